This design comes from an exercise in tuning for small area, a short achievable clock period and few clock cycles per item on the open sky130 flow, not from production work.
The RTL was checked by simulation tests, not by an equivalence proof against the original design.
The runs stand in the order in which they began. Some may have run side by side, so a run need not build on the results above it, and the first need not be the original design.
The series may have gaps, and a smaller design here may also do less where the tests do not look.

File: run.sh
#!/bin/bash
# synth_recipe.tcl (not shown) runs the flow's synth.tcl, then flattens the netlist and writes it again
# the make line also repeats each setting of config.mk as NAME=value (left out here)
make -C /OpenROAD-flow-scripts/flow DESIGN_CONFIG=/design/flow/config.mk WORK_HOME=/design/flow/orfs CLKGATE_MAP_FILE= SYNTH_SCRIPT=/design/flow/synth_recipe.tcl finish
File: config.mk
export PLATFORM = sky130hd
export DESIGN_NAME = am_demod
export DESIGN_NICKNAME = am_demod
export VERILOG_FILES = /design/flow/design.v
export SDC_FILE = /design/flow/constraint.sdc
export NUM_CORES = 4
export LEC_CHECK = 0
export CAP_MARGIN = 20
export CORE_MARGIN = 2
export CORE_UTILIZATION = 22
export GPL_ROUTABILITY_DRIVEN = 1
export PLACE_DENSITY = 0.35
export SLEW_MARGIN = 20
File: constraint.sdc
create_clock -name core_clock -period 30.0 [get_ports {clk}]
set_input_delay 6.0000 -clock core_clock [delete_from_list [all_inputs] [get_ports {clk}]]
set_output_delay 6.0000 -clock core_clock [all_outputs]
set_load 0.01 [all_outputs]
File: design.v
module fp_lzc #(
    parameter W  = 64,
    parameter CW = 7
) (
    input  wire [W-1:0]  x,
    output reg  [CW-1:0] cnt
);
    localparam P = 1 << CW;
    reg [P-1:0] v;
    integer k;
    always @* begin
        v   = {x, 1'b1, {(P - W - 1){1'b0}}};
        cnt = {CW{1'b0}};
        for (k = CW - 1; k >= 0; k = k - 1) begin
            if ((v >> (P - (1 << k))) == 0) begin
                cnt = cnt | (1 << k);
                v   = v << (1 << k);
            end
        end
    end
endmodule
module fp_round (
    input  wire               sign,
    input  wire signed [13:0] exp,
    input  wire [63:0]        m,
    input  wire               st,
    output reg  [63:0]        res
);
    reg [63:0] ms;
    reg [63:0] mask;
    reg        sticky;
    reg [10:0] ef;
    reg [13:0] sh;
    reg        g, inc;
    reg [63:0] sum;
    always @* begin
        ms     = m;
        sticky = st;
        ef     = 11'd0;
        sh     = 14'd0;
        mask   = 64'd0;
        g      = 1'b0;
        inc    = 1'b0;
        sum    = 64'd0;
        if (m == 64'd0) begin
            res = {sign, 63'd0};
        end else if (exp >= 14'sd2047) begin
            res = {sign, 11'h7ff, 52'd0};
        end else begin
            if (exp >= 14'sd1) begin
                ef = exp[10:0];
            end else begin
                sh = 14'sd1 - exp;
                if (sh >= 14'd64) begin
                    sticky = sticky | (|m);
                    ms     = 64'd0;
                end else begin
                    mask   = ~(64'hffff_ffff_ffff_ffff << sh[5:0]);
                    sticky = sticky | (|(m & mask));
                    ms     = m >> sh[5:0];
                end
            end
            g      = ms[10];
            sticky = sticky | (|ms[9:0]);
            inc    = g & (sticky | ms[11]);
            sum    = {1'b0, ef, ms[62:11]} + {63'd0, inc};
            res    = {sign, sum[62:0]};
        end
    end
endmodule
module fp_mul64 (
    input  wire [63:0] a,
    input  wire [63:0] b,
    output reg  [63:0] y
);
    wire        sa = a[63];
    wire        sb = b[63];
    wire [10:0] ea = a[62:52];
    wire [10:0] eb = b[62:52];
    wire [51:0] fa = a[51:0];
    wire [51:0] fb = b[51:0];
    wire        sy = sa ^ sb;
    wire a_nan  = (ea == 11'h7ff) && (fa != 52'd0);
    wire b_nan  = (eb == 11'h7ff) && (fb != 52'd0);
    wire a_inf  = (ea == 11'h7ff) && (fa == 52'd0);
    wire b_inf  = (eb == 11'h7ff) && (fb == 52'd0);
    wire a_zero = (ea == 11'd0) && (fa == 52'd0);
    wire b_zero = (eb == 11'd0) && (fb == 52'd0);
    wire [52:0] ma = {ea != 11'd0, fa};
    wire [52:0] mb = {eb != 11'd0, fb};
    wire signed [13:0] xa = (ea == 11'd0) ? 14'sd1 : {3'd0, ea};
    wire signed [13:0] xb = (eb == 11'd0) ? 14'sd1 : {3'd0, eb};
    wire [105:0] prod = ma * mb;
    wire [6:0]   lz;
    fp_lzc #(.W(106), .CW(7)) u_lzc (.x(prod), .cnt(lz));
    wire [105:0] pn = prod << lz;
    wire signed [13:0] ex = xa + xb - 14'sd1023 + 14'sd1 - $signed({7'd0, lz});
    wire [63:0] r;
    fp_round u_rnd (
        .sign(sy),
        .exp (ex),
        .m   (pn[105:42]),
        .st  (|pn[41:0]),
        .res (r)
    );
    always @* begin
        if (a_nan || b_nan || (a_inf && b_zero) || (b_inf && a_zero))
            y = 64'h7ff8_0000_0000_0000;
        else if (a_inf || b_inf)
            y = {sy, 11'h7ff, 52'd0};
        else if (a_zero || b_zero)
            y = {sy, 63'd0};
        else
            y = r;
    end
endmodule
module fp_add64 (
    input  wire [63:0] a,
    input  wire [63:0] b,
    output reg  [63:0] y
);
    wire a_nan = (a[62:52] == 11'h7ff) && (a[51:0] != 52'd0);
    wire b_nan = (b[62:52] == 11'h7ff) && (b[51:0] != 52'd0);
    wire a_inf = (a[62:52] == 11'h7ff) && (a[51:0] == 52'd0);
    wire b_inf = (b[62:52] == 11'h7ff) && (b[51:0] == 52'd0);
    wire        swap = (b[62:0] > a[62:0]);
    wire [63:0] p    = swap ? b : a;
    wire [63:0] q    = swap ? a : b;
    wire        sp = p[63];
    wire        sq = q[63];
    wire [10:0] ep = p[62:52];
    wire [10:0] eq = q[62:52];
    wire [52:0] mp = {ep != 11'd0, p[51:0]};
    wire [52:0] mq = {eq != 11'd0, q[51:0]};
    wire [10:0] xp = (ep == 11'd0) ? 11'd1 : ep;
    wire [10:0] xq = (eq == 11'd0) ? 11'd1 : eq;
    wire [10:0] d  = xp - xq;
    wire [62:0] wp = {mp, 10'd0};
    wire [62:0] wq = {mq, 10'd0};
    reg  [62:0] aq;
    reg  [62:0] mask;
    always @* begin
        if (d >= 11'd63) begin
            aq = {62'd0, |wq};
        end else begin
            mask = ~(63'h7fff_ffff_ffff_ffff << d[5:0]);
            aq   = (wq >> d[5:0]) | {62'd0, |(wq & mask)};
        end
    end
    wire        sub = sp ^ sq;
    wire [63:0] s   = sub ? ({1'b0, wp} - {1'b0, aq}) : ({1'b0, wp} + {1'b0, aq});
    wire [6:0]  lz;
    fp_lzc #(.W(64), .CW(7)) u_lzc (.x(s), .cnt(lz));
    wire [63:0] sn = s << lz;
    wire signed [13:0] ex = $signed({3'd0, xp}) + 14'sd1 - $signed({7'd0, lz});
    wire [63:0] r;
    fp_round u_rnd (
        .sign(sp),
        .exp (ex),
        .m   (sn),
        .st  (1'b0),
        .res (r)
    );
    always @* begin
        if (a_nan || b_nan || (a_inf && b_inf && (a[63] != b[63])))
            y = 64'h7ff8_0000_0000_0000;
        else if (a_inf)
            y = a;
        else if (b_inf)
            y = b;
        else if (s == 64'd0)
            y = {a[63] & b[63], 63'd0};
        else
            y = r;
    end
endmodule
module fp_sqrt64 (
    input  wire        clk,
    input  wire        rst,
    input  wire        start,
    input  wire [63:0] x,
    output reg         busy,
    output reg         done,
    output reg  [63:0] y
);
    wire        sx   = x[63];
    wire [10:0] ex   = x[62:52];
    wire [51:0] fx   = x[51:0];
    wire        zero = (ex == 11'd0) && (fx == 52'd0);
    wire        nan  = (ex == 11'h7ff) && (fx != 52'd0);
    wire        inf  = (ex == 11'h7ff) && (fx == 52'd0);
    wire [52:0] mx = {ex != 11'd0, fx};
    wire [5:0]  lz;
    fp_lzc #(.W(53), .CW(6)) u_lzc (.x(mx), .cnt(lz));
    wire [52:0] mn = mx << lz;                        
    wire signed [12:0] ue = ((ex == 11'd0) ? 13'sd1 : $signed({2'd0, ex}))
                            - 13'sd1023 - $signed({7'd0, lz});
    wire               odd = ue[0];
    wire [53:0]        mi  = odd ? {mn, 1'b0} : {1'b0, mn};   
    wire signed [12:0] ue2 = odd ? (ue - 13'sd1) : ue;
    wire signed [12:0] he  = ue2 >>> 1;               
    reg [107:0] rad;       
    reg [55:0]  rem;
    reg [53:0]  root;
    reg [5:0]   cnt;
    reg [10:0]  rexp;
    wire [55:0] rem_sh = {rem[53:0], rad[107:106]};
    wire [55:0] trial  = {root, 2'b01};
    wire        ge     = (rem_sh >= trial);
    wire        g   = root[0];
    wire        stk = (rem != 56'd0);
    wire        inc = g & (stk | root[1]);
    wire [62:0] rounded = {rexp, root[52:1]} + {62'd0, inc};
    always @(posedge clk) begin
        if (rst) begin
            busy <= 1'b0;
            done <= 1'b0;
            y    <= 64'd0;
            cnt  <= 6'd0;
        end else begin
            done <= 1'b0;
            if (start) begin
                if (nan || (sx && !zero)) begin
                    y    <= 64'h7ff8_0000_0000_0000;
                    done <= 1'b1;
                end else if (zero || inf) begin
                    y    <= x;
                    done <= 1'b1;
                end else begin
                    rad  <= {mi, 54'd0};
                    rem  <= 56'd0;
                    root <= 54'd0;
                    rexp <= he[10:0] + 11'd1023;
                    cnt  <= 6'd54;
                    busy <= 1'b1;
                end
            end else if (busy) begin
                if (cnt != 6'd0) begin
                    rad  <= {rad[105:0], 2'b00};
                    rem  <= ge ? (rem_sh - trial) : rem_sh;
                    root <= {root[52:0], ge};
                    cnt  <= cnt - 6'd1;
                end else begin
                    y    <= {1'b0, rounded};
                    done <= 1'b1;
                    busy <= 1'b0;
                end
            end
        end
    end
endmodule
module am_demod (
    input  wire         clk,
    input  wire         rst,
    input  wire         in_valid,
    output wire         in_ready,
    input  wire [63:0]  in_re,
    input  wire [63:0]  in_im,
    output wire         out_valid,
    input  wire         out_ready,
    output wire [63:0]  out_re,
    output wire [63:0]  out_im
);
    localparam [63:0] C_0P9999 = 64'h3FEF_FF2E_48E8_A71E;
    localparam [63:0] C_0P0001 = 64'h3F1A_36E2_EB1C_432D;
    localparam [63:0] C_0P5    = 64'h3FE0_0000_0000_0000;
    localparam [3:0] S_IDLE = 4'd0,
                     S_SQRE = 4'd1,    
                     S_SQIM = 4'd2,    
                     S_SUM  = 4'd3,    
                     S_ROOT = 4'd4,    
                     S_DC1  = 4'd5,    
                     S_DC2  = 4'd6,    
                     S_DC3  = 4'd7,    
                     S_AC   = 4'd8,    
                     S_SM1  = 4'd9,    
                     S_SM2  = 4'd10,   
                     S_SM3  = 4'd11,   
                     S_OUTM = 4'd12,   
                     S_OUT  = 4'd13,   
                     S_SQST = 4'd14;   
    reg [3:0]  state;
    reg [63:0] re_q, im_q;
    reg [63:0] am_dc, am_smooth;
    reg [63:0] cur;
    reg [63:0] t1, t2;
    reg [63:0] y_q;
    reg  [63:0] mul_a, mul_b;
    wire [63:0] mul_y;
    fp_mul64 u_mul (.a(mul_a), .b(mul_b), .y(mul_y));
    always @* begin
        case (state)
            S_SQRE:  begin mul_a = re_q;      mul_b = re_q;     end
            S_SQIM:  begin mul_a = im_q;      mul_b = im_q;     end
            S_DC1:   begin mul_a = C_0P9999;  mul_b = am_dc;    end
            S_DC2:   begin mul_a = C_0P0001;  mul_b = cur;      end
            S_SM1:   begin mul_a = C_0P5;     mul_b = am_smooth; end
            S_SM2:   begin mul_a = C_0P5;     mul_b = t2;       end
            default: begin mul_a = am_smooth; mul_b = C_0P5;    end
        endcase
    end
    reg  [63:0] add_a, add_b;
    wire [63:0] add_y;
    fp_add64 u_add (.a(add_a), .b(add_b), .y(add_y));
    always @* begin
        case (state)
            S_SUM:   begin add_a = t1;  add_b = t2;                     end
            S_AC:    begin add_a = cur; add_b = {~am_dc[63], am_dc[62:0]}; end
            default: begin add_a = t1;  add_b = t2;                     end
        endcase
    end
    reg         sq_start;
    wire        sq_busy, sq_done;
    wire [63:0] sq_y;
    fp_sqrt64 u_sqrt (
        .clk  (clk),
        .rst  (rst),
        .start(sq_start),
        .x    (t1),
        .busy (sq_busy),
        .done (sq_done),
        .y    (sq_y)
    );
    always @* sq_start = (state == S_SQST);
    assign in_ready  = (state == S_IDLE);
    assign out_valid = (state == S_OUT);
    assign out_re    = y_q;
    assign out_im    = y_q;
    always @(posedge clk) begin
        if (rst) begin
            state     <= S_IDLE;
            am_dc     <= 64'd0;
            am_smooth <= 64'd0;
        end else begin
            case (state)
                S_IDLE: if (in_valid) begin
                    re_q  <= in_re;
                    im_q  <= in_im;
                    state <= S_SQRE;
                end
                S_SQRE: begin t1 <= mul_y; state <= S_SQIM; end
                S_SQIM: begin t2 <= mul_y; state <= S_SUM;  end
                S_SUM:  begin t1 <= add_y; state <= S_SQST; end
                S_SQST: state <= S_ROOT;               
                S_ROOT: if (sq_done) begin cur <= sq_y; state <= S_DC1; end
                S_DC1:  begin t1 <= mul_y; state <= S_DC2; end
                S_DC2:  begin t2 <= mul_y; state <= S_DC3; end
                S_DC3:  begin am_dc <= add_y; state <= S_AC; end
                S_AC:   begin t2 <= add_y; state <= S_SM1; end
                S_SM1:  begin t1 <= mul_y; state <= S_SM2; end
                S_SM2:  begin t2 <= mul_y; state <= S_SM3; end
                S_SM3:  begin am_smooth <= add_y; state <= S_OUTM; end
                S_OUTM: begin y_q <= mul_y; state <= S_OUT; end
                S_OUT:  if (out_ready) state <= S_IDLE;
                default: state <= S_IDLE;
            endcase
        end
    end
endmodule
==> reports/qor.yml, run 1 <==
status: "no timing/DRC/antenna violations"
root_cell_of_the_clock_tree: "sky130_fd_sc_hd__clkbuf_16"
rr_worst_depth: 76
crit_cells: 76
final_cell_mix: "sky130_fd_sc_hd__nor2_1 (3,266), sky130_fd_sc_hd__inv_1 (2,755), sky130_fd_sc_hd__fa_1 (2,613)"
tritoncts.num_buffers: 92
max_stage_delay_ns: 0.96
synth-main-ff-cell: "sky130_fd_sc_hd__edfxtp_1"
dieArea_sq_um: 832000
floorplan.initialDensity: 0.221
fillCellCount: 91100
synthDominantAreaCellType: "sky130_fd_sc_hd__fa_1"
area_growth_syn_to_layout_pct: 15.1
routed_wire_length_per_instance_um: 35.8
routed_wl_mm: 1230
drv.max_cap_violation_count: 0
timing.critical_path.required_ns: 30.75
critical_path_end_type: "flip-flop"
wire_length_of_the_first_global_routing_pass_mm: 1650
cts_hold_buffers: 0
final_clock_period_utilization_by_the_worst_path: 0.950
cp.buffers_inverters: 10
synth-seq-area-share: 0.115
numClockSinks: 761
postSynth.asyncResetShare: 0
post_synth.cell_area_avg_sq_um: 7.93
syn_area_sq_um: 182000
clk_pin_slew_worst_paths_ns: 0.06
grt_max_degree: 149
vias_in_the_first_global_route: 187000
postCtsSetupRepairBufs: 0
slew_headroom: 0.0683
hold_path_class: "reg -> reg"
post_drt_via_cell_ratio: 5.54
holdPathStages: 0
route.antenna.remaining_nets: 0
setup_viol: 0
clock_skew_ns: 0.166
dieWidth_um: 912
most_common_library_cell_in_the_layout_ignoring_fill_and_taps: "sky130_fd_sc_hd__nor2_1"
yosys_register_bits: 761
dr.max_layer_used: "met5"
max_freq_mhz: 35.1
worstSetupStartpointType: "flip-flop"
setup_repair_after_global_routing_missed_its_margin: "false"
antenna_found_initial: 118
yosys.area.top_type_share: 0.288
met2_length_mm: 524
worst_path_most_repeated_cell: "sky130_fd_sc_hd__fa_1"
critical-path-top-delay-family: "compound AO/OA/AOI/OAI gates"
global_route_congestion_overflow_total: 0
dieHeight_um: 912
bufs_on_longest_clock_path: 4
tritoncts_clock_tree: "built"
preCtsSetupSlack_ns: 2.13
synth_edf_count: 557
cp_data_arrival_time_ns: 29.24
route.detailed.drc: 0
crit_path_max_fanout: 39
finalHoldViolations: 0
htree_num_levels: 3
post_route_setup_tns_ns: 0
postSynthNetCount: 26400
grt.total_usage: 0.283
timing.final.max_slew_violations: 0
setup.worst_path.class: "reg -> reg"
minimum_clock_period_after_layout_ns: 28.50
synth.yosys.warnings: 8
worst_pin_slew_ns: 1.39
fin_nets: 26800
dr.pass1.iters: 7
detail_route.wirelength.met1_mm: 525
worst_path_max_delay_cell: "sky130_fd_sc_hd__a22oi_1"
dominant_cells_by_area_after_synthesis: "sky130_fd_sc_hd__fa_1 (29%), sky130_fd_sc_hd__edfxtp_1 (9.2%), sky130_fd_sc_hd__nor2_1 (6.8%)"
seqCellArea_sq_um: 20800
met3_wirelength_mm: 104
drt-initial-drc-count: 23300
setup_slack_ns: 1.50
synthCells: 22900
post_route_cells_drive_above_1_share: 0.104
synthDistinctLibCells: 124
multi_input_area_sq_um: 146000
dp_hpwl_mm: 988
portBuffers: 259
fp-row-count: 333
fp.coreArea_sq_um: 822000
cts-resized-gates: 0
num_io_pins: 262
clk_latency_ns: 0.94
routabilityCongestion: 1.03
via_count: 190000
==> through the flow <==
step           instance area [sq um]  std cells  hold slack, ns   util
5_1_grt                       209000      34200           0.399  0.254
3_5_place_dp                  206000      34100           0.412  0.250
4_1_cts                       209000      34200           0.378  0.254
6_report                      209000      34300           0.396  0.254
2_1_floorplan                 182000      22900           0.400      -
3_3_place_gp                  206000      34100           0.414  0.250
==> flip-flops by register name (all words and copies together), names as in the netlist, 63 cells and up <==
signal     flops
t2            64
y_q           64
am_dc         64
t1            64
re_q          63
cur           64
u_sqrt.y      64
am_smooth     64
im_q          63
==> final timing paths <==
check                                  start       to  slack (ns)
worst min-delay path            u_sqrt.y[51]  cur[51]        0.40
worst min register to register  u_sqrt.y[51]  cur[51]        0.40
worst max register to register      state[0]   t1[54]        1.50
worst max-delay path                state[0]   t1[54]        1.50
==> layout make-up <==
class	instances	share of cell area
diodes	47	0.000563
clock buffers	115	0.0120
clock inverters	50	0.00253
inverters	2783	0.0500
multi-input cells	17700	0.696
flip-flops and latches	761	0.0996
well taps	10900	0.0652
repair buffers	1894	0.0736
==> logic make-up (layout without fill, tap and decap cells) <==
family	after synthesis	in the layout	share of synthesized area
XOR/XNOR	420	420	0.0203
AND/OR/NAND/NOR	8117	8117	0.195
adder cells (fa/ha/maj)	3416	3416	0.344
multiplexers	701	701	0.0445
other	0	47	0
buffers and inverters	4398	4842	0.0931
AO/OA/AOI/OAI	5091	5091	0.188
flip-flops	761	761	0.115
==> Yosys cell counts (all sizes together), types with 114 or more instances <==
| library cell | number |
|---|---|
| nor2 | 3295 |
| inv | 2771 |
| fa | 2614 |
| nand2 | 2548 |
| clkbuf | 1238 |
| a21oi | 1194 |
| o21ai | 1002 |
| ha | 798 |
| edfxtp | 557 |
| nand3 | 547 |
| mux2i | 523 |
| nor3 | 454 |
| buf | 377 |
| a22oi | 297 |
| xnor2 | 295 |
| nand4 | 257 |
| a211oi | 234 |
| o211ai | 230 |
| o22ai | 216 |
| a21o | 212 |
| a31oi | 211 |
| dfxtp | 204 |
| nor4 | 179 |
| and2 | 162 |
| and3 | 148 |
| a221oi | 125 |
| xor2 | 125 |
| o21bai | 117 |
| o31ai | 114 |
==> worst register-to-register path, delay by kind of cell, from the launching register on <==
| kind | cells | cell delay [ns] |
|---|---|---|
| compound gates | 28 | 9.10 |
| simple gates | 21 | 8.10 |
| fa+ha+maj | 14 | 6.32 |
| buf+inv | 10 | 3.25 |
| flops | 1 | 0.92 |
| xor+xnor | 3 | 0.66 |
==> layer usage <==
layer	up-vias	global-route usage
met5	-	0
met3	2085	0.0579
met2	10000	0.429
met1	99200	0.385
li1	78700	-
met4	70	0.135
Testbench counts, summed over its fixed seeds: cycles 112,000, items 1,600.
Power of run 1 is not shown: default switching activity piles up to over one toggle a cycle in this logic, so the estimate is an artifact.
==> run 2, diff against run 1 <==
==> design.v (replaced) <==
module fp_lzc #(
    parameter W  = 64,
    parameter CW = 7
) (
    input  wire [W-1:0]  x,
    output reg  [CW-1:0] cnt
);
    localparam P = 1 << CW;
    reg [P-1:0] v;
    integer k;
    always @* begin
        v   = {x, 1'b1, {(P - W - 1){1'b0}}};
        cnt = {CW{1'b0}};
        for (k = CW - 1; k >= 0; k = k - 1) begin
            if ((v >> (P - (1 << k))) == 0) begin
                cnt = cnt | (1 << k);
                v   = v << (1 << k);
            end
        end
    end
endmodule
module fp_half (
    input  wire [63:0] x,
    output reg  [63:0] y
);
    always @* begin
        if (x[62:53] != 10'd0)
            y = {x[63], x[62:52] - 11'd1, x[51:0]};
        else
            y = {x[63], {11'd0, x[52:1]} + {62'd0, x[0] & x[1]}};
    end
endmodule
module fp_sq53 (
    input  wire [51:0] f,
    output wire [54:0] hi,
    output wire        st50
);
    wire [52:0] m = {1'b1, f};
    reg  [105:0] acc;
    integer i;
    always @* begin
        acc = 106'd0;
        for (i = 0; i < 53; i = i + 1)
            acc = acc + ((((({53'd0, m} >> (i + 1)) << (2 * i + 2)) | (106'd1 << (2 * i)))) & {106{m[i]}});
    end
    assign hi = acc[105:51];
    assign st50 = |m[25:0];
endmodule
module fp_rsq (
    input  wire [54:0] h,
    input  wire        st50,
    input  wire [10:0] e,
    input  wire        z,
    output reg  [62:0] p
);
    reg signed [13:0] E;
    reg [53:0] w, ws, mask;
    reg [13:0] sh;
    reg [10:0] fld;
    reg        st, inc;
    always @* begin
        if (h[54]) begin
            E  = $signed({2'b0, e, 1'b0}) - 14'sd1022;
            w  = h[54:1];
            st = h[0] | st50;
        end else begin
            E  = $signed({2'b0, e, 1'b0}) - 14'sd1023;
            w  = h[53:0];
            st = st50;
        end
        ws   = w;
        fld  = E[10:0];
        sh   = 14'd0;
        mask = 54'd0;
        if (E < 14'sd1) begin
            fld = 11'd0;
            sh  = 14'sd1 - E;
            if (sh >= 14'd54) begin
                ws = 54'd0;
                st = 1'b1;
            end else begin
                mask = ~({54{1'b1}} << sh[5:0]);
                st   = st | (|(w & mask));
                ws   = w >> sh[5:0];
            end
        end
        inc = ws[0] & (st | ws[1]);
        p   = {fld, ws[52:1]} + {62'd0, inc};
        if (z) p = 63'd0;
    end
endmodule
module fp_mulc2 (
    input  wire [52:0] q,
    input  wire        inc,
    output wire [54:0] hi
);
    wire [53:0]  x = {1'b0, q};
    wire [107:0] prod = ({54'd0,x} << 53) - ({54'd0,x} << 51) + ({54'd0,x} << 49) + ({54'd0,x} << 46) - ({54'd0,x} << 43) - ({54'd0,x} << 40) - ({54'd0,x} << 37) + ({54'd0,x} << 34) - ({54'd0,x} << 32) - ({54'd0,x} << 28) - ({54'd0,x} << 26) - ({54'd0,x} << 24) + ({54'd0,x} << 21) - ({54'd0,x} << 18) + ({54'd0,x} << 14) + ({54'd0,x} << 10) - ({54'd0,x} << 8) + ({54'd0,x} << 6) - ({54'd0,x} << 4) - ({54'd0,x} << 2) + ({54'd0,x} << 0)
                        + ({108{inc}} & 108'h1A36E2EB1C432D);
    assign hi = prod[105:51];
endmodule
module fp_rndc2 (
    input  wire [54:0] h,
    input  wire        stb,
    input  wire [10:0] rexp,
    input  wire        z,
    output reg  [62:0] p
);
    reg [10:0] E;
    reg [51:0] fr;
    reg        g, st;
    always @* begin
        if (h[54]) begin
            E = rexp - 11'd13; fr = h[53:2]; g = h[1]; st = h[0] | stb;
        end else begin
            E = rexp - 11'd14; fr = h[52:1]; g = h[0]; st = stb;
        end
        p = {E, fr} + {62'd0, g & (st | fr[0])};
        if (z) p = 63'd0;
    end
endmodule
module fp_mulc1 (
    input  wire [62:0] a,
    output reg  [62:0] p
);
    wire [10:0]  e  = a[62:52];
    wire [52:0]  m  = {e != 11'd0, a[51:0]};
    wire [53:0]  x  = {1'b0, m};
    wire [107:0] prod = ({54'd0,x} << 53) - ({54'd0,x} << 40) + ({54'd0,x} << 38) - ({54'd0,x} << 36) - ({54'd0,x} << 33) + ({54'd0,x} << 30) + ({54'd0,x} << 27) + ({54'd0,x} << 24) - ({54'd0,x} << 21) + ({54'd0,x} << 19) + ({54'd0,x} << 15) + ({54'd0,x} << 13) + ({54'd0,x} << 11) - ({54'd0,x} << 8) + ({54'd0,x} << 5) - ({54'd0,x} << 1);
    wire         e1 = (e[10:1] == 10'd0);           
    wire [10:0]  E  = e1 ? 11'd1 : e;
    wire         st51 = |m[50:0];
    wire         st50 = |m[49:0];
    reg  [10:0]  fld;
    reg  [51:0]  fr;
    reg          g, st;
    always @* begin
        if (prod[105] | e1) begin
            fr = prod[104:53]; g = prod[52]; st = st51;
            fld = prod[105] ? E : (E - 11'd1);
        end else begin
            fr = prod[103:52]; g = prod[51]; st = st50;
            fld = E - 11'd1;
        end
        p = {fld, fr} + {62'd0, g & (st | fr[0])};
    end
endmodule
module fp_align (
    input  wire [52:0] m,
    input  wire [10:0] d,
    output reg  [55:0] r
);
    reg [55:0] v;
    always @* begin
        v = {m, 3'b000};
        if (d >= 11'd56)
            r = {55'd0, |m};
        else
            r = (v >> d[5:0]) | {55'd0, |(v & ~({56{1'b1}} << d[5:0]))};
    end
endmodule
module fp_addp (
    input  wire [62:0] a,
    input  wire [62:0] b,
    output reg  [62:0] p
);
    wire        swap = (b[62:52] > a[62:52]);
    wire [62:0] A  = swap ? b : a;
    wire [62:0] B  = swap ? a : b;
    wire [10:0] EA = (A[62:52] == 11'd0) ? 11'd1 : A[62:52];
    wire [10:0] EB = (B[62:52] == 11'd0) ? 11'd1 : B[62:52];
    wire [52:0] MA = {A[62:52] != 11'd0, A[51:0]};
    wire [52:0] MB = {B[62:52] != 11'd0, B[51:0]};
    wire [55:0] bs;
    fp_align u_al (.m(MB), .d(EA - EB), .r(bs));
    wire [56:0] S = {1'b0, MA, 3'b000} + {1'b0, bs};
    reg  [51:0] fr;
    reg  [10:0] fld;
    reg         g, st;
    always @* begin
        if (S[56]) begin
            fr = S[55:4]; g = S[3]; st = |S[2:0]; fld = EA + 11'd1;
        end else begin
            fr = S[54:3]; g = S[2]; st = |S[1:0]; fld = S[55] ? EA : 11'd0;
        end
        p = {fld, fr} + {62'd0, g & (st | fr[0])};
    end
endmodule
module fp_adds1 (
    input  wire [63:0] a,
    input  wire [63:0] b,
    output wire [56:0] S,
    output wire [10:0] EA,
    output wire        sgn,
    output wire        zsgn
);
    wire        swap = (b[62:0] > a[62:0]);
    wire [63:0] A  = swap ? b : a;
    wire [63:0] B  = swap ? a : b;
    assign      EA = (A[62:52] == 11'd0) ? 11'd1 : A[62:52];
    wire [10:0] EB = (B[62:52] == 11'd0) ? 11'd1 : B[62:52];
    wire [52:0] MA = {A[62:52] != 11'd0, A[51:0]};
    wire [52:0] MB = {B[62:52] != 11'd0, B[51:0]};
    wire [55:0] bs;
    fp_align u_al (.m(MB), .d(EA - EB), .r(bs));
    wire        sub = a[63] ^ b[63];
    assign S    = sub ? ({1'b0, MA, 3'b000} - {1'b0, bs}) : ({1'b0, MA, 3'b000} + {1'b0, bs});
    assign sgn  = A[63];
    assign zsgn = a[63] & b[63];
endmodule
module fp_adds2 (
    input  wire [56:0] S,
    input  wire [10:0] EA,
    input  wire        sgn,
    input  wire        zsgn,
    output reg  [63:0] z
);
    wire [5:0]  lz;
    fp_lzc #(.W(56), .CW(6)) u_lzc (.x(S[55:0]), .cnt(lz));
    wire [10:0] lim = EA - 11'd1;
    wire [5:0]  sh  = (lim < {5'd0, lz}) ? lim[5:0] : lz;
    wire [55:0] T   = S[55:0] << sh;
    reg  [51:0] fr;
    reg  [10:0] fld;
    reg         g, st;
    always @* begin
        if (S[56]) begin
            fr = S[55:4]; g = S[3]; st = |S[2:0]; fld = EA + 11'd1;
        end else begin
            fr = T[54:3]; g = T[2]; st = |T[1:0]; fld = T[55] ? (EA - {5'd0, sh}) : 11'd0;
        end
        z = {sgn, {fld, fr} + {62'd0, g & (st | fr[0])}};
        if (S == 57'd0) z = {zsgn, 63'd0};
    end
endmodule
module sqrt_prep (
    input  wire [62:0] t,
    output wire [53:0] X,
    output wire [10:0] rexp,
    output wire        z
);
    wire [10:0] e  = t[62:52];
    wire [52:0] mx = {e != 11'd0, t[51:0]};
    wire [5:0]  lz;
    fp_lzc #(.W(53), .CW(6)) u_lzc (.x(mx), .cnt(lz));
    wire [52:0] mn = mx << lz;
    wire signed [12:0] ue = ((e == 11'd0) ? 13'sd1 : $signed({2'd0, e})) - 13'sd1023 - $signed({7'd0, lz});
    wire        odd = ue[0];
    assign X    = odd ? {mn, 1'b0} : {1'b0, mn};
    wire signed [12:0] he = (ue - $signed({12'd0, odd})) >>> 1;
    assign rexp = he[10:0] + 11'd1023;
    assign z    = (t == 63'd0);
endmodule
module sqrt_iter #(parameter N = 3) (
    input  wire [N:0]   rem,
    input  wire [N-1:0] q,
    input  wire [1:0]   d,
    output wire [N+1:0] rem_o,
    output wire [N:0]   q_o
);
    wire [N+2:0] rs = {rem, d};
    wire [N+2:0] tr = {1'b0, q, 2'b01};
    wire [N+2:0] df = rs - tr;
    wire         ge = (rs >= tr);
    assign rem_o = ge ? df[N+1:0] : rs[N+1:0];
    assign q_o   = {q, ge};
endmodule
module sqrt_stage #(parameter I = 0, parameter AW = 54) (
    input  wire [I+3:0]  rem,
    input  wire [I+2:0]  q,
    input  wire [AW-1:0] rad,
    output wire [I+6:0]  rem_o,
    output wire [I+5:0]  q_o,
    output wire [AW-1:0] rad_o
);
    wire [AW+5:0] rx = {rad, 6'd0};
    wire [I+4:0] r1; wire [I+3:0] q1;
    wire [I+5:0] r2; wire [I+4:0] q2;
    sqrt_iter #(.N(I+3)) u1 (.rem(rem), .q(q),  .d(rx[AW+5:AW+4]), .rem_o(r1), .q_o(q1));
    sqrt_iter #(.N(I+4)) u2 (.rem(r1),  .q(q1), .d(rx[AW+3:AW+2]), .rem_o(r2), .q_o(q2));
    sqrt_iter #(.N(I+5)) u3 (.rem(r2),  .q(q2), .d(rx[AW+1:AW]),   .rem_o(rem_o), .q_o(q_o));
    assign rad_o = rx[AW-1:0];
endmodule
module am_demod (
    input  wire         clk,
    input  wire         rst,
    input  wire         in_valid,
    output wire         in_ready,
    input  wire [63:0]  in_re,
    input  wire [63:0]  in_im,
    output wire         out_valid,
    input  wire         out_ready,
    output wire [63:0]  out_re,
    output wire [63:0]  out_im
);
    reg         ph;
    reg  [30:1] v;           
    reg         ovq;
    reg  [63:0] y;
    reg  [62:0] am_dc;
    wire stall = ph & v[30] & ovq;
    wire adv   = ~stall;
    wire enW   = ph & adv;
    wire enN   = ~ph;
    reg  [63:0] re_q, im_q;
    reg         inv_q;
    always @(posedge clk) begin
        re_q  <= in_re;
        im_q  <= in_im;
        inv_q <= in_valid;
    end
    assign in_ready  = ph & inv_q & ~stall;
    wire   xfer      = in_ready & in_valid;
    assign out_valid = ovq;
    assign out_re    = y;
    assign out_im    = y;
    wire [63:0] xs = ph ? re_q : im_q;
    wire [54:0] sq_h;
    wire        sq_st;
    fp_sq53 u_sq (.f(xs[51:0]), .hi(sq_h), .st50(sq_st));
    reg  [54:0] pq_h;
    reg         pq_st, pq_z;
    reg  [10:0] pq_e;
    always @(posedge clk)
        if (adv) begin
            pq_h  <= sq_h;
            pq_st <= sq_st;
            pq_e  <= xs[62:52];
            pq_z  <= (xs[62:52] == 11'd0);
        end
    wire [62:0] rsq;
    fp_rsq u_rsq (.h(pq_h), .st50(pq_st), .e(pq_e), .z(pq_z), .p(rsq));
    reg  [62:0] p1, p2, t_r;
    wire [62:0] tsum;
    fp_addp u_addt (.a(p1), .b(p2), .p(tsum));
    always @(posedge clk) begin
        if (enN) p1  <= rsq;
        if (enW) p2  <= rsq;
        if (enN) t_r <= tsum;
    end
    wire [53:0] X0;
    wire [10:0] rexp0;
    wire        z0;
    sqrt_prep u_prep (.t(t_r), .X(X0), .rexp(rexp0), .z(z0));
    wire [57:0] rem_b [0:9];
    wire [55:0] q_b   [0:9];
    wire [53:0] rad_b [0:9];     
    wire [10:0] rexp_b[0:9];
    wire        z_b   [0:9];
    assign rem_b[0]  = 58'd0;
    assign q_b[0]    = 56'd0;
    assign rad_b[0]  = X0;
    assign rexp_b[0] = rexp0;
    assign z_b[0]    = z0;
    genvar s;
    generate
        for (s = 0; s < 9; s = s + 1) begin : stg
            localparam integer I   = 6 * s;
            localparam integer AW0 = 54 - 2 * I;
            localparam integer AW  = (AW0 > 0) ? AW0 : 1;
            reg  [I+3:0]  rem;
            reg  [I+2:0]  q;
            reg  [AW-1:0] rad;
            reg  [10:0]   rexp;
            reg           z;
            wire [I+6:0]  rem_o;
            wire [I+5:0]  q_o;
            wire [AW-1:0] rad_o;
            sqrt_stage #(.I(I), .AW(AW)) u_st (
                .rem(rem), .q(q), .rad(rad), .rem_o(rem_o), .q_o(q_o), .rad_o(rad_o));
            always @(posedge clk) begin
                if (enW) begin
                    rem  <= rem_b[s][I+3:0];
                    q    <= q_b[s][I+2:0];
                    rad  <= (AW0 > 0) ? rad_b[s][53:54-AW] : {AW{1'b0}};
                    rexp <= rexp_b[s];
                    z    <= z_b[s];
                end else if (enN) begin
                    rem  <= rem_o[I+3:0];
                    q    <= q_o[I+2:0];
                    rad  <= rad_o;
                end
            end
            assign rem_b[s+1]  = {{(58-(I+7)){1'b0}}, rem_o};
            assign q_b[s+1]    = {{(56-(I+6)){1'b0}}, q_o};
            assign rad_b[s+1]  = (AW0 > 0) ? ({rad_o, {(54-AW){1'b0}}}) : 54'd0;
            assign rexp_b[s+1] = rexp;
            assign z_b[s+1]    = z;
        end
    endgenerate
    reg  [53:0] rq;
    reg         r_nz, r_z;
    reg  [10:0] r_exp;
    always @(posedge clk)
        if (enW) begin
            rq    <= q_b[9][53:0];
            r_nz  <= |rem_b[9];
            r_exp <= rexp_b[9];
            r_z   <= z_b[9];
        end
    wire        r_inc = rq[0] & (r_nz | rq[1]);
    wire [53:0] r_R   = {1'b0, rq[53:1]} + {53'd0, r_inc};
    wire [62:0] cur   = r_z ? 63'd0 : ({r_exp, rq[52:1]} + {62'd0, r_inc});
    wire [54:0] m2_h;
    fp_mulc2 u_m2 (.q(rq[53:1]), .inc(r_inc), .hi(m2_h));
    reg  [54:0] m2_q;
    reg         m2_st, m2_z;
    reg  [10:0] m2_e;
    reg  [62:0] cur1, cur2;
    always @(posedge clk)
        if (enN) begin
            m2_q  <= m2_h;
            m2_st <= |r_R[50:0];      
            m2_e  <= r_exp;
            m2_z  <= r_z;
            cur1  <= cur;
            cur2  <= cur1;
        end
    wire [62:0] t2w, t1w;
    fp_rndc2 u_r2 (.h(m2_q), .stb(m2_st), .rexp(m2_e), .z(m2_z), .p(t2w));
    fp_mulc1 u_m1 (.a(am_dc), .p(t1w));
    reg  [62:0] t1, t2;
    always @(posedge clk)
        if (enW) begin
            t1 <= t1w;
            t2 <= t2w;
        end
    wire [62:0] dcw;
    fp_addp u_adddc (.a(t1), .b(t2), .p(dcw));
    reg  [63:0] h2;
    wire [63:0] ga = ph ? {1'b0, cur2}  : y;
    wire [63:0] gb = ph ? {1'b1, am_dc} : h2;
    wire [56:0] gS;
    wire [10:0] gE;
    wire        gsg, gzs;
    fp_adds1 u_g1 (.a(ga), .b(gb), .S(gS), .EA(gE), .sgn(gsg), .zsgn(gzs));
    reg  [56:0] S_q;
    reg  [10:0] E_q;
    reg         sg_q, zs_q;
    always @(posedge clk)
        if (adv) begin
            S_q  <= gS;
            E_q  <= gE;
            sg_q <= gsg;
            zs_q <= gzs;
        end
    wire [63:0] gz, gh;
    fp_adds2 u_g2 (.S(S_q), .EA(E_q), .sgn(sg_q), .zsgn(zs_q), .z(gz));
    fp_half  u_hf (.x(gz), .y(gh));
    always @(posedge clk)
        if (enN) h2 <= gh;
    always @(posedge clk) begin
        if (rst) begin
            ph    <= 1'b0;
            v     <= 30'd0;
            ovq   <= 1'b0;
            y     <= 64'd0;
            am_dc <= 63'd0;
        end else begin
            if (adv) begin
                ph <= ~ph;
                v  <= {v[29:1], xfer};
            end
            if (enN && v[25]) am_dc <= dcw;
            if (enW && v[30]) y <= gh;
            ovq <= (enW & v[30]) | (ovq & ~out_ready);
        end
    end
endmodule
==> run 2 against run 1 <==
Effect of this change:
- area after synthesis increased by 48%
- via count is 20% higher
- flip-flop and latch count rose by 1050
- final area grew 45%
- first-iteration DRC count shrank 24%
- still clean on timing, DRC and antenna
- fmax rose by 57%
==> reports/qor.yml, run 2 <==
finalHoldViolations: 0  # unchanged
num_io_pins: 262  # unchanged
yosys.area.top_type_share: 0.212  # -0.0766
tritoncts_clock_tree: "built"
fin_nets: 36100  # +35%
yosys_register_bits: 1811  # +140%
floorplan.initialDensity: 0.221  # about the same
post_route_setup_tns_ns: 0  # unchanged
postSynth.asyncResetShare: 0  # unchanged
numClockSinks: 1811  # +140%
hold_start: "stg[8].q[20]"
route.detailed.drc: 0  # unchanged
leading_post_synthesis_cells_by_instance_count: "sky130_fd_sc_hd__nand2_1 (3,872), sky130_fd_sc_hd__inv_1 (3,832), sky130_fd_sc_hd__fa_1 (2,848)"
routed_wire_length_per_instance_um: 25.7  # -28%
rr_worst_depth: 54  # -29%
post_drt_via_cell_ratio: 4.84  # -13%
portBuffers: 259  # unchanged
antenna_found_initial: 88  # -25%
route.antenna.remaining_nets: 0  # unchanged
dieHeight_mm: 1.11  # +22%
wire_length_of_the_first_global_routing_pass_mm: 1740  # +5.4%
postCtsSetupRepairBufs: 0  # unchanged
dominant_cells_by_area_after_synthesis: "sky130_fd_sc_hd__fa_1 (21%), sky130_fd_sc_hd__edfxtp_1 (16%), sky130_fd_sc_hd__ha_1 (11%)"
dr.pass1.iters: 8  # +1
max_freq_mhz: 55.0  # +57%
post_route_cells_drive_above_1_share: 0.0626  # -0.0419
synth-main-ff-cell: "sky130_fd_sc_hd__edfxtp_1"
cts-resized-gates: 0  # unchanged
setup_repair_after_global_routing_missed_its_margin: "false"
synth_edf_count: 1470  # +160%
htree_num_levels: 5  # +2
dieArea_sq_um: 1230000  # +48%
worstReg2RegStart: "stg[8].q[1]"
crit_path_max_fanout: 56  # +44%
synth.yosys.warnings: 11  # +3
minimum_clock_period_after_layout_ns: 18.18  # -10.31 ns
via_count: 229000  # +20%
routed_wl_mm: 1210  # -1.0%
syn_area_sq_um: 269000  # +48%
synthDistinctLibCells: 138  # +11%
post_synth.cell_area_avg_sq_um: 8.72  # +10%
hold_path_end: "rq[23]"
most_common_cell_in_the_netlist: "sky130_fd_sc_hd__nand2_1"
slew_headroom: 0.143  # +0.0744
vias_in_the_first_global_route: 233000  # +25%
worst_path_max_delay_cell: "sky130_fd_sc_hd__a311oi_1"
worst_path_most_repeated_cell: "sky130_fd_sc_hd__o21ai_0"
critical_path_end_type: "flip-flop"
hold_path_class: "reg -> reg"
setup_slack_ns: 11.82  # +10.31 ns
clk_latency_ns: 1.10  # +0.16 ns
drv.max_cap_violation_count: 0  # unchanged
most_common_library_cell_in_the_layout_ignoring_fill_and_taps: "sky130_fd_sc_hd__nand2_1"
dp_hpwl_mm: 952  # -3.6%
setup_viol: 0  # unchanged
cp_data_arrival_time_ns: 18.87  # -10.37 ns
reg2reg_to: "r_nz"
largest_reg_flops: 249
cts_hold_buffers: 0  # unchanged
postSynthNetCount: 36300  # +37%
top_regs: "stg.rem (249), stg.q (240), stg.rad (150)"
fp.coreArea_sq_um: 1220000  # +48%
timing.final.max_slew_violations: 0  # unchanged
clock_skew_ns: 0.129  # -0.0366 ns
final_clock_period_utilization_by_the_worst_path: 0.606  # -0.344
holdPathStages: 0  # unchanged
status: "no timing/DRC/antenna violations"
timing.critical_path.required_ns: 30.68  # -0.07 ns
worstSetupStartpointType: "flip-flop"
dieWidth_mm: 1.11  # +22%
synthCells: 30900  # +35%
clk_pin_slew_worst_paths_ns: 0.06  # about the same
tritoncts.num_buffers: 278  # +200%
worst_pin_slew_ns: 1.28  # -0.112 ns
regToRegSetupSlack_ns: 11.82  # +10.31 ns
drt-initial-drc-count: 17700  # -24%
root_cell_of_the_clock_tree: "sky130_fd_sc_hd__clkbuf_16"
registers.top_by_ff_count: "stg.rem"
synth-seq-area-share: 0.189  # +0.0746
global_route_congestion_overflow_total: 0  # unchanged
area_growth_syn_to_layout_pct: 12.2
fp-row-count: 406  # +22%
bufs_on_longest_clock_path: 5  # +1
grt.total_usage: 0.193  # -0.0905
setup.worst_path.class: "reg -> reg"
max_stage_delay_ns: 0.84  # -0.12 ns
synthDominantAreaCellType: "sky130_fd_sc_hd__fa_1"
final_cell_mix: "sky130_fd_sc_hd__nand2_1 (3,863), sky130_fd_sc_hd__inv_1 (3,817), sky130_fd_sc_hd__fa_1 (2,846)"
routabilityCongestion: 0.921  # -10%
preCtsSetupSlack_ns: 11.63  # +9.50 ns
grt_max_degree: 159  # +6.7%
==> run 2: logic make-up after synthesis <==
family	share of synthesized area
fa+ha+maj	0.324
flops	0.189
simple gates	0.155
mux	0.0627
xor+xnor	0.0478
compound gates	0.146
buf+inv	0.0753
==> run 2: worst max-delay path: cells and delay by family, from the launching register on <==
| kind | cells | cell delay, ns |
|---|---|---|
| AO/OA/AOI/OAI | 30 | 10.31 |
| adder cells (fa/ha/maj) | 3 | 1.20 |
| buffers and inverters | 8 | 2.75 |
| flip-flops | 1 | 0.51 |
| AND/OR/NAND/NOR | 13 | 2.98 |
==> run 2: layer usage <==
layer  track usage  part of all wire
met1         0.268              0.46
met2         0.313              0.46
met3        0.0184             0.041
met4        0.0641             0.038
met5             0          0.000058
==> run 2: final cells by class <==
type	instances	area, sq um
antenna	41	103
fill	133000	919000
clock buffer	329	7440
clock inverter	168	1910
timing repair buffer	926	7760
sequential	1811	51000
tap	16300	20400
multi-input combinational	23800	199000
inverter	3883	14600
==> run 2: worst max path at each step <==
| stage | from | end | cells after the start |
|---|---|---|---|
| after global routing | p2[53] | t_r[56] | 64 |
| after global placement | stg[8].q[1] | r_nz | 55 |
| after detailed placement | stg[8].q[1] | r_nz | 54 |
| final | stg[8].q[1] | r_nz | 54 |
| after floorplan | ph | S_q[53] | 50 |
| after CTS | stg[8].q[2] | r_nz | 54 |
==> run 2: per-stage QoR <==
step                 util  cell area [sq um]  hold WS [ns]  instances
finish              0.247             302000         0.372      47300
CTS                 0.247             302000         0.357      47300
detailed placement  0.240             293000         0.405      46800
floorplan               -             269000         0.400      30900
global placement    0.240             293000         0.403      46800
global route        0.247             302000         0.389      47300
Testbench counts for the RTL of run 2, summed over its fixed seeds: cycles 3,456, items 1,600.
Power of run 2 is left out for the same reason.
==> run 3, diff against run 2 <==
--- a/design.v
+++ b/design.v
@@ -162,8 +162,11 @@
 module fp_addp (
     input  wire [62:0] a,
     input  wire [62:0] b,
-    output reg  [62:0] p
+    output wire [62:0] p,
+    output reg  [62:0] pu,
+    output reg         pinc
 );
+    assign p = pu + {62'd0, pinc};
     wire        swap = (b[62:52] > a[62:52]);
     wire [62:0] A  = swap ? b : a;
     wire [62:0] B  = swap ? a : b;
@@ -183,7 +186,8 @@
         end else begin
             fr = S[54:3]; g = S[2]; st = |S[1:0]; fld = S[55] ? EA : 11'd0;
         end
-        p = {fld, fr} + {62'd0, g & (st | fr[0])};
+        pu   = {fld, fr};
+        pinc = g & (st | fr[0]);
     end
 endmodule
 module fp_adds1 (
@@ -234,11 +238,13 @@
     end
 endmodule
 module sqrt_prep (
-    input  wire [62:0] t,
+    input  wire [62:0] tu,
+    input  wire        tinc,
     output wire [53:0] X,
     output wire [10:0] rexp,
     output wire        z
 );
+    wire [62:0] t  = tu + {62'd0, tinc};
     wire [10:0] e  = t[62:52];
     wire [52:0] mx = {e != 11'd0, t[51:0]};
     wire [5:0]  lz;
@@ -260,8 +266,8 @@
 );
     wire [N+2:0] rs = {rem, d};
     wire [N+2:0] tr = {1'b0, q, 2'b01};
-    wire [N+2:0] df = rs - tr;
-    wire         ge = (rs >= tr);
+    wire [N+3:0] df = {1'b0, rs} - {1'b0, tr};
+    wire         ge = ~df[N+3];
     assign rem_o = ge ? df[N+1:0] : rs[N+1:0];
     assign q_o   = {q, ge};
 endmodule
@@ -309,7 +315,13 @@
         im_q  <= in_im;
         inv_q <= in_valid;
     end
-    assign in_ready  = ph & inv_q & ~stall;
+    reg    ir_q;
+    wire   ph_n   = adv ? ~ph : ph;
+    wire   v30_n  = adv ? v[29] : v[30];
+    wire   ovq_n  = (enW & v[30]) | (ovq & ~out_ready);
+    always @(posedge clk)
+        ir_q <= ~rst & ph_n & in_valid & ~(ph_n & v30_n & ovq_n);
+    assign in_ready  = ir_q;
     wire   xfer      = in_ready & in_valid;
     assign out_valid = ovq;
     assign out_re    = y;
@@ -331,17 +343,22 @@
     wire [62:0] rsq;
     fp_rsq u_rsq (.h(pq_h), .st50(pq_st), .e(pq_e), .z(pq_z), .p(rsq));
     reg  [62:0] p1, p2, t_r;
-    wire [62:0] tsum;
-    fp_addp u_addt (.a(p1), .b(p2), .p(tsum));
+    reg         t_inc;
+    wire [62:0] tsum, tsum_u;
+    wire        tsum_i;
+    fp_addp u_addt (.a(p1), .b(p2), .p(tsum), .pu(tsum_u), .pinc(tsum_i));
     always @(posedge clk) begin
         if (enN) p1  <= rsq;
         if (enW) p2  <= rsq;
-        if (enN) t_r <= tsum;
+        if (enN) begin
+            t_r   <= tsum_u;     
+            t_inc <= tsum_i;
+        end
     end
     wire [53:0] X0;
     wire [10:0] rexp0;
     wire        z0;
-    sqrt_prep u_prep (.t(t_r), .X(X0), .rexp(rexp0), .z(z0));
+    sqrt_prep u_prep (.tu(t_r), .tinc(t_inc), .X(X0), .rexp(rexp0), .z(z0));
     wire [57:0] rem_b [0:9];
     wire [55:0] q_b   [0:9];
     wire [53:0] rad_b [0:9];     
@@ -389,12 +406,14 @@
         end
     endgenerate
     reg  [53:0] rq;
-    reg         r_nz, r_z;
+    reg  [54:0] r_rem;
+    reg         r_z;
     reg  [10:0] r_exp;
+    wire        r_nz = |r_rem;
     always @(posedge clk)
         if (enW) begin
             rq    <= q_b[9][53:0];
-            r_nz  <= |rem_b[9];
+            r_rem <= rem_b[9][54:0];
             r_exp <= rexp_b[9];
             r_z   <= z_b[9];
         end
@@ -426,7 +445,7 @@
             t2 <= t2w;
         end
     wire [62:0] dcw;
-    fp_addp u_adddc (.a(t1), .b(t2), .p(dcw));
+    fp_addp u_adddc (.a(t1), .b(t2), .p(dcw), .pu(), .pinc());
     reg  [63:0] h2;
     wire [63:0] ga = ph ? {1'b0, cur2}  : y;
     wire [63:0] gb = ph ? {1'b1, am_dc} : h2;
==> flow/run.sh (new file) <==
#!/bin/bash
# The standard layout (standard.sh: ORFS synthesis through finish), with
# ORFS's timing repair asked for a setup margin, so that it sizes and buffers the
# slowest paths although they already meet the 30 ns clock. Each ORFS step keeps
# its own log under orfs/logs; make's output goes to standard_flow.log.
set -o pipefail
bash standard.sh SETUP_SLACK_MARGIN=18 finish > standard_flow.log 2>&1
==> standard.sh (new file) <==
#!/bin/bash
# synth_recipe.tcl (not shown) runs the flow's synth.tcl, then flattens the netlist and writes it again
# the make line also repeats each setting of config.mk as NAME=value (left out here)
make -C /OpenROAD-flow-scripts/flow DESIGN_CONFIG=/design/flow/config.mk WORK_HOME=/design/flow/orfs CLKGATE_MAP_FILE= SYNTH_SCRIPT=/design/flow/synth_recipe.tcl "${@:-finish}"
--- a/config.mk
+++ b/config.mk
@@ -7,7 +7,7 @@
 export LEC_CHECK = 0
 export CAP_MARGIN = 20
 export CORE_MARGIN = 2
-export CORE_UTILIZATION = 22
+export CORE_UTILIZATION = 35
 export GPL_ROUTABILITY_DRIVEN = 1
-export PLACE_DENSITY = 0.35
+export PLACE_DENSITY = 0.5
 export SLEW_MARGIN = 20
removed: run.sh
==> run 3 against run 2 <==
Effect of this change:
- via count up 0.23%
- global-route usage up 7.0 points
- wire length down 13%
- critical path depth up 7
- synthesized cell count down 2.6%
- fmax up 47%
- non-clock buffer count up 804
- clock-buffer cell count down 47
- flip-flop and latch count unchanged
- hold slack worse by 0.0015 ns
- largest cell class unchanged
==> reports/qor.yml, run 3 <==
route.antenna.remaining_nets: 0  # unchanged
critical_path_end_type: "flip-flop"
setup.worst_path.class: "reg -> reg"
tritoncts_clock_tree: "built"
timing.final.max_slew_violations: 0  # unchanged
syn_area_sq_um: 267000  # -0.98%
yosys_register_bits: 1811  # unchanged
top_regs: "stg.rem (249), stg.q (240), stg.rad (150)"
antenna_found_initial: 46  # -48%
worstSetupStartpointType: "flip-flop"
final_clock_period_utilization_by_the_worst_path: 0.413  # -0.193
dieArea_sq_um: 769000  # -38%
hold_path_class: "reg -> reg"
synthDistinctLibCells: 128  # -7.2%
max_stage_delay_ns: 0.59  # -0.25 ns
most_common_cell_in_the_netlist: "sky130_fd_sc_hd__inv_1"
routed_wl_mm: 1050  # -13%
timing.critical_path.required_ns: 30.73  # +0.05 ns
synth-seq-area-share: 0.191  # +0.00187
most_common_library_cell_in_the_layout_ignoring_fill_and_taps: "sky130_fd_sc_hd__inv_1"
max_freq_mhz: 80.6  # +47%
setup_viol: 0  # unchanged
dr.pass1.iters: 8  # unchanged
bufs_on_longest_clock_path: 4  # -1
crit_path_max_fanout: 8  # -86%
htree_num_levels: 4  # -1
registers.top_by_ff_count: "stg.rem"
post_synth.cell_area_avg_sq_um: 8.86  # +1.7%
synthDominantAreaCellType: "sky130_fd_sc_hd__fa_1"
leading_post_synthesis_cells_by_instance_count: "sky130_fd_sc_hd__inv_1 (3,894), sky130_fd_sc_hd__nand2_1 (3,366), sky130_fd_sc_hd__fa_1 (2,847)"
clk_pin_slew_worst_paths_ns: 0.06  # about the same
final_cell_mix: "sky130_fd_sc_hd__inv_1 (3,806), sky130_fd_sc_hd__nand2_1 (3,321), sky130_fd_sc_hd__fa_1 (2,836)"
dieWidth_um: 877  # -21%
grt.total_usage: 0.263  # +0.0701
fp-row-count: 320  # -21%
dominant_cells_by_area_after_synthesis: "sky130_fd_sc_hd__fa_1 (21%), sky130_fd_sc_hd__edfxtp_1 (17%), sky130_fd_sc_hd__ha_1 (11%)"
post_drt_via_cell_ratio: 5.58  # +15%
post_route_cells_drive_above_1_share: 0.133  # +0.0700
tritoncts.num_buffers: 233  # -16%
wire_length_of_the_first_global_routing_pass_mm: 1530  # -12%
post_route_setup_tns_ns: 0  # unchanged
global_route_congestion_overflow_total: 0  # unchanged
critical-path-top-delay-family: "compound AO/OA/AOI/OAI gates"
fp.coreArea_sq_um: 760000  # -38%
routed_wire_length_per_instance_um: 25.6  # -0.39%
largest_reg_flops: 249  # unchanged
setup_repair_after_global_routing_missed_its_margin: "true"
worst_path_max_delay_cell: "sky130_fd_sc_hd__or4_4"
area_growth_syn_to_layout_pct: 16.2
drv.max_cap_violation_count: 0  # unchanged
synth_edf_count: 1470  # unchanged
status: "no timing/DRC/antenna violations"
slew_headroom: 0.0830  # -0.0596
vias_in_the_first_global_route: 227000  # -2.6%
minimum_clock_period_after_layout_ns: 12.40  # -5.78 ns
postSynthNetCount: 35500  # -2.3%
worst_pin_slew_ns: 1.38  # +0.0954 ns
via_count: 229000  # +0.23%
clock_skew_ns: 0.192  # +0.0630 ns
dp_hpwl_mm: 779  # -18%
routabilityCongestion: 0.947  # +2.7%
synth.yosys.warnings: 11  # unchanged
cts_hold_buffers: 0  # unchanged
portBuffers: 259  # unchanged
cp_data_arrival_time_ns: 13.13  # -5.74 ns
numClockSinks: 1811  # unchanged
synthCells: 30100  # -2.6%
grt_max_degree: 175  # +10%
root_cell_of_the_clock_tree: "sky130_fd_sc_hd__clkbuf_16"
postSynth.asyncResetShare: 0  # unchanged
dieHeight_um: 877  # -21%
floorplan.initialDensity: 0.351  # +0.131
route.detailed.drc: 0  # unchanged
worst_path_most_repeated_cell: "sky130_fd_sc_hd__a21oi_2"
clk_latency_ns: 1.09  # about the same
cp.buffers_inverters: 13  # +5
fin_nets: 36200  # +0.12%
yosys.area.top_type_share: 0.214  # +0.00202
drt-initial-drc-count: 20600  # +16%
num_io_pins: 262  # unchanged
synth-main-ff-cell: "sky130_fd_sc_hd__edfxtp_1"
finalHoldViolations: 0  # unchanged
## run 3: cell count changes after synthesis, sizes merged, moves of 69 or more
| cell | change |
|---|---|
| a211oi | +71 |
| nand2 | -505 |
| a21o | -74 |
| mux2 | +165 |
| clkbuf | -101 |
| a22oi | -69 |
| nor2 | -118 |
| nor3 | -97 |
## run 3: area by class of cell
| class | count | area [sq um] |
|---|---|---|
| Fill cell | 75600 | 450000 |
| Multi-Input combinational cell | 23000 | 205000 |
| Sequential cell | 1811 | 51000 |
| Timing Repair Buffer | 1730 | 17900 |
| Inverter | 3941 | 15100 |
| Tap cell | 10100 | 12700 |
| Clock buffer | 282 | 6300 |
| Clock inverter | 156 | 1810 |
| Timing Repair inverter | 3 | 45.0 |
| Antenna cell | 13 | 32.5 |
## run 3: path summary, 6_finish.rpt
path	start	endpoint	slack, ns	cells past startpoint
max	ph	S_q[55]	17.60	61
min	cur1[0]	cur2[0]	0.37	0
max reg2reg	ph	S_q[55]	17.60	61
min reg2reg	cur1[0]	cur2[0]	0.37	0
## run 3: repair_timing
item / CTS / global route
pin swaps: 308 / 524
resized for setup: 1288 / 1178
setup buffers: 488 / 367
endpoints found under the setup margin: 628 / 540
endpoints found under the hold margin: 0 / 0
cloned: 70 / 30
## run 3: per-layer routing
layer	part of all wire	vias up	GRT usage
met1	0.43	115000	0.359
met5	0.00015	-	0
met3	0.070	1889	0.0388
li1	-	104000	-
met4	0.050	24	0.104
met2	0.45	8538	0.421
## run 3: logic make-up (layout without fill, tap and decap cells)
group	after synthesis	count (layout)	share of synthesized area
AND/OR/NAND/NOR	8540	8543	0.144
AO/OA/AOI/OAI	6049	6056	0.143
adder cells (fa/ha/maj)	5261	5261	0.327
buffers and inverters	5245	6112	0.0758
flip-flops	1811	1811	0.191
multiplexers	1746	1746	0.0718
XOR/XNOR	1440	1441	0.0474
other	0	13	0
## run 3: through the flow
step           cells  area (sq um)  hold slack [ns]  utilization  setup WS (ns)
6_report       41100        310000            0.371        0.408          17.60
4_1_cts        40700        301000            0.365        0.397          17.90
3_3_place_gp   39700        282000            0.402        0.371          12.44
3_5_place_dp   39700        282000            0.405        0.371          12.50
2_1_floorplan  30100        268000            0.400            -          17.86
5_1_grt        41100        310000            0.386        0.408          17.11
Testbench counts for the RTL of run 3, summed over its fixed seeds: cycles 3,456, items 1,600.
Power of run 3 is left out for the same reason.
==> run 4, diff against run 3 <==
--- a/design.v
+++ b/design.v
@@ -120,13 +120,17 @@
     end
 endmodule
 module fp_mulc1 (
-    input  wire [62:0] a,
-    output reg  [62:0] p
+    input  wire [62:0] au,
+    input  wire        ainc,
+    output reg  [62:0] pu,
+    output reg         pinc
 );
-    wire [10:0]  e  = a[62:52];
-    wire [52:0]  m  = {e != 11'd0, a[51:0]};
-    wire [53:0]  x  = {1'b0, m};
-    wire [107:0] prod = ({54'd0,x} << 53) - ({54'd0,x} << 40) + ({54'd0,x} << 38) - ({54'd0,x} << 36) - ({54'd0,x} << 33) + ({54'd0,x} << 30) + ({54'd0,x} << 27) + ({54'd0,x} << 24) - ({54'd0,x} << 21) + ({54'd0,x} << 19) + ({54'd0,x} << 15) + ({54'd0,x} << 13) + ({54'd0,x} << 11) - ({54'd0,x} << 8) + ({54'd0,x} << 5) - ({54'd0,x} << 1);
+    wire [10:0]  e  = au[62:52];
+    wire [52:0]  mu = {e != 11'd0, au[51:0]};
+    wire [53:0]  m  = {1'b0, mu} + {53'd0, ainc};    
+    wire [52:0]  x  = mu;
+    wire [107:0] prod = ({55'd0,x} << 53) - ({55'd0,x} << 40) + ({55'd0,x} << 38) - ({55'd0,x} << 36) - ({55'd0,x} << 33) + ({55'd0,x} << 30) + ({55'd0,x} << 27) + ({55'd0,x} << 24) - ({55'd0,x} << 21) + ({55'd0,x} << 19) + ({55'd0,x} << 15) + ({55'd0,x} << 13) + ({55'd0,x} << 11) - ({55'd0,x} << 8) + ({55'd0,x} << 5) - ({55'd0,x} << 1)
+                        + ({108{ainc}} & 108'h1FFF2E48E8A71E);
     wire         e1 = (e[10:1] == 10'd0);           
     wire [10:0]  E  = e1 ? 11'd1 : e;
     wire         st51 = |m[50:0];
@@ -142,7 +146,8 @@
             fr = prod[103:52]; g = prod[51]; st = st50;
             fld = E - 11'd1;
         end
-        p = {fld, fr} + {62'd0, g & (st | fr[0])};
+        pu   = {fld, fr};
+        pinc = g & (st | fr[0]);
     end
 endmodule
 module fp_align (
@@ -160,14 +165,17 @@
     end
 endmodule
 module fp_addp (
-    input  wire [62:0] a,
+    input  wire [62:0] au,
+    input  wire        ainc,
     input  wire [62:0] b,
     output wire [62:0] p,
     output reg  [62:0] pu,
     output reg         pinc
 );
     assign p = pu + {62'd0, pinc};
-    wire        swap = (b[62:52] > a[62:52]);
+    wire [62:0] a    = au + {62'd0, ainc};
+    wire [10:0] ea   = au[62:52] + {10'd0, ainc & (&au[51:0])};
+    wire        swap = (b[62:52] > ea);
     wire [62:0] A  = swap ? b : a;
     wire [62:0] B  = swap ? a : b;
     wire [10:0] EA = (A[62:52] == 11'd0) ? 11'd1 : A[62:52];
@@ -198,7 +206,7 @@
     output wire        sgn,
     output wire        zsgn
 );
-    wire        swap = (b[62:0] > a[62:0]);
+    wire        swap = (b[62:52] > a[62:52]);
     wire [63:0] A  = swap ? b : a;
     wire [63:0] B  = swap ? a : b;
     assign      EA = (A[62:52] == 11'd0) ? 11'd1 : A[62:52];
@@ -208,8 +216,12 @@
     wire [55:0] bs;
     fp_align u_al (.m(MB), .d(EA - EB), .r(bs));
     wire        sub = a[63] ^ b[63];
-    assign S    = sub ? ({1'b0, MA, 3'b000} - {1'b0, bs}) : ({1'b0, MA, 3'b000} + {1'b0, bs});
-    assign sgn  = A[63];
+    wire [57:0] df  = {2'b0, MA, 3'b000} - {2'b0, bs};
+    wire [56:0] dr  = {1'b0, MB, 3'b000} - {1'b0, MA, 3'b000};
+    wire [56:0] sm  = {1'b0, MA, 3'b000} + {1'b0, bs};
+    wire        neg = sub & df[57];
+    assign S    = sub ? (neg ? dr : df[56:0]) : sm;
+    assign sgn  = A[63] ^ neg;
     assign zsgn = a[63] & b[63];
 endmodule
 module fp_adds2 (
@@ -226,14 +238,23 @@
     wire [55:0] T   = S[55:0] << sh;
     reg  [51:0] fr;
     reg  [10:0] fld;
-    reg         g, st;
+    reg         g, st, inc, c;
+    reg  [62:0] base;
     always @* begin
         if (S[56]) begin
             fr = S[55:4]; g = S[3]; st = |S[2:0]; fld = EA + 11'd1;
         end else begin
             fr = T[54:3]; g = T[2]; st = |T[1:0]; fld = T[55] ? (EA - {5'd0, sh}) : 11'd0;
         end
-        z = {sgn, {fld, fr} + {62'd0, g & (st | fr[0])}};
+        inc = g & (st | fr[0]);
+        if (fld[10:1] != 10'd0) begin
+            base = {fld - 11'd1, fr};
+            c    = inc;
+        end else begin
+            base = {11'd0, fld[0], fr[51:1]};
+            c    = inc ? (fr[0] | fr[1]) : (fr[0] & fr[1]);
+        end
+        z = {sgn, base + {62'd0, c}};
         if (S == 57'd0) z = {zsgn, 63'd0};
     end
 endmodule
@@ -300,11 +321,13 @@
     output wire [63:0]  out_im
 );
     reg         ph;
-    reg  [30:1] v;           
+    reg  [32:1] v;           
     reg         ovq;
     reg  [63:0] y;
-    reg  [62:0] am_dc;
-    wire stall = ph & v[30] & ovq;
+    reg  [62:0] am_u;        
+    reg         am_i;
+    reg  [62:0] am_full;
+    wire stall = ph & v[32] & ovq;
     wire adv   = ~stall;
     wire enW   = ph & adv;
     wire enN   = ~ph;
@@ -317,8 +340,8 @@
     end
     reg    ir_q;
     wire   ph_n   = adv ? ~ph : ph;
-    wire   v30_n  = adv ? v[29] : v[30];
-    wire   ovq_n  = (enW & v[30]) | (ovq & ~out_ready);
+    wire   v30_n  = adv ? v[31] : v[32];
+    wire   ovq_n  = (enW & v[32]) | (ovq & ~out_ready);
     always @(posedge clk)
         ir_q <= ~rst & ph_n & in_valid & ~(ph_n & v30_n & ovq_n);
     assign in_ready  = ir_q;
@@ -346,7 +369,7 @@
     reg         t_inc;
     wire [62:0] tsum, tsum_u;
     wire        tsum_i;
-    fp_addp u_addt (.a(p1), .b(p2), .p(tsum), .pu(tsum_u), .pinc(tsum_i));
+    fp_addp u_addt (.au(p1), .ainc(1'b0), .b(p2), .p(tsum), .pu(tsum_u), .pinc(tsum_i));
     always @(posedge clk) begin
         if (enN) p1  <= rsq;
         if (enW) p2  <= rsq;
@@ -425,7 +448,7 @@
     reg  [54:0] m2_q;
     reg         m2_st, m2_z;
     reg  [10:0] m2_e;
-    reg  [62:0] cur1, cur2;
+    reg  [62:0] cur1, cur2, cur3;
     always @(posedge clk)
         if (enN) begin
             m2_q  <= m2_h;
@@ -434,21 +457,27 @@
             m2_z  <= r_z;
             cur1  <= cur;
             cur2  <= cur1;
+            cur3  <= cur2;
         end
     wire [62:0] t2w, t1w;
+    wire        t1iw;
     fp_rndc2 u_r2 (.h(m2_q), .stb(m2_st), .rexp(m2_e), .z(m2_z), .p(t2w));
-    fp_mulc1 u_m1 (.a(am_dc), .p(t1w));
+    fp_mulc1 u_m1 (.au(am_u), .ainc(am_i), .pu(t1w), .pinc(t1iw));
     reg  [62:0] t1, t2;
+    reg         t1i;
     always @(posedge clk)
         if (enW) begin
-            t1 <= t1w;
-            t2 <= t2w;
-        end
-    wire [62:0] dcw;
-    fp_addp u_adddc (.a(t1), .b(t2), .p(dcw), .pu(), .pinc());
+            t1      <= t1w;
+            t1i     <= t1iw;
+            t2      <= t2w;
+            am_full <= am_u + {62'd0, am_i};
+        end
+    wire [62:0] dcu;
+    wire        dci;
+    fp_addp u_adddc (.au(t1), .ainc(t1i), .b(t2), .p(), .pu(dcu), .pinc(dci));
     reg  [63:0] h2;
-    wire [63:0] ga = ph ? {1'b0, cur2}  : y;
-    wire [63:0] gb = ph ? {1'b1, am_dc} : h2;
+    wire [63:0] ga = ph ? {1'b0, cur3}    : y;
+    wire [63:0] gb = ph ? {1'b1, am_full} : h2;
     wire [56:0] gS;
     wire [10:0] gE;
     wire        gsg, gzs;
@@ -463,26 +492,29 @@
             sg_q <= gsg;
             zs_q <= gzs;
         end
-    wire [63:0] gz, gh;
-    fp_adds2 u_g2 (.S(S_q), .EA(E_q), .sgn(sg_q), .zsgn(zs_q), .z(gz));
-    fp_half  u_hf (.x(gz), .y(gh));
+    wire [63:0] gh;      
+    fp_adds2 u_g2 (.S(S_q), .EA(E_q), .sgn(sg_q), .zsgn(zs_q), .z(gh));
     always @(posedge clk)
         if (enN) h2 <= gh;
     always @(posedge clk) begin
         if (rst) begin
             ph    <= 1'b0;
-            v     <= 30'd0;
+            v     <= 32'd0;
             ovq   <= 1'b0;
             y     <= 64'd0;
-            am_dc <= 63'd0;
+            am_u  <= 63'd0;
+            am_i  <= 1'b0;
         end else begin
             if (adv) begin
                 ph <= ~ph;
-                v  <= {v[29:1], xfer};
+                v  <= {v[31:1], xfer};
+            end
+            if (enN && v[25]) begin
+                am_u <= dcu;
+                am_i <= dci;
             end
-            if (enN && v[25]) am_dc <= dcw;
-            if (enW && v[30]) y <= gh;
-            ovq <= (enW & v[30]) | (ovq & ~out_ready);
+            if (enW && v[32]) y <= gh;
+            ovq <= (enW & v[32]) | (ovq & ~out_ready);
         end
     end
 endmodule
==> run 4 against run 3 <==
Effect of this change:
- register-to-register slack lost 0.89 ns
- flip-flop and latch count grew 130
- die area grew 1.0%
- fmax shrank 6.7%
- worst setup slack lost 0.89 ns
- final area shrank 1.3%
- final cell count shrank 0.42%
- synthesized cell count is essentially flat
==> reports/qor.yml, run 4 <==
grt_max_degree: 167  # -4.6%
synthCells: 30100  # -0.053%
drt-initial-drc-count: 18600  # -9.6%
critical-path-top-delay-family: "buffers and inverters"
postSynth.asyncResetShare: 0  # unchanged
numClockSinks: 1941  # +7.2%
area_growth_syn_to_layout_pct: 13.6
clock_skew_ns: 0.112  # -0.0798 ns
dominant_cells_by_area_after_synthesis: "sky130_fd_sc_hd__fa_1 (21%), sky130_fd_sc_hd__edfxtp_1 (18%), sky130_fd_sc_hd__ha_1 (11%)"
bufs_on_longest_clock_path: 4  # unchanged
floorplan.initialDensity: 0.351  # about the same
dp_hpwl_mm: 751  # -3.5%
tritoncts_clock_tree: "built"
post_drt_via_cell_ratio: 5.52  # -1.0%
regToRegSetupSlack_ns: 16.71  # -0.89 ns
routed_wire_length_per_instance_um: 24.6  # -3.7%
most_common_library_cell_in_the_layout_ignoring_fill_and_taps: "sky130_fd_sc_hd__inv_1"
cp.buffers_inverters: 57  # +44
timing.final.max_slew_violations: 0  # unchanged
synthDistinctLibCells: 123  # -3.9%
global_route_congestion_overflow_total: 0  # unchanged
routabilityCongestion: 0.936  # -1.1%
minimum_clock_period_after_layout_ns: 13.29  # +0.886 ns
portBuffers: 259  # unchanged
via_count: 226000  # -1.4%
vias_in_the_first_global_route: 225000  # -0.75%
postSynthNetCount: 35500  # +0.014%
setup_viol: 0  # unchanged
largest_reg_flops: 249  # unchanged
hold_path_class: "reg -> reg"
yosys_register_bits: 1941  # +7.2%
dieWidth_um: 881  # +0.50%
synth_edf_count: 1597  # +8.6%
final_clock_period_utilization_by_the_worst_path: 0.443  # +0.0295
setup.worst_path.class: "reg -> reg"
setup_repair_after_global_routing_missed_its_margin: "true"
tritoncts.num_buffers: 241  # +3.4%
top_regs: "stg.rem (249), stg.q (240), stg.rad (150)"
most_common_cell_in_the_netlist: "sky130_fd_sc_hd__inv_1"
yosys.area.top_type_share: 0.214  # about the same
seqCellArea_sq_um: 54900  # +7.5%
fillCellCount: 76900  # +1.8%
synth-main-ff-cell: "sky130_fd_sc_hd__edfxtp_1"
crit_path_max_fanout: 6  # -2
worst_path_max_delay_cell: "sky130_fd_sc_hd__edfxtp_1"
multi_input_area_sq_um: 200000  # -2.4%
wire_length_of_the_first_global_routing_pass_mm: 1480  # -3.4%
fin_nets: 35900  # -0.60%
dieArea_sq_um: 777000  # +1.0%
antenna_found_initial: 35  # -24%
slew_headroom: 0.197  # +0.114
max_freq_mhz: 75.3  # -6.7%
grt.total_usage: 0.250  # -0.0125
leading_post_synthesis_cells_by_instance_count: "sky130_fd_sc_hd__inv_1 (3,833), sky130_fd_sc_hd__nand2_1 (3,181), sky130_fd_sc_hd__fa_1 (2,878)"
route.detailed.drc: 0  # unchanged
finalHoldViolations: 0  # unchanged
synth.yosys.warnings: 10  # -1
critical_path_end_type: "flip-flop"
final_cell_mix: "sky130_fd_sc_hd__inv_1 (3,751), sky130_fd_sc_hd__nand2_1 (3,155), sky130_fd_sc_hd__fa_1 (2,869)"
post_route_cells_drive_above_1_share: 0.104  # -0.0281
clk_pin_slew_worst_paths_ns: 0.06  # about the same
syn_area_sq_um: 269000  # +1.0%
dieHeight_um: 881  # +0.50%
num_io_pins: 262  # unchanged
post_route_setup_tns_ns: 0  # unchanged
worst_pin_slew_ns: 1.20  # -0.178 ns
cts_hold_buffers: 0  # unchanged
worst_path_most_repeated_cell: "sky130_fd_sc_hd__buf_4"
worstSetupStartpointType: "flip-flop"
route.antenna.remaining_nets: 0  # unchanged
drv.max_cap_violation_count: 0  # unchanged
htree_num_levels: 4  # unchanged
status: "no timing/DRC/antenna violations"
fp.coreArea_sq_um: 768000  # +1.1%
synthDominantAreaCellType: "sky130_fd_sc_hd__fa_1"
max_stage_delay_ns: 0.39  # -0.20 ns
dr.pass1.iters: 8  # unchanged
fp-row-count: 322  # +0.63%
synth-seq-area-share: 0.204  # +0.0125
cp_data_arrival_time_ns: 14.16  # +1.03 ns
timing.critical_path.required_ns: 30.88  # +0.15 ns
post_synth.cell_area_avg_sq_um: 8.96  # +1.1%
registers.top_by_ff_count: "stg.rem"
root_cell_of_the_clock_tree: "sky130_fd_sc_hd__clkbuf_16"
routed_wl_mm: 1010  # -4.1%
clk_latency_ns: 1.04  # -0.05 ns
-- run 4: cell count changes after synthesis, moves of 47 or more --
cell / change
sky130_fd_sc_hd__nor2b_1: +55
sky130_fd_sc_hd__nor2_1: +300
sky130_fd_sc_hd__nand2_1: -185
sky130_fd_sc_hd__o21bai_1: -53
sky130_fd_sc_hd__a211oi_1: -70
sky130_fd_sc_hd__inv_1: -61
sky130_fd_sc_hd__mux2_2: -120
sky130_fd_sc_hd__edfxtp_1: +127
sky130_fd_sc_hd__and3_1: -60
sky130_fd_sc_hd__nand3_1: -47
-- run 4: cell families (layout without fill, tap and decap cells) --
kind of cell,count (synthesis),count (layout),synth area share
compound gates,5906,5911,0.138
xor+xnor,1461,1461,0.0475
fa+ha+maj,5280,5280,0.325
buf+inv,5189,5839,0.0737
flops,1941,1941,0.204
mux,1681,1681,0.0687
other cells,0,12,0
simple gates,8618,8622,0.143
-- run 4: final timing paths --
| path | start | end | cells after the start |
|---|---|---|---|
| worst min register to register | cur2[13] | cur3[13] | 0 |
| worst min-delay path | cur2[13] | cur3[13] | 0 |
| worst max-delay path | t1[37] | am_u[54] | 90 |
| worst max register to register | t1[37] | am_u[54] | 90 |
-- run 4: metal layers --
metal / track usage / vias up / share of wire
met1: 0.335 / 113000 / 0.43
met5: 0 / - / 0.00010
met2: 0.411 / 7780 / 0.46
li1: - / 103000 / -
met3: 0.0311 / 1726 / 0.065
met4: 0.100 / 14 / 0.050
-- run 4: timing repair --
action / 4_1_cts / 5_1_grt
endpoints found under the hold margin: 0 / 0
setup buffers: 353 / 307
pin swaps: 237 / 237
setup endpoints to repair: 579 / 535
gates cloned: 56 / 24
gates resized for setup: 909 / 526
-- run 4: cell type report --
type	count	share of cell area
multi-input cells	23000	0.654
well taps	10200	0.0417
diodes	12	0.0000982
repair inverters	1	0.0000164
flip-flops and latches	1941	0.179
clock inverters	139	0.00544
clock buffers	309	0.0215
inverters	3879	0.0485
repair buffers	1511	0.0488
-- run 4: stage by stage --
| stage | hold slack (ns) | util | setup slack, ns | cells | area, sq um |
|---|---|---|---|---|---|
| finish | 0.341 | 0.398 | 16.71 | 41000 | 306000 |
| CTS | 0.342 | 0.392 | 16.98 | 40600 | 301000 |
| global placement | 0.401 | 0.370 | 13.99 | 39800 | 284000 |
| detailed placement | 0.405 | 0.370 | 13.82 | 39800 | 284000 |
| global route | 0.348 | 0.398 | 16.36 | 40900 | 306000 |
| floorplan | 0.400 | - | 17.80 | 30100 | 270000 |
Testbench counts for the RTL of run 4, summed over its fixed seeds: cycles 3,472, items 1,600.
Power of run 4 is left out for the same reason.

port drivers added, routing unchanged:
The flow's constraints put no driver on any port. The routed layouts listed below were extracted and timed again, unchanged, in two steps. Step 1 assumes that a clkbuf_16 drives the clock port and a buf_2 every other input. Step 2 times the ports against the registers' clock, not the clock port: input delays grow and output delays shrink by t, the midpoint of the rising clock arrivals with the driver on. Slacks: ideal / step 1 / step 2; pairs: ideal / step 1.
| run | t (ns) | setup WS [ns] | worst setup path after step 2 | clock arrival spread, ns | worst register clock-pin slew, ns |
|---|---|---|---|---|---|
| run 1 | 0.990 | 1.504 / 1.504 / 1.504 | register to register | 0.166 / 0.166 | 0.07 / 0.07 |
| run 2 | 1.192 | 11.818 / 11.818 / 11.818 | register to register | 0.159 / 0.158 | 0.07 / 0.07 |
| run 3 | 1.129 | 17.599 / 17.599 / 17.599 | register to register | 0.196 / 0.197 | 0.08 / 0.08 |
| run 4 | 1.131 | 16.713 / 16.713 / 16.713 | register to register | 0.145 / 0.145 | 0.08 / 0.08 |
After both steps setup and hold are still met in every run listed.
